What follows belongs to an exercise in optimizing a design on an open flow for small area and few clock cycles; a production flow would make more cautious choices.
Only simulation tests tie the RTL to the original design; equivalence was not proved.
Order is by start time. A run may have started before the one above it ended, and the first run may already hold edits.
The series may have gaps, and a smaller design here may also do less where the tests do not look.
Power figures rest on the tool's default switching activity, not on a simulated workload.

[flow/run.sh]
#!/bin/bash
# synth_recipe.tcl (not shown) runs the flow's synth.tcl, then flattens the netlist and writes it again
# the make line also repeats each setting of config.mk as NAME=value (left out here)
make -C /OpenROAD-flow-scripts/flow DESIGN_CONFIG=/design/flow/config.mk WORK_HOME=/design/flow/orfs CLKGATE_MAP_FILE= SYNTH_SCRIPT=/design/flow/synth_recipe.tcl finish
[flow/config.mk]
export PLATFORM = sky130hd
export DESIGN_NAME = mfc_codec
export DESIGN_NICKNAME = mfc_codec
export VERILOG_FILES = /design/flow/design.v
export SDC_FILE = /design/flow/constraint.sdc
export NUM_CORES = 4
export LEC_CHECK = 0
export CAP_MARGIN = 20
export CORE_MARGIN = 2
export CORE_UTILIZATION = 40
export SLEW_MARGIN = 20
[flow/design.v]
module mfc_codec (
    input  wire        clk,
    input  wire        rst,           
    input  wire        cmd_valid,
    output wire        cmd_ready,
    input  wire [95:0] cmd_word,
    input  wire        din_valid,
    output wire        din_ready,
    input  wire [7:0]  din_data,
    output wire        val_valid,
    input  wire        val_ready,
    output wire [63:0] val_data,
    output wire        done,
    output wire [3:0]  done_code,
    output wire [3:0]  done_sub,
    output wire [31:0] done_res,
    output wire        rx_valid,
    output wire [16:0] rx_len,
    output wire        rsp_valid,
    output wire        rsp_trail,
    output reg  [15:0] rsp_tid,
    output reg  [15:0] rsp_pid,
    output reg  [15:0] rsp_len,
    output reg  [7:0]  rsp_unit,
    output reg  [7:0]  rsp_fc,
    output reg  [7:0]  rsp_bc
);
    localparam OP_RESET  = 8'h01;
    localparam OP_LOADF  = 8'h20;
    localparam OP_DECODE = 8'h21;
    localparam OP_VALUES = 8'h28;
    localparam OP_VALUE  = 8'h29;
    localparam C_OK        = 4'd0;
    localparam C_MALFORMED = 4'd3;
    localparam C_STRUCT    = 4'd4;
    localparam C_RANGE     = 4'd5;
    localparam C_ILLEGAL   = 4'd10;
    localparam C_PRECOND   = 4'd11;
    localparam RXKEEP = 263;
    localparam DKEEP  = 254;
    localparam K_RESET  = 3'd0;
    localparam K_LOAD   = 3'd1;
    localparam K_DECODE = 3'd2;
    localparam K_VALUES = 3'd3;
    localparam K_VALUE  = 3'd4;
    localparam K_E0     = 3'd5;        
    localparam K_E1     = 3'd6;        
    localparam K_E2     = 3'd7;        
    localparam QD = 8;                 
    localparam QA = 3;
    reg [8*RXKEEP-1:0]   rxbuf;         
    reg [8*DKEEP-1:0]    rspdata;       
    reg [2:0]            q_kind [0:QD-1];
    reg [2:0]            q_type [0:QD-1];
    reg [7:0]            q_idx  [0:QD-1];
    reg                  q_ihi  [0:QD-1];    
    reg [QA-1:0]         q_wp, q_rp;
    reg [QA:0]           q_cnt;
    reg                  ld_pend;       
    reg                  ld_busy;       
    reg [16:0]           ld_total;
    reg [16:0]           ld_cnt;
    reg                  ld_last;       
    reg                  dec_pend;      
    reg [6:0]            vcur;          
    reg                  dec_adj;       
    reg                  last_load;     
    reg                  rxv;
    reg [16:0]           rxl;
    reg                  rspv;
    reg                  trail;
    reg                  rdone;
    reg [3:0]            rcode;
    reg [3:0]            rsub;
    reg [16:0]           rres;
    wire [7:0]  op       = cmd_word[95:88];
    wire [2:0]  c_type   = cmd_word[82:80];
    wire [15:0] c_index  = cmd_word[79:64];
    wire [23:0] c_nbytes = cmd_word[23:0];
    wire op_known = (op == OP_RESET) || (op == OP_LOADF) || (op == OP_DECODE) ||
                    (op == OP_VALUES) || (op == OP_VALUE);
    reg resv_bad;
    always @(*) begin
        case (op)
            OP_LOADF:  resv_bad = |cmd_word[87:24];
            OP_VALUES: resv_bad = (|cmd_word[87:83]) || (|cmd_word[79:64]) || (|cmd_word[63:0]);
            OP_VALUE:  resv_bad = (|cmd_word[87:83]) || (|cmd_word[63:0]);
            default:   resv_bad = |cmd_word[87:0];
        endcase
    end
    reg [2:0] c_kind;
    always @(*) begin
        if (!op_known)                                     c_kind = K_E0;
        else if (resv_bad)                                 c_kind = K_E1;
        else if (op == OP_RESET)                           c_kind = K_RESET;
        else if (op == OP_LOADF && c_nbytes > 24'd65541)   c_kind = K_E2;
        else if (op == OP_LOADF)                           c_kind = K_LOAD;
        else if (op == OP_DECODE)                          c_kind = K_DECODE;
        else if (op == OP_VALUES)                          c_kind = K_VALUES;
        else                                               c_kind = K_VALUE;
    end
    wire       h_valid = (q_cnt != 0);
    wire [2:0] h_kind  = q_kind[q_rp];
    wire [2:0] h_type  = q_type[q_rp];
    wire [7:0] h_idx   = q_idx[q_rp];
    wire       h_ihi   = q_ihi[q_rp];
    function [7:0] chunk_count(input [2:0] t, input [7:0] bc);
        case (t)
            3'd0, 3'd1:       chunk_count = {1'b0, bc[7:1]};
            3'd2, 3'd3, 3'd4: chunk_count = {2'b0, bc[7:2]};
            default:          chunk_count = {3'b0, bc[7:3]};
        endcase
    endfunction
    wire [7:0] h_count = chunk_count(h_type, rsp_bc);
    wire       h_isval = (h_kind == K_VALUES) || (h_kind == K_VALUE);
    wire       h_inrange = (h_kind == K_VALUES) ? (h_count != 8'd0)
                                                : (!h_ihi && (h_idx < h_count));
    wire       v_active = h_valid && !rdone && h_isval && rspv && h_inrange;
    wire [6:0] v_chunk  = (h_kind == K_VALUES) ? vcur : h_idx[6:0];
    wire       v_last   = (h_kind == K_VALUE) || ({1'b0, vcur} == h_count - 8'd1);
    wire       ld_fin   = ld_busy && din_valid && ld_last;
    wire       ld_ready = !ld_busy || ld_fin;
    wire h_go     = h_valid && !rdone;
    wire dec_now  = h_go && (h_kind == K_DECODE);
    wire load_now = h_go && (h_kind == K_LOAD) && ld_ready;
    wire rst_now  = h_go && (h_kind == K_RESET);
    wire h_retire = h_go && (
                        (h_kind == K_LOAD) ? ld_ready :
                        h_isval            ? (!v_active || (val_ready && v_last)) :
                        1'b1);
    wire crec     = h_retire && (h_kind != K_DECODE);
    wire ld_free  = (!ld_pend || load_now) &&
                    (!dec_pend || dec_now || (load_now && dec_adj));
    assign cmd_ready = ((q_cnt != QD) || h_retire) &&
                       !(c_kind == K_LOAD && !ld_free) &&
                       !(c_kind == K_DECODE && dec_pend);
    wire q_push = cmd_valid && cmd_ready;
    assign din_ready = ld_busy;
    reg [3:0]  ccode, csub;
    reg [16:0] cres;
    always @(*) begin
        ccode = C_OK; csub = 4'd0; cres = 17'd0;
        if (h_kind == K_LOAD)
            cres = ld_total;
        else if (h_kind == K_RESET)
            ;
        else if (!h_isval) begin
            ccode = C_ILLEGAL;
            csub  = (h_kind == K_E0) ? 4'd0 : (h_kind == K_E1) ? 4'd1 : 4'd2;
        end else if (!rspv) begin
            ccode = C_PRECOND; csub = 4'd2;
        end else if (!h_inrange) begin
            ccode = (h_kind == K_VALUE) ? C_RANGE : C_OK;
        end else
            cres = (h_kind == K_VALUE) ? 17'd1 : {9'd0, h_count};
    end
    assign done      = rdone | crec;
    assign done_code = rdone ? rcode : ccode;
    assign done_sub  = rdone ? rsub  : csub;
    assign done_res  = {15'd0, rdone ? rres : cres};
    assign rx_valid  = load_now | (rxv & !rst_now);
    assign rx_len    = load_now ? ld_total : rst_now ? 17'd0 : rxl;
    assign rsp_valid = rspv & !rst_now;
    assign rsp_trail = trail & !rst_now;
    wire [7:0]  f_bc   = rxbuf[8*8 +: 8];
    wire [15:0] f_len  = {rxbuf[8*4 +: 8], rxbuf[8*5 +: 8]};
    wire [16:0] f_need = {1'b0, f_len} + 17'd6;
    wire [16:0] f_avail = rxl - 17'd9;
    wire        f_short = rxl < 17'd9;
    wire        f_lenbad = rxl != f_need;
    wire        f_bcbad  = f_avail < {9'b0, f_bc};
    wire [63:0] rows [0:31];
    genvar gr;
    generate
        for (gr = 0; gr < 31; gr = gr + 1) begin : g_rows
            assign rows[gr] = rspdata[64*gr +: 64];
        end
    endgenerate
    assign rows[31] = {16'd0, rspdata[8*DKEEP-1 : 64*31]};
    wire t_w2 = (h_type == 3'd0) || (h_type == 3'd1);
    wire t_w4 = (h_type == 3'd2) || (h_type == 3'd3) || (h_type == 3'd4);
    wire [4:0] rowsel = t_w2 ? v_chunk[6:2] : t_w4 ? v_chunk[5:1] : v_chunk[4:0];
    wire [63:0] R = rows[rowsel];
    wire [7:0] b0 = R[7:0],   b1 = R[15:8],  b2 = R[23:16], b3 = R[31:24];
    wire [7:0] b4 = R[39:32], b5 = R[47:40], b6 = R[55:48], b7 = R[63:56];
    reg [15:0] r2;
    always @(*) begin
        case (v_chunk[1:0])
            2'd0: r2 = {b0, b1};
            2'd1: r2 = {b2, b3};
            2'd2: r2 = {b4, b5};
            default: r2 = {b6, b7};
        endcase
    end
    wire [31:0] r4 = v_chunk[0] ? {b4, b5, b6, b7} : {b0, b1, b2, b3};
    wire [63:0] r8 = {b0, b1, b2, b3, b4, b5, b6, b7};
    reg [63:0] v_word;
    always @(*) begin
        case (h_type)
            3'd0:    v_word = {{48{r2[15]}}, r2};
            3'd1:    v_word = {48'd0, r2};
            3'd2:    v_word = {{32{r4[31]}}, r4};
            3'd3,
            3'd4:    v_word = {32'd0, r4};
            default: v_word = r8;
        endcase
    end
    assign val_valid = v_active;
    assign val_data  = v_word;
    integer k;
    always @(posedge clk) begin
        if (rst) begin
            rdone     <= 1'b0;
            rcode     <= 4'd0;
            rsub      <= 4'd0;
            rres      <= 17'd0;
            rxv       <= 1'b0;
            rxl       <= 17'd0;
            rspv      <= 1'b0;
            trail     <= 1'b0;
            q_wp      <= {QA{1'b0}};
            q_rp      <= {QA{1'b0}};
            q_cnt     <= {(QA+1){1'b0}};
            ld_pend   <= 1'b0;
            ld_busy   <= 1'b0;
            ld_total  <= 17'd0;
            ld_cnt    <= 17'd0;
            ld_last   <= 1'b0;
            dec_pend  <= 1'b0;
            dec_adj   <= 1'b0;
            last_load <= 1'b0;
            vcur      <= 7'd0;
        end else begin
            rdone <= 1'b0;
            if (h_retire)
                q_rp <= q_rp + 1'b1;
            if (v_active && val_ready)
                vcur <= v_last ? 7'd0 : vcur + 7'd1;
            if (rst_now) begin
                rxv   <= 1'b0;
                rxl   <= 17'd0;
                rspv  <= 1'b0;
                trail <= 1'b0;
            end
            if (load_now) begin
                rxv     <= 1'b1;
                rxl     <= ld_total;
                ld_pend <= 1'b0;
            end
            if (dec_now) begin
                dec_pend <= 1'b0;
                rdone <= 1'b1; rsub <= 4'd0; rres <= 17'd0;
                if (!rxv) begin
                    rcode <= C_PRECOND; rsub <= 4'd1;
                end else begin
                    rspv  <= 1'b0;
                    trail <= 1'b0;
                    if (f_short)
                        rcode <= C_MALFORMED;
                    else if (f_lenbad)
                        rcode <= C_STRUCT;
                    else if (f_bcbad) begin
                        rcode <= C_STRUCT; rsub <= 4'd1;
                    end else begin
                        rsp_tid  <= {rxbuf[8*0 +: 8], rxbuf[8*1 +: 8]};
                        rsp_pid  <= {rxbuf[8*2 +: 8], rxbuf[8*3 +: 8]};
                        rsp_len  <= f_len;
                        rsp_unit <= rxbuf[8*6 +: 8];
                        rsp_fc   <= rxbuf[8*7 +: 8];
                        rsp_bc   <= f_bc;
                        rspdata  <= rxbuf[8*(9+DKEEP)-1 : 8*9];
                        trail    <= f_avail > {9'b0, f_bc};
                        rspv     <= 1'b1;
                        rcode    <= C_OK;
                        rres     <= {9'd0, f_bc};
                    end
                end
            end
            if (ld_busy && din_valid) begin
                for (k = 0; k < RXKEEP; k = k + 1)
                    if (ld_cnt == k)
                        rxbuf[8*k +: 8] <= din_data;
                ld_cnt  <= ld_cnt + 17'd1;
                ld_last <= (ld_cnt + 17'd2 == ld_total);
                if (ld_fin)
                    ld_busy <= 1'b0;
            end
            if (q_push) begin
                q_kind[q_wp] <= c_kind;
                q_type[q_wp] <= c_type;
                q_idx[q_wp]  <= c_index[7:0];
                q_ihi[q_wp]  <= |c_index[15:8];
                q_wp <= q_wp + 1'b1;
                last_load <= (c_kind == K_LOAD);
                if (c_kind == K_LOAD) begin
                    ld_pend  <= 1'b1;
                    ld_total <= c_nbytes[16:0];
                    ld_cnt   <= 17'd0;
                    ld_busy  <= |c_nbytes[16:0];
                    ld_last  <= (c_nbytes[16:0] == 17'd1);
                end
                if (c_kind == K_DECODE) begin
                    dec_pend <= 1'b1;
                    dec_adj  <= last_load && ld_pend && !load_now;
                end
            end
            q_cnt <= q_cnt + (q_push ? 1'b1 : 1'b0) - (h_retire ? 1'b1 : 1'b0);
        end
    end
endmodule
[flow/constraint.sdc]
create_clock -name core_clock -period 15.0 [get_ports {clk}]
set_input_delay 3.0000 -clock core_clock [delete_from_list [all_inputs] [get_ports {clk}]]
set_output_delay 3.0000 -clock core_clock [all_outputs]
set_load 0.01 [all_outputs]
==> results of run 1 <==
## worst max-delay path, stage by stage (launching register included)
cell             delay (ns)
dfxtp_1                0.31
buf_4                  0.46
mux4_2                 0.40
mux2_2                 0.43
o21ai_4                0.61
buf_4                  0.51
nand2_2                0.24
a21oi_1                0.56
or3_2                  0.61
and3_4                 0.74
nand4b_1               0.33
or3_4                  0.57
buf_4                  0.71
nor2_1                 0.09
a41oi_1                0.67
nor2_1                 0.12
nor3_1                 0.83
clkdlybuf4s50_1        0.70
## area by class of cell
type	count	area [µm²]	share of cell area, %
clock buffers	524	11000	6.16
well taps	5038	6300	3.54
clock inverters	244	2570	1.44
multi-input cells	2997	20800	11.6
flip-flops and latches	4421	132000	74.0
repair buffers	605	5520	3.10
diodes	18	45.0	0.0253
inverters	53	199	0.112
## per-stage QoR
stage          total power, mW  instances  util (%)
2_1_floorplan             19.1       7857         -
3_3_place_gp              27.4      13100      42.9
3_5_place_dp              27.5      13100      43.0
4_1_cts                   37.9      13900      46.5
5_1_grt                   38.8      13900      46.6
6_report                  38.4      13900      46.6
## cell usage after synthesis, types with 27 or more instances
| cell type | n |
|---|---|
| nor2_1 | 401 |
| xor2_1 | 31 |
| and4_1 | 32 |
| nor4_1 | 55 |
| nand3_1 | 155 |
| mux2_2 | 40 |
| a221oi_1 | 104 |
| dfxtp_1 | 93 |
| buf_2 | 128 |
| ha_1 | 27 |
| nand2_1 | 338 |
| nor3_1 | 90 |
| nor2b_1 | 33 |
| a222oi_1 | 93 |
| inv_1 | 50 |
| mux4_2 | 29 |
| and2_1 | 44 |
| a22oi_1 | 450 |
| mux2i_1 | 50 |
| buf_1 | 56 |
| xnor2_1 | 48 |
| and3_1 | 58 |
| clkbuf_1 | 171 |
| nand4_1 | 116 |
| a21oi_1 | 124 |
| edfxtp_1 | 4328 |
| o21ai_0 | 76 |
| o211ai_1 | 31 |
| a22o_1 | 139 |
| a2111oi_0 | 34 |
## cells by family after synthesis
logic type	after synthesis	synth area share, %
flip-flops	4421	85.7
AND/OR/NAND/NOR	1431	4.60
AO/OA/AOI/OAI	1319	6.64
buffers and inverters	439	1.27
multiplexers	123	1.09
XOR/XNOR	79	0.450
adder cells (fa/ha/maj)	28	0.233
other	1	0.00244
## metal layers
layer	global-route usage [%]	vias to the layer above	share of wire (%)
met1	31.7	43100	37
met4	13.8	4	6.6
met3	4.66	1142	11
met2	38.0	5987	46
met5	0	-	0.013
li1	-	33200	-
## cells in the final DEF (no fill, tap or decap), types with 24 or more instances in the layout
cell	netlist	final
a2111oi_0	34	27
a21oi_1	124	120
a221o_1	24	24
a221oi_1	104	104
a222oi_1	93	93
a22o_1	139	139
a22oi_1	450	450
and2_1	44	31
and3_1	58	53
and4_1	32	32
buf_4	24	295
bufinv_16	0	44
clkbuf_1	171	98
clkbuf_16	0	422
clkdlybuf4s50_1	0	282
clkinv_1	2	95
clkinv_2	0	64
dfxtp_1	93	92
edfxtp_1	4328	4328
ha_1	27	27
inv_1	50	50
mux2_2	40	40
mux2i_1	50	49
mux4_2	29	29
nand2_1	338	335
nand3_1	155	148
nand4_1	116	116
nor2_1	401	319
nor2_2	2	83
nor2b_1	33	33
nor3_1	90	76
nor4_1	55	51
o211ai_1	31	31
o21ai_0	76	74
xnor2_1	48	48
xor2_1	31	31
## power breakdown
part           total [mW]  internal [mW]  switching (mW)
Combinational        14.3           3.82            10.5
Clock                10.5           5.96            4.57
Sequential           13.5           13.5          0.0231
Total                38.4           23.3            15.1
## path summary, 6_finish.rpt
kind,to,cells past startpoint
setup / recovery,val_data[7],17
hold / removal,rspdata[1227]$_DFFE_PP_,0
setup reg to reg,q_cnt[2]$_SDFF_PP0_,21
hold reg to reg,rspdata[1227]$_DFFE_PP_,0
## state kept, by name, indices dropped and copies added, names as in the netlist, 8 cells and up, named ones only
signal	cells
ld_cnt	17
ld_total	17
q_idx	64
q_ihi	8
q_kind	24
q_type	24
rres	8
rsp_bc	8
rsp_fc	8
rsp_len	16
rsp_pid	16
rsp_tid	16
rsp_unit	8
rspdata	2032
rxbuf	2104
rxl	17
==> flow_metrics.tcl, run 1 <==
set metrics [dict create \
    status "finished clean" \
    crit_required_ns 12.00 \
    yosys_warnings 1 \
    synthArstFlopShare_pct 0 \
    drc_errors 0 \
    synth_flop_cell "edfxtp_1" \
    synth_edf_count 4328 \
    nNetsFinal 8633 \
    period_share_pct 86.5 \
    die_w_um 624 \
    die_height_um 624 \
    drtPass1Iterations 9 \
    synth_area_per_cell_um2 19.6 \
    fp.dieArea_um2 389000 \
    finalSetupTns_ns 0 \
    dp.final_hpwl_um 293000 \
    grt_overflow 0 \
    htree_num_levels 5 \
    place_ws_ns 3.14 \
    ctsHoldBuffers 0 \
    hold_violations 0 \
    ant_nets 0 \
    place_area_um2 164000 \
    min-delay-start "rxbuf[1299]$_DFFE_PP_" \
    critPathCaptureType "primary output" \
    fin_area_um2 178000 \
    cp.arrival_ns 9.98 \
    gp_congestion 0.935 \
    synth_cell_types 101 \
    hold_path_class "reg -> reg" \
    cts_root_buffer "clkbuf_16" \
    ys_seq_area_share_pct 85.7 \
    yosys_register_bits 4421 \
    numPortBuffers 291 \
    synth.area.top_cells "edfxtp_1 (85%), a22oi_1 (2.2%), dfxtp_1 (1.2%), nor2_1 (0.98%), nand2_1 (0.82%)" \
    worst_setup_path_start_kind "flip-flop" \
    drt_iter0_drc 15000 \
    pin_count 309 \
    antenna_found_initial 23 \
    relSlewSlack_pct 7.73 \
    grt_pass1_wl_um 655000 \
    num_rows 227 \
    fmax_ghz 0.0771 \
    viasPerCell 6.00 \
    r2r_slack_ns 7.44 \
    grt_max_degree 165 \
    netlist_instances 7841 \
    critPathMaxFanout 53 \
    synth_top_area_cell "edfxtp_1" \
    setup_viol 0 \
    wl_per_cell_um 34.9 \
    vias 83500 \
    rsz0062_at_grt "false" \
    postRouteWirelength_um 485000 \
    core_area_um2 383000 \
    grt_pass1_vias 79600 \
    cts_tree "done" \
    drive_gt1_share_pct 13.3 \
    power_density_nw_per_um2 215 \
    clk_pin_slew_ns 0.06 \
    postCtsSetupBuffers 0 \
    whs_ns 0.389 \
    grt_use_total_pct 24.2 \
    nFillCells 31400 \
    cts.path.max_buffers 4 \
    maxCapViolCount 0 \
    leakage_nw 55.6 \
    clock_sinks 4421 \
    clock_latency_ns 1.00 \
    area_growth_pct 15.9 \
    synth_top_cell_area_share_pct 84.5 \
    cts_resized 0 \
    worst_slack_ns 2.02 \
    path_class "reg -> out" \
    vdd_drop_max_uv 380 \
    cts_inserted_buffers 418 \
    initial_utilization_pct 40.2 \
    slew_viol_final 0 \
    fin_crit_ns 12.98 \
    syn_area_um2 154000 \
    worst_slew_pin_slew_ns 1.38 \
    finalClockSkew_ns 0.0674 \
]
Testbench counts, summed over its fixed seeds: cycles 13,160.
==> run 2: changes to the inputs <==
--- a/flow/design.v
+++ b/flow/design.v
@@ -37,7 +37,6 @@
     localparam C_ILLEGAL   = 4'd10;
     localparam C_PRECOND   = 4'd11;
     localparam RXKEEP = 263;
-    localparam DKEEP  = 254;
     localparam K_RESET  = 3'd0;
     localparam K_LOAD   = 3'd1;
     localparam K_DECODE = 3'd2;
@@ -48,8 +47,20 @@
     localparam K_E2     = 3'd7;        
     localparam QD = 8;                 
     localparam QA = 3;
-    reg [8*RXKEEP-1:0]   rxbuf;         
-    reg [8*DKEEP-1:0]    rspdata;       
+    reg [63:0]           ra [0:31];     
+    reg [63:0]           rb [0:31];     
+    reg [71:0]           hdr;           
+    reg [55:0]           stg;           
+    reg [63:0]           hold;          
+    reg                  inj_pend;      
+    reg                  inj_dual;      
+    reg [4:0]            inj_row;
+    reg [4:0]            tc;            
+    reg [4:0]            bphase;        
+    reg [4:0]            aphase;        
+    reg                  xfer_req;      
+    reg                  xfer_act;      
+    reg [2:0]            xfer_cnt;
     reg [2:0]            q_kind [0:QD-1];
     reg [2:0]            q_type [0:QD-1];
     reg [7:0]            q_idx  [0:QD-1];
@@ -115,10 +126,23 @@
     wire       h_isval = (h_kind == K_VALUES) || (h_kind == K_VALUE);
     wire       h_inrange = (h_kind == K_VALUES) ? (h_count != 8'd0)
                                                 : (!h_ihi && (h_idx < h_count));
-    wire       v_active = h_valid && !rdone && h_isval && rspv && h_inrange;
+    wire       v_hold;
+    wire       v_active = h_valid && !rdone && !v_hold && h_isval && rspv && h_inrange;
     wire [6:0] v_chunk  = (h_kind == K_VALUES) ? vcur : h_idx[6:0];
     wire       v_last   = (h_kind == K_VALUE) || ({1'b0, vcur} == h_count - 8'd1);
-    wire       ld_fin   = ld_busy && din_valid && ld_last;
+    wire [8:0] d_idx    = ld_cnt[8:0] - 9'd9;             
+    wire       in_hdr   = (ld_cnt < 17'd9);
+    wire       in_data  = !in_hdr && (ld_cnt < RXKEEP);
+    wire [2:0] d_lane   = d_idx[2:0];
+    wire [4:0] d_row    = d_idx[7:3];
+    wire       closing  = in_data && ((d_lane == 3'd7) || (d_idx == 9'd253) || ld_last);
+    wire [4:0] f_inj    = {inj_row[1:0], inj_row[4:2]};
+    wire       inj_now  = inj_pend && ((inj_row == 5'd0) || (tc == bphase - 5'd1 + f_inj));
+    wire       din_ok   = !closing || ((!inj_pend || inj_now) && !xfer_req && !xfer_act);
+    assign din_ready = ld_busy && din_ok;
+    wire       din_take = din_valid && ld_busy && din_ok;
+    wire       ld_fin   = din_take && ld_last;
+    wire       xfer_go  = xfer_req && !xfer_act;
     wire       ld_ready = !ld_busy || ld_fin;
     wire h_go     = h_valid && !rdone;
     wire dec_now  = h_go && (h_kind == K_DECODE);
@@ -126,7 +150,7 @@
     wire rst_now  = h_go && (h_kind == K_RESET);
     wire h_retire = h_go && (
                         (h_kind == K_LOAD) ? ld_ready :
-                        h_isval            ? (!v_active || (val_ready && v_last)) :
+                        h_isval            ? (!v_hold && (!v_active || (val_ready && v_last))) :
                         1'b1);
     wire crec     = h_retire && (h_kind != K_DECODE);
     wire ld_free  = (!ld_pend || load_now) &&
@@ -135,7 +159,6 @@
                        !(c_kind == K_LOAD && !ld_free) &&
                        !(c_kind == K_DECODE && dec_pend);
     wire q_push = cmd_valid && cmd_ready;
-    assign din_ready = ld_busy;
     reg [3:0]  ccode, csub;
     reg [16:0] cres;
     always @(*) begin
@@ -162,25 +185,19 @@
     assign rx_len    = load_now ? ld_total : rst_now ? 17'd0 : rxl;
     assign rsp_valid = rspv & !rst_now;
     assign rsp_trail = trail & !rst_now;
-    wire [7:0]  f_bc   = rxbuf[8*8 +: 8];
-    wire [15:0] f_len  = {rxbuf[8*4 +: 8], rxbuf[8*5 +: 8]};
+    wire [7:0]  f_bc   = hdr[8*8 +: 8];
+    wire [15:0] f_len  = {hdr[8*4 +: 8], hdr[8*5 +: 8]};
     wire [16:0] f_need = {1'b0, f_len} + 17'd6;
     wire [16:0] f_avail = rxl - 17'd9;
     wire        f_short = rxl < 17'd9;
     wire        f_lenbad = rxl != f_need;
     wire        f_bcbad  = f_avail < {9'b0, f_bc};
-    wire [63:0] rows [0:31];
-    genvar gr;
-    generate
-        for (gr = 0; gr < 31; gr = gr + 1) begin : g_rows
-            assign rows[gr] = rspdata[64*gr +: 64];
-        end
-    endgenerate
-    assign rows[31] = {16'd0, rspdata[8*DKEEP-1 : 64*31]};
     wire t_w2 = (h_type == 3'd0) || (h_type == 3'd1);
     wire t_w4 = (h_type == 3'd2) || (h_type == 3'd3) || (h_type == 3'd4);
     wire [4:0] rowsel = t_w2 ? v_chunk[6:2] : t_w4 ? v_chunk[5:1] : v_chunk[4:0];
-    wire [63:0] R = rows[rowsel];
+    wire [4:0] rpos  = tc - aphase - {rowsel[1:0], rowsel[4:2]};
+    wire [63:0] R = ra[rpos];
+    assign v_hold = xfer_req || xfer_act || (inj_pend && inj_dual && (rowsel == inj_row));
     wire [7:0] b0 = R[7:0],   b1 = R[15:8],  b2 = R[23:16], b3 = R[31:24];
     wire [7:0] b4 = R[39:32], b5 = R[47:40], b6 = R[55:48], b7 = R[63:56];
     reg [15:0] r2;
@@ -207,6 +224,15 @@
     end
     assign val_valid = v_active;
     assign val_data  = v_word;
+    integer p;
+    always @(posedge clk) begin
+        rb[0] <= inj_now ? hold : rb[31];
+        for (p = 1; p < 32; p = p + 1)
+            rb[p] <= rb[p-1];
+        for (p = 0; p < 32; p = p + 1)
+            ra[p] <= (p == 0 && inj_now && inj_dual) ? hold :
+                     (xfer_act && (p % 8 == 0)) ? rb[(p+31) % 32] : ra[(p+31) % 32];
+    end
     integer k;
     always @(posedge clk) begin
         if (rst) begin
@@ -230,7 +256,17 @@
             dec_adj   <= 1'b0;
             last_load <= 1'b0;
             vcur      <= 7'd0;
+            inj_pend  <= 1'b0;
+            inj_dual  <= 1'b0;
+            inj_row   <= 5'd0;
+            tc        <= 5'd0;
+            bphase    <= 5'd0;
+            aphase    <= 5'd0;
+            xfer_req  <= 1'b0;
+            xfer_act  <= 1'b0;
+            xfer_cnt  <= 3'd0;
         end else begin
+            tc <= tc + 5'd1;
             rdone <= 1'b0;
             if (h_retire)
                 q_rp <= q_rp + 1'b1;
@@ -262,13 +298,14 @@
                     else if (f_bcbad) begin
                         rcode <= C_STRUCT; rsub <= 4'd1;
                     end else begin
-                        rsp_tid  <= {rxbuf[8*0 +: 8], rxbuf[8*1 +: 8]};
-                        rsp_pid  <= {rxbuf[8*2 +: 8], rxbuf[8*3 +: 8]};
+                        rsp_tid  <= {hdr[8*0 +: 8], hdr[8*1 +: 8]};
+                        rsp_pid  <= {hdr[8*2 +: 8], hdr[8*3 +: 8]};
                         rsp_len  <= f_len;
-                        rsp_unit <= rxbuf[8*6 +: 8];
-                        rsp_fc   <= rxbuf[8*7 +: 8];
+                        rsp_unit <= hdr[8*6 +: 8];
+                        rsp_fc   <= hdr[8*7 +: 8];
                         rsp_bc   <= f_bc;
-                        rspdata  <= rxbuf[8*(9+DKEEP)-1 : 8*9];
+                        xfer_req <= 1'b1;
+                        inj_dual <= inj_pend && !inj_now;
                         trail    <= f_avail > {9'b0, f_bc};
                         rspv     <= 1'b1;
                         rcode    <= C_OK;
@@ -276,15 +313,44 @@
                     end
                 end
             end
-            if (ld_busy && din_valid) begin
-                for (k = 0; k < RXKEEP; k = k + 1)
+            if (din_take) begin
+                for (k = 0; k < 9; k = k + 1)
                     if (ld_cnt == k)
-                        rxbuf[8*k +: 8] <= din_data;
+                        hdr[8*k +: 8] <= din_data;
+                for (k = 0; k < 7; k = k + 1)
+                    if (in_data && d_lane == k)
+                        stg[8*k +: 8] <= din_data;
                 ld_cnt  <= ld_cnt + 17'd1;
                 ld_last <= (ld_cnt + 17'd2 == ld_total);
                 if (ld_fin)
                     ld_busy <= 1'b0;
             end
+            if (inj_now) begin
+                inj_pend <= 1'b0;
+                inj_dual <= 1'b0;
+                if (inj_row == 5'd0)
+                    bphase <= tc + 5'd1;
+            end
+            if (din_take && closing) begin
+                for (k = 0; k < 8; k = k + 1)
+                    hold[8*k +: 8] <= (d_lane == k) ? din_data :
+                                      (k < 7) ? stg[8*k +: 8] : 8'd0;
+                inj_pend <= 1'b1;
+                inj_row  <= d_row;
+            end
+            if (xfer_go) begin
+                xfer_req <= 1'b0;
+                xfer_act <= 1'b1;
+                xfer_cnt <= 3'd0;
+                aphase   <= bphase;
+            end
+            if (inj_now && inj_dual && inj_row == 5'd0)
+                aphase <= tc + 5'd1;
+            if (xfer_act) begin
+                xfer_cnt <= xfer_cnt + 3'd1;
+                if (xfer_cnt == 3'd7)
+                    xfer_act <= 1'b0;
+            end
             if (q_push) begin
                 q_kind[q_wp] <= c_kind;
                 q_type[q_wp] <= c_type;
==> flow_metrics.tcl, run 2 <==
set metrics [dict create \
    postRouteWirelength_um 351000 \
    slew_viol_final 0 \
    synth_cell_types 115 \
    ant_nets 0 \
    finalClockSkew_ns 0.0954 \
    vias 72700 \
    critPathCaptureType "primary output" \
    fp.dieArea_um2 315000 \
    numPortBuffers 291 \
    cpMostUsedCell "buf_4" \
    utilization_pct 47.6 \
    synthArstFlopShare_pct 0 \
    crit_required_ns 12.00 \
    ctsHoldBuffers 0 \
    grt_pass1_vias 72700 \
    num_rows 204 \
    clock_sinks 4600 \
    viasPerCell 5.27 \
    critPathMaxStageDelay_ns 0.93 \
    gp_congestion 0.921 \
    synth_flop_cell "dfxtp_1" \
    grt_max_degree 108 \
    worst_slew_pin_slew_ns 1.25 \
    netlist_instances 8849 \
    synth_top_cell_area_share_pct 67.9 \
    yosys_warnings 3 \
    grt_use_total_pct 21.6 \
    die_height_um 561 \
    htree_num_levels 5 \
    core_area_um2 309000 \
    status "finished clean" \
    syn_area_um2 124000 \
    grt_pass1_wl_um 503000 \
    slowest_stage "or3_2" \
    cts_resized 0 \
    path_class "reg -> out" \
    crit_path_cell_trace "buf_4 -> mux4_2 -> and2_4 -> a22oi_4 -> mux2_2 -> a211oi_1 -> nor2_1 -> fa_1 -> inv_1 -> ha_1 -> or3_2 -> a211oi_4 -> buf_12 -> a22oi_1 -> o21ai_0 -> o31ai_1 -> a21oi_1 -> o22ai_1 -> o21bai_1 -> nand3_1 -> o211ai_1 -> buf_4" \
    synth_edf_count 384 \
    period_share_pct 92.1 \
    die_w_um 561 \
    drive_gt1_share_pct 13.5 \
    rsz0062_at_grt "false" \
    ys_top_cells_by_count "dfxtp_1 (4216), nand2_1 (726), a22oi_1 (385), edfxtp_1 (384), mux2_2 (301)" \
    synth_area_per_cell_um2 14.0 \
    nNetsFinal 9479 \
    cp.arrival_ns 10.81 \
    maxCapViolCount 0 \
    hold_path_class "reg -> reg" \
    hold_violations 0 \
    postCtsSetupBuffers 0 \
    relSlewSlack_pct 16.6 \
    synth_top_area_cell "dfxtp_1" \
    clk_pin_slew_ns 0.06 \
    finalSetupTns_ns 0 \
    yosysMostFrequentCell "dfxtp_1" \
    clock_latency_ns 0.98 \
    dp.final_hpwl_um 222000 \
    initial_utilization_pct 40.2 \
    cts_inserted_buffers 425 \
    crit_family "compound AO/OA/AOI/OAI gates" \
    crit_buf_inv 4 \
    wl_per_cell_um 25.4 \
    setup_viol 0 \
    drt_iter0_drc 7768 \
    cts_tree "done" \
    cts_root_buffer "clkbuf_16" \
    ys_seq_area_share_pct 77.2 \
    worst_setup_path_start_kind "flip-flop" \
    drtPass1Iterations 6 \
    cts.path.max_buffers 4 \
    critPathMaxFanout 74 \
    grt_overflow 0 \
    final_cell_mix "dfxtp_1 (4215), nand2_1 (719), clkbuf_16 (443), a22oi_1 (385), edfxtp_1 (384)" \
    yosys_register_bits 4600 \
    antenna_found_initial 19 \
    final_common_cell "dfxtp_1" \
    pin_count 309 \
    synth.area.top_cells "dfxtp_1 (68%), edfxtp_1 (9.3%), mux2_2 (2.7%), a22oi_1 (2.3%), nand2_1 (2.2%)" \
    reg_top3 "ra x2048, rb x2048, hdr x72" \
    drc_errors 0 \
    fmax_ghz 0.0724 \
    fin_crit_ns 13.81 \
    area_growth_pct 18.2 \
]
-- run 2: changes by cell type after synthesis, moves of 158 or more --
| cell | change |
|---|---|
| nand2_1 | +388 |
| mux2i_1 | +175 |
| nor2_1 | -158 |
| edfxtp_1 | -3944 |
| mux2_2 | +261 |
| dfxtp_1 | +4123 |
-- run 2: final cells by class --
type / instances / area (µm²)
antenna: 12 / 30.0
clock buffer: 609 / 12400
clock inverter: 174 / 2070
fill: 26800 / 162000
inverter: 76 / 287
multi-input combinational: 3759 / 26600
sequential: 4600 / 95900
tap: 4120 / 5150
timing repair buffer: 453 / 4340
-- run 2: kinds of logic (layout without fill, tap and decap cells) --
logic type	Yosys count	in the layout	share of synthesized area, %
adders and majority gates	55	55	0.590
xor gates and xnor gates	89	89	0.649
buffers and inverters	506	1312	1.75
other	1	29	0.00302
DFF	4600	4600	77.2
and+or+nand+nor	1576	1576	5.86
AOI/OAI and AO/OA	1464	1464	8.82
muxes	558	558	5.09
-- run 2: per-layer routing --
layer  up-vias  track usage [%]  wire length (µm)  part of all wire, %
li1      32500                -                 -                    -
met2      3388             33.2            153000                   44
met5         -                0                12               0.0034
met4         2             10.9             19500                  5.6
met3       776             4.23             28100                  8.0
met1     36100             29.1            150000                   43
-- run 2: stage by stage --
| stage | area (µm²) | hold WS, ns | setup slack [ns] | instances |
|---|---|---|---|---|
| global placement | 132000 | 0.310 | 2.26 | 13000 |
| CTS | 147000 | 0.270 | 1.03 | 13800 |
| global route | 147000 | 0.268 | 0.730 | 13800 |
| floorplan | 124000 | 0.310 | 5.65 | 8865 |
| detailed placement | 132000 | 0.312 | 2.07 | 13000 |
| finish | 147000 | 0.260 | 1.19 | 13800 |
-- run 2: worst paths after layout --
kind                              end  slack, ns          startpoint  depth (start not counted)
setup / recovery         val_data[31]       1.19           flip-flop                         22
hold / removal     rb[28][52]$_DFF_P_       0.26  rb[27][52]$_DFF_P_                          0
setup reg to reg  q_cnt[2]$_SDFF_PP0_       7.83           flip-flop                         20
hold reg to reg    rb[28][52]$_DFF_P_       0.26  rb[27][52]$_DFF_P_                          0
Testbench counts for the RTL of run 2, summed over its fixed seeds: cycles 13,469.
Power of run 2 is not shown: the default activity estimate is doubtful for this run.
==> run 3: changes to the inputs <==
--- a/flow/design.v
+++ b/flow/design.v
@@ -42,9 +42,8 @@
     localparam K_DECODE = 3'd2;
     localparam K_VALUES = 3'd3;
     localparam K_VALUE  = 3'd4;
-    localparam K_E0     = 3'd5;        
-    localparam K_E1     = 3'd6;        
-    localparam K_E2     = 3'd7;        
+    localparam K_ERR    = 3'd5;        
+    localparam K_VOOR   = 3'd6;        
     localparam QD = 8;                 
     localparam QA = 3;
     reg [63:0]           ra [0:31];     
@@ -55,16 +54,14 @@
     reg                  inj_pend;      
     reg                  inj_dual;      
     reg [4:0]            inj_row;
-    reg [4:0]            tc;            
-    reg [4:0]            bphase;        
-    reg [4:0]            aphase;        
+    reg [4:0]            brot;          
+    reg [4:0]            arot;          
     reg                  xfer_req;      
     reg                  xfer_act;      
     reg [2:0]            xfer_cnt;
     reg [2:0]            q_kind [0:QD-1];
     reg [2:0]            q_type [0:QD-1];
-    reg [7:0]            q_idx  [0:QD-1];
-    reg                  q_ihi  [0:QD-1];    
+    reg [6:0]            q_idx  [0:QD-1];
     reg [QA-1:0]         q_wp, q_rp;
     reg [QA:0]           q_cnt;
     reg                  ld_pend;       
@@ -83,7 +80,7 @@
     reg                  rdone;
     reg [3:0]            rcode;
     reg [3:0]            rsub;
-    reg [16:0]           rres;
+    reg [7:0]            rres;
     wire [7:0]  op       = cmd_word[95:88];
     wire [2:0]  c_type   = cmd_word[82:80];
     wire [15:0] c_index  = cmd_word[79:64];
@@ -100,21 +97,32 @@
         endcase
     end
     reg [2:0] c_kind;
+    reg [2:0] c_tfield;                    
     always @(*) begin
-        if (!op_known)                                     c_kind = K_E0;
-        else if (resv_bad)                                 c_kind = K_E1;
-        else if (op == OP_RESET)                           c_kind = K_RESET;
-        else if (op == OP_LOADF && c_nbytes > 24'd65541)   c_kind = K_E2;
-        else if (op == OP_LOADF)                           c_kind = K_LOAD;
-        else if (op == OP_DECODE)                          c_kind = K_DECODE;
-        else if (op == OP_VALUES)                          c_kind = K_VALUES;
-        else                                               c_kind = K_VALUE;
+        c_tfield = c_type;
+        if (!op_known) begin
+            c_kind = K_ERR; c_tfield = 3'd0;
+        end else if (resv_bad) begin
+            c_kind = K_ERR; c_tfield = 3'd1;
+        end else if (op == OP_RESET)
+            c_kind = K_RESET;
+        else if (op == OP_LOADF && c_nbytes > 24'd65541) begin
+            c_kind = K_ERR; c_tfield = 3'd2;
+        end else if (op == OP_LOADF)
+            c_kind = K_LOAD;
+        else if (op == OP_DECODE)
+            c_kind = K_DECODE;
+        else if (op == OP_VALUES)
+            c_kind = K_VALUES;
+        else if (|c_index[15:7])
+            c_kind = K_VOOR;
+        else
+            c_kind = K_VALUE;
     end
     wire       h_valid = (q_cnt != 0);
     wire [2:0] h_kind  = q_kind[q_rp];
     wire [2:0] h_type  = q_type[q_rp];
-    wire [7:0] h_idx   = q_idx[q_rp];
-    wire       h_ihi   = q_ihi[q_rp];
+    wire [6:0] h_idx   = q_idx[q_rp];
     function [7:0] chunk_count(input [2:0] t, input [7:0] bc);
         case (t)
             3'd0, 3'd1:       chunk_count = {1'b0, bc[7:1]};
@@ -123,12 +131,12 @@
         endcase
     endfunction
     wire [7:0] h_count = chunk_count(h_type, rsp_bc);
-    wire       h_isval = (h_kind == K_VALUES) || (h_kind == K_VALUE);
-    wire       h_inrange = (h_kind == K_VALUES) ? (h_count != 8'd0)
-                                                : (!h_ihi && (h_idx < h_count));
+    wire       h_isval = (h_kind == K_VALUES) || (h_kind == K_VALUE) || (h_kind == K_VOOR);
+    wire       h_inrange = (h_kind == K_VALUES) ? (h_count != 8'd0) :
+                           (h_kind == K_VALUE)  ? ({1'b0, h_idx} < h_count) : 1'b0;
     wire       v_hold;
     wire       v_active = h_valid && !rdone && !v_hold && h_isval && rspv && h_inrange;
-    wire [6:0] v_chunk  = (h_kind == K_VALUES) ? vcur : h_idx[6:0];
+    wire [6:0] v_chunk  = (h_kind == K_VALUES) ? vcur : h_idx;
     wire       v_last   = (h_kind == K_VALUE) || ({1'b0, vcur} == h_count - 8'd1);
     wire [8:0] d_idx    = ld_cnt[8:0] - 9'd9;             
     wire       in_hdr   = (ld_cnt < 17'd9);
@@ -137,7 +145,7 @@
     wire [4:0] d_row    = d_idx[7:3];
     wire       closing  = in_data && ((d_lane == 3'd7) || (d_idx == 9'd253) || ld_last);
     wire [4:0] f_inj    = {inj_row[1:0], inj_row[4:2]};
-    wire       inj_now  = inj_pend && ((inj_row == 5'd0) || (tc == bphase - 5'd1 + f_inj));
+    wire       inj_now  = inj_pend && ((inj_row == 5'd0) || (brot + 5'd1 == f_inj));
     wire       din_ok   = !closing || ((!inj_pend || inj_now) && !xfer_req && !xfer_act);
     assign din_ready = ld_busy && din_ok;
     wire       din_take = din_valid && ld_busy && din_ok;
@@ -169,18 +177,18 @@
             ;
         else if (!h_isval) begin
             ccode = C_ILLEGAL;
-            csub  = (h_kind == K_E0) ? 4'd0 : (h_kind == K_E1) ? 4'd1 : 4'd2;
+            csub  = {1'b0, h_type};
         end else if (!rspv) begin
             ccode = C_PRECOND; csub = 4'd2;
         end else if (!h_inrange) begin
-            ccode = (h_kind == K_VALUE) ? C_RANGE : C_OK;
+            ccode = (h_kind == K_VALUES) ? C_OK : C_RANGE;
         end else
             cres = (h_kind == K_VALUE) ? 17'd1 : {9'd0, h_count};
     end
     assign done      = rdone | crec;
     assign done_code = rdone ? rcode : ccode;
     assign done_sub  = rdone ? rsub  : csub;
-    assign done_res  = {15'd0, rdone ? rres : cres};
+    assign done_res  = {15'd0, rdone ? {9'd0, rres} : cres};
     assign rx_valid  = load_now | (rxv & !rst_now);
     assign rx_len    = load_now ? ld_total : rst_now ? 17'd0 : rxl;
     assign rsp_valid = rspv & !rst_now;
@@ -195,7 +203,7 @@
     wire t_w2 = (h_type == 3'd0) || (h_type == 3'd1);
     wire t_w4 = (h_type == 3'd2) || (h_type == 3'd3) || (h_type == 3'd4);
     wire [4:0] rowsel = t_w2 ? v_chunk[6:2] : t_w4 ? v_chunk[5:1] : v_chunk[4:0];
-    wire [4:0] rpos  = tc - aphase - {rowsel[1:0], rowsel[4:2]};
+    wire [4:0] rpos  = arot - {rowsel[1:0], rowsel[4:2]};
     wire [63:0] R = ra[rpos];
     assign v_hold = xfer_req || xfer_act || (inj_pend && inj_dual && (rowsel == inj_row));
     wire [7:0] b0 = R[7:0],   b1 = R[15:8],  b2 = R[23:16], b3 = R[31:24];
@@ -239,7 +247,7 @@
             rdone     <= 1'b0;
             rcode     <= 4'd0;
             rsub      <= 4'd0;
-            rres      <= 17'd0;
+            rres      <= 8'd0;
             rxv       <= 1'b0;
             rxl       <= 17'd0;
             rspv      <= 1'b0;
@@ -259,14 +267,14 @@
             inj_pend  <= 1'b0;
             inj_dual  <= 1'b0;
             inj_row   <= 5'd0;
-            tc        <= 5'd0;
-            bphase    <= 5'd0;
-            aphase    <= 5'd0;
+            brot      <= 5'd0;
+            arot      <= 5'd0;
             xfer_req  <= 1'b0;
             xfer_act  <= 1'b0;
             xfer_cnt  <= 3'd0;
         end else begin
-            tc <= tc + 5'd1;
+            brot <= brot + 5'd1;
+            arot <= arot + 5'd1;
             rdone <= 1'b0;
             if (h_retire)
                 q_rp <= q_rp + 1'b1;
@@ -285,7 +293,7 @@
             end
             if (dec_now) begin
                 dec_pend <= 1'b0;
-                rdone <= 1'b1; rsub <= 4'd0; rres <= 17'd0;
+                rdone <= 1'b1; rsub <= 4'd0; rres <= 8'd0;
                 if (!rxv) begin
                     rcode <= C_PRECOND; rsub <= 4'd1;
                 end else begin
@@ -309,7 +317,7 @@
                         trail    <= f_avail > {9'b0, f_bc};
                         rspv     <= 1'b1;
                         rcode    <= C_OK;
-                        rres     <= {9'd0, f_bc};
+                        rres     <= f_bc;
                     end
                 end
             end
@@ -329,7 +337,7 @@
                 inj_pend <= 1'b0;
                 inj_dual <= 1'b0;
                 if (inj_row == 5'd0)
-                    bphase <= tc + 5'd1;
+                    brot <= 5'd0;
             end
             if (din_take && closing) begin
                 for (k = 0; k < 8; k = k + 1)
@@ -342,10 +350,10 @@
                 xfer_req <= 1'b0;
                 xfer_act <= 1'b1;
                 xfer_cnt <= 3'd0;
-                aphase   <= bphase;
+                arot     <= brot + 5'd1;
             end
             if (inj_now && inj_dual && inj_row == 5'd0)
-                aphase <= tc + 5'd1;
+                arot <= 5'd0;
             if (xfer_act) begin
                 xfer_cnt <= xfer_cnt + 3'd1;
                 if (xfer_cnt == 3'd7)
@@ -353,9 +361,8 @@
             end
             if (q_push) begin
                 q_kind[q_wp] <= c_kind;
-                q_type[q_wp] <= c_type;
-                q_idx[q_wp]  <= c_index[7:0];
-                q_ihi[q_wp]  <= |c_index[15:8];
+                q_type[q_wp] <= c_tfield;
+                q_idx[q_wp]  <= c_index[6:0];
                 q_wp <= q_wp + 1'b1;
                 last_load <= (c_kind == K_LOAD);
                 if (c_kind == K_LOAD) begin
--- a/flow/config.mk
+++ b/flow/config.mk
@@ -7,5 +7,7 @@
 export LEC_CHECK = 0
 export CAP_MARGIN = 20
 export CORE_MARGIN = 2
-export CORE_UTILIZATION = 40
+export CORE_UTILIZATION = 60
+export CTS_CLUSTER_DIAMETER = 150
+export CTS_CLUSTER_SIZE = 24
 export SLEW_MARGIN = 20
==> flow_metrics.tcl, run 3 <==
set metrics [dict create \
    area_growth_pct 9.85 \
    synth_cell_types 96 \
    multiInputGateArea_um2 25400 \
    ys_top_cells_by_count "dfxtp_1 (4211), a22oi_1 (497), nand2_1 (474), edfxtp_1 (368), mux2_2 (339)" \
    cts_root_buffer "clkbuf_16" \
    grt_overflow 0 \
    switchingPower_mw 11.3 \
    hold_path_class "reg -> reg" \
    cts_inserted_buffers 208 \
    synth_flop_cell "dfxtp_1" \
    vdd_drop_max_uv 376 \
    numPortBuffers 292 \
    ant_nets 0 \
    num_rows 165 \
    htree_num_levels 4 \
    crit_path_cell_trace "mux4_1 -> mux2i_2 -> nand3_2 -> nand2_1 -> buf_4 -> o21ai_0 -> and2_1 -> ha_1 -> fa_1 -> buf_4 -> nor2b_1 -> nand2_1 -> a21oi_4 -> buf_4 -> a22oi_1 -> nand4_1 -> a2111oi_0 -> mux2_4 -> o221a_4 -> o311a_1 -> o41a_2 -> o21ai_0 -> clkdlybuf4s50_1" \
    critPathMaxFanout 32 \
    drc_errors 0 \
    vias 68800 \
    yosys_register_bits 4579 \
    status "finished clean" \
    cts_tree "done" \
    synth_top_cell_area_share_pct 69.0 \
    postCtsSetupBuffers 0 \
    synth_top_area_cell "dfxtp_1" \
    fin_area_um2 134000 \
    grt_pass1_wl_um 464000 \
    synth_area_per_cell_um2 14.2 \
    viasPerCell 5.93 \
    combPwrFrac_pct 34.7 \
    crit_end "val_data[47]" \
    worst_setup_path_start_kind "flip-flop" \
    finalSetupTns_ns 0 \
    syn_area_um2 122000 \
    whs_ns 0.300 \
    crit_required_ns 12.00 \
    utilization_pct 66.3 \
    critPathMaxStageDelay_ns 1.04 \
    seqPwrFrac_pct 43.3 \
    relSlewSlack_pct 19.3 \
    die_height_um 455 \
    netlist_instances 8591 \
    clock_sinks 4579 \
    synthArstFlopShare_pct 0 \
    worstRegToRegCells 19 \
    grt_pass1_vias 66700 \
    p_clk_share_pct 21.9 \
    internal_power_mw 17.2 \
    ctsHoldBuffers 0 \
    wl_per_cell_um 28.3 \
    slowest_stage "fa_1" \
    yosys_warnings 3 \
    path_class "reg -> out" \
    maxCapViolCount 0 \
    swShare_pct 39.8 \
    drtPass1Iterations 8 \
    r2r_end "q_cnt[2]$_SDFF_PP0_" \
    critPathCaptureType "primary output" \
    fmax_ghz 0.0749 \
    fp.dieArea_um2 207000 \
    slew_viol_final 0 \
    cts_resized 0 \
    place_ws_ns 2.45 \
    hold_violations 0 \
    power_density_nw_per_um2 213 \
    cts.path.max_buffers 3 \
    clock_latency_ns 0.92 \
    drive_gt1_share_pct 9.41 \
    place_area_um2 128000 \
    antenna_found_initial 18 \
    grt_use_total_pct 31.0 \
    rsz0062_at_grt "false" \
    drt_iter0_drc 7889 \
    die_w_um 455 \
    cpMostUsedCell "buf_4" \
    clk_pin_slew_ns 0.09 \
    postRouteWirelength_um 328000 \
    yosysMostFrequentCell "dfxtp_1" \
    nNetsFinal 8987 \
    leakage_nw 50.2 \
    worst_slack_ns 1.65 \
    seq_area_um2 95400 \
    gp_congestion 0.911 \
    final_cell_mix "dfxtp_1 (4209), a22oi_1 (497), nand2_1 (470), edfxtp_1 (368), mux2_2 (339)" \
    grt_max_degree 120 \
    setup_viol 0 \
    synth.area.top_cells "dfxtp_1 (69%), edfxtp_1 (9.0%), mux2_2 (3.1%), a22oi_1 (3.1%), nand2_1 (1.5%)" \
    cp.arrival_ns 10.35 \
    worst_slew_pin_slew_ns 1.20 \
    ys_seq_area_share_pct 78.0 \
    core_area_um2 202000 \
    initial_utilization_pct 60.4 \
    reg_top3 "ra x2048, rb x2048, hdr x72" \
    fin_crit_ns 13.35 \
    pin_count 309 \
    r2r_slack_ns 8.57 \
    period_share_pct 89.0 \
    dp.final_hpwl_um 205000 \
    nFillCells 14700 \
    final_common_cell "dfxtp_1" \
    finalClockSkew_ns 0.0615 \
    synth_edf_count 368 \
]
==> run 3: cell families (layout without fill, tap and decap cells) <==
kind of cell	after synthesis	after routing	share of synthesized area (%)
adders and majority gates	43	43	0.453
AOI/OAI and AO/OA	1558	1558	9.09
muxes	542	542	5.08
DFF	4579	4579	78.0
buffers and inverters	467	785	1.57
and+or+nand+nor	1299	1299	5.03
other	1	23	0.00307
xor gates and xnor gates	102	102	0.731
==> run 3: power groups by stage <==
stage	registers, mW	clock network (mW)	logic [mW]
3_3_place_gp	12.7	0	9.58
2_1_floorplan	12.6	0	4.21
5_1_grt	12.4	6.76	9.87
3_5_place_dp	12.7	0	9.62
4_1_cts	12.4	6.33	9.63
6_report	12.4	6.25	9.92
==> run 3: how the worst min path moves through the flow <==
stage | startpoint | endpoint | slack, ns | cells after the start
after CTS | rb[18][16]$_DFF_P_ | rb[19][16]$_DFF_P_ | 0.29 | 0
after global placement | rb[4][27]$_DFF_P_ | rb[5][27]$_DFF_P_ | 0.31 | 0
final | rb[6][38]$_DFF_P_ | rb[7][38]$_DFF_P_ | 0.30 | 0
after global routing | rb[20][16]$_DFF_P_ | rb[21][16]$_DFF_P_ | 0.30 | 0
after floorplan | rb[9][0]$_DFF_P_ | rb[10][0]$_DFF_P_ | 0.31 | 0
after detailed placement | rb[9][59]$_DFF_P_ | rb[10][59]$_DFF_P_ | 0.31 | 0
==> run 3: cell type report <==
class / count / area share [%]
inverters: 55 / 0.154
repair buffers: 431 / 3.03
clock buffers: 283 / 4.09
diodes: 7 / 0.0131
clock inverters: 16 / 0.266
flip-flops and latches: 4579 / 71.1
multi-input cells: 3560 / 18.9
well taps: 2672 / 2.49
==> run 3: metal layers <==
metal / global-route usage, % / vias to the layer above / part of all wire (%)
met5: 0 / - / 0.011
met4: 14.3 / 6 / 5.3
met3: 5.16 / 637 / 7.7
met2: 47.5 / 3126 / 44
met1: 43.3 / 34200 / 43
li1: - / 30800 / -
==> run 3: critical path, delay by kind of cell (launching register included) <==
kind	cells	cell delay [ns]
AO/OA/AOI/OAI	8	2.74
adder cells (fa/ha/maj)	2	1.25
buffers and inverters	4	1.62
flip-flops	1	0.73
multiplexers	3	1.53
AND/OR/NAND/NOR	6	1.58
==> run 3: metrics by stage <==
stage          power [mW]  cells
2_1_floorplan        16.8   8606
3_3_place_gp         22.2  11300
3_5_place_dp         22.3  11300
4_1_cts              28.3  11600
5_1_grt              29.0  11600
6_report             28.5  11600
Testbench counts for the RTL of run 3, summed over its fixed seeds: cycles 13,469.
==> run 4: changes to the inputs <==
--- a/flow/design.v
+++ b/flow/design.v
@@ -46,11 +46,12 @@
     localparam K_VOOR   = 3'd6;        
     localparam QD = 8;                 
     localparam QA = 3;
-    reg [63:0]           ra [0:31];     
-    reg [63:0]           rb [0:31];     
+    reg [63:0]           ra [0:30];     
+    reg [63:0]           rb [0:30];     
+    reg [47:0]           ra31;          
+    reg [47:0]           rb31;          
     reg [71:0]           hdr;           
     reg [55:0]           stg;           
-    reg [63:0]           hold;          
     reg                  inj_pend;      
     reg                  inj_dual;      
     reg [4:0]            inj_row;
@@ -80,7 +81,7 @@
     reg                  rdone;
     reg [3:0]            rcode;
     reg [3:0]            rsub;
-    reg [7:0]            rres;
+    reg [16:0]           rres;
     wire [7:0]  op       = cmd_word[95:88];
     wire [2:0]  c_type   = cmd_word[82:80];
     wire [15:0] c_index  = cmd_word[79:64];
@@ -143,24 +144,37 @@
     wire       in_data  = !in_hdr && (ld_cnt < RXKEEP);
     wire [2:0] d_lane   = d_idx[2:0];
     wire [4:0] d_row    = d_idx[7:3];
-    wire       closing  = in_data && ((d_lane == 3'd7) || (d_idx == 9'd253) || ld_last);
-    wire [4:0] f_inj    = {inj_row[1:0], inj_row[4:2]};
-    wire       inj_now  = inj_pend && ((inj_row == 5'd0) || (brot + 5'd1 == f_inj));
-    wire       din_ok   = !closing || ((!inj_pend || inj_now) && !xfer_req && !xfer_act);
+    wire       in_ring  = in_data && (d_row != 5'd31);
+    wire       full_end = in_ring && (d_lane == 3'd7);
+    wire       part_end = in_ring && (d_lane != 3'd7) && ld_last;
+    function [4:0] inc31(input [4:0] a);
+        inc31 = (a == 5'd30) ? 5'd0 : a + 5'd1;
+    endfunction
+    wire [4:0] brot1    = inc31(brot);
+    wire       slot_row = (d_row == 5'd0) || (brot1 == {d_row[1:0], d_row[4:2]});
+    wire       slot_inj = (inj_row == 5'd0) || (brot1 == {inj_row[1:0], inj_row[4:2]});
+    wire       inj_part = inj_pend && slot_inj;
+    wire       din_ok   = !in_data ||
+                          (!inj_pend && !xfer_req && !xfer_act && (!full_end || slot_row));
     assign din_ready = ld_busy && din_ok;
     wire       din_take = din_valid && ld_busy && din_ok;
+    wire       inj_full = din_take && full_end;
+    wire       inj_now  = inj_full || inj_part;
+    wire [4:0] inj_rnow = inj_full ? d_row : inj_row;
     wire       ld_fin   = din_take && ld_last;
-    wire       xfer_go  = xfer_req && !xfer_act;
+    wire       dec_ok;
+    wire       xfer_go  = ((dec_now && dec_ok) || xfer_req) && !xfer_act;
+    wire       inj_to_a = inj_part && (inj_dual || xfer_go);
     wire       ld_ready = !ld_busy || ld_fin;
-    wire h_go     = h_valid && !rdone;
+    wire h_go     = h_valid;
     wire dec_now  = h_go && (h_kind == K_DECODE);
     wire load_now = h_go && (h_kind == K_LOAD) && ld_ready;
     wire rst_now  = h_go && (h_kind == K_RESET);
     wire h_retire = h_go && (
                         (h_kind == K_LOAD) ? ld_ready :
-                        h_isval            ? (!v_hold && (!v_active || (val_ready && v_last))) :
+                        h_isval            ? (!(rspv && h_inrange) || (v_active && val_ready && v_last)) :
                         1'b1);
-    wire crec     = h_retire && (h_kind != K_DECODE);
+    wire crec     = h_retire && (h_kind != K_DECODE);      
     wire ld_free  = (!ld_pend || load_now) &&
                     (!dec_pend || dec_now || (load_now && dec_adj));
     assign cmd_ready = ((q_cnt != QD) || h_retire) &&
@@ -185,14 +199,14 @@
         end else
             cres = (h_kind == K_VALUE) ? 17'd1 : {9'd0, h_count};
     end
-    assign done      = rdone | crec;
-    assign done_code = rdone ? rcode : ccode;
-    assign done_sub  = rdone ? rsub  : csub;
-    assign done_res  = {15'd0, rdone ? {9'd0, rres} : cres};
-    assign rx_valid  = load_now | (rxv & !rst_now);
-    assign rx_len    = load_now ? ld_total : rst_now ? 17'd0 : rxl;
-    assign rsp_valid = rspv & !rst_now;
-    assign rsp_trail = trail & !rst_now;
+    assign done      = rdone;
+    assign done_code = rcode;
+    assign done_sub  = rsub;
+    assign done_res  = {15'd0, rres};
+    assign rx_valid  = rxv;
+    assign rx_len    = rxl;
+    assign rsp_valid = rspv;
+    assign rsp_trail = trail;
     wire [7:0]  f_bc   = hdr[8*8 +: 8];
     wire [15:0] f_len  = {hdr[8*4 +: 8], hdr[8*5 +: 8]};
     wire [16:0] f_need = {1'b0, f_len} + 17'd6;
@@ -200,12 +214,15 @@
     wire        f_short = rxl < 17'd9;
     wire        f_lenbad = rxl != f_need;
     wire        f_bcbad  = f_avail < {9'b0, f_bc};
+    assign      dec_ok   = rxv && !f_short && !f_lenbad && !f_bcbad;
     wire t_w2 = (h_type == 3'd0) || (h_type == 3'd1);
     wire t_w4 = (h_type == 3'd2) || (h_type == 3'd3) || (h_type == 3'd4);
     wire [4:0] rowsel = t_w2 ? v_chunk[6:2] : t_w4 ? v_chunk[5:1] : v_chunk[4:0];
-    wire [4:0] rpos  = arot - {rowsel[1:0], rowsel[4:2]};
-    wire [63:0] R = ra[rpos];
-    assign v_hold = xfer_req || xfer_act || (inj_pend && inj_dual && (rowsel == inj_row));
+    wire [4:0] f_sel = {rowsel[1:0], rowsel[4:2]};
+    wire [4:0] rpos  = (arot >= f_sel) ? arot - f_sel : arot - f_sel - 5'd1;    
+    wire [63:0] R = (rowsel == 5'd31) ? {16'd0, ra31} : ra[rpos];
+    assign v_hold = xfer_req || (xfer_act && (rowsel != 5'd31) && (rpos[2:0] >= xfer_cnt)) ||
+                    (inj_pend && inj_dual && (rowsel == inj_row));
     wire [7:0] b0 = R[7:0],   b1 = R[15:8],  b2 = R[23:16], b3 = R[31:24];
     wire [7:0] b4 = R[39:32], b5 = R[47:40], b6 = R[55:48], b7 = R[63:56];
     reg [15:0] r2;
@@ -232,14 +249,15 @@
     end
     assign val_valid = v_active;
     assign val_data  = v_word;
+    wire [63:0] inj_data = {inj_full ? din_data : 8'd0, stg};
     integer p;
     always @(posedge clk) begin
-        rb[0] <= inj_now ? hold : rb[31];
-        for (p = 1; p < 32; p = p + 1)
+        rb[0] <= inj_now ? inj_data : rb[30];
+        for (p = 1; p < 31; p = p + 1)
             rb[p] <= rb[p-1];
-        for (p = 0; p < 32; p = p + 1)
-            ra[p] <= (p == 0 && inj_now && inj_dual) ? hold :
-                     (xfer_act && (p % 8 == 0)) ? rb[(p+31) % 32] : ra[(p+31) % 32];
+        for (p = 0; p < 31; p = p + 1)
+            ra[p] <= (p == 0 && inj_to_a) ? inj_data :
+                     ((xfer_go || xfer_act) && (p % 8 == 0)) ? rb[(p+30) % 31] : ra[(p+30) % 31];
     end
     integer k;
     always @(posedge clk) begin
@@ -247,7 +265,7 @@
             rdone     <= 1'b0;
             rcode     <= 4'd0;
             rsub      <= 4'd0;
-            rres      <= 8'd0;
+            rres      <= 17'd0;
             rxv       <= 1'b0;
             rxl       <= 17'd0;
             rspv      <= 1'b0;
@@ -273,9 +291,12 @@
             xfer_act  <= 1'b0;
             xfer_cnt  <= 3'd0;
         end else begin
-            brot <= brot + 5'd1;
-            arot <= arot + 5'd1;
+            brot <= inc31(brot);
+            arot <= inc31(arot);
             rdone <= 1'b0;
+            if (crec) begin
+                rdone <= 1'b1; rcode <= ccode; rsub <= csub; rres <= cres;
+            end
             if (h_retire)
                 q_rp <= q_rp + 1'b1;
             if (v_active && val_ready)
@@ -293,7 +314,7 @@
             end
             if (dec_now) begin
                 dec_pend <= 1'b0;
-                rdone <= 1'b1; rsub <= 4'd0; rres <= 8'd0;
+                rdone <= 1'b1; rsub <= 4'd0; rres <= 17'd0;
                 if (!rxv) begin
                     rcode <= C_PRECOND; rsub <= 4'd1;
                 end else begin
@@ -312,12 +333,12 @@
                         rsp_unit <= hdr[8*6 +: 8];
                         rsp_fc   <= hdr[8*7 +: 8];
                         rsp_bc   <= f_bc;
-                        xfer_req <= 1'b1;
-                        inj_dual <= inj_pend && !inj_now;
+                        xfer_req <= xfer_act;
+                        inj_dual <= inj_pend && !inj_part;
                         trail    <= f_avail > {9'b0, f_bc};
                         rspv     <= 1'b1;
                         rcode    <= C_OK;
-                        rres     <= f_bc;
+                        rres     <= {9'd0, f_bc};
                     end
                 end
             end
@@ -326,39 +347,41 @@
                     if (ld_cnt == k)
                         hdr[8*k +: 8] <= din_data;
                 for (k = 0; k < 7; k = k + 1)
-                    if (in_data && d_lane == k)
+                    if (in_ring && d_lane == k)
                         stg[8*k +: 8] <= din_data;
+                for (k = 0; k < 6; k = k + 1)
+                    if (in_data && d_row == 5'd31 && d_lane == k)
+                        rb31[8*k +: 8] <= din_data;
                 ld_cnt  <= ld_cnt + 17'd1;
                 ld_last <= (ld_cnt + 17'd2 == ld_total);
                 if (ld_fin)
                     ld_busy <= 1'b0;
             end
-            if (inj_now) begin
+            if (inj_part) begin
                 inj_pend <= 1'b0;
                 inj_dual <= 1'b0;
-                if (inj_row == 5'd0)
-                    brot <= 5'd0;
             end
-            if (din_take && closing) begin
-                for (k = 0; k < 8; k = k + 1)
-                    hold[8*k +: 8] <= (d_lane == k) ? din_data :
-                                      (k < 7) ? stg[8*k +: 8] : 8'd0;
+            if (inj_now && inj_rnow == 5'd0)
+                brot <= 5'd0;
+            if (din_take && part_end) begin
                 inj_pend <= 1'b1;
                 inj_row  <= d_row;
             end
-            if (xfer_go) begin
-                xfer_req <= 1'b0;
-                xfer_act <= 1'b1;
-                xfer_cnt <= 3'd0;
-                arot     <= brot + 5'd1;
-            end
-            if (inj_now && inj_dual && inj_row == 5'd0)
-                arot <= 5'd0;
             if (xfer_act) begin
                 xfer_cnt <= xfer_cnt + 3'd1;
                 if (xfer_cnt == 3'd7)
                     xfer_act <= 1'b0;
             end
+            if (xfer_go) begin
+                if (xfer_req && !dec_now)
+                    xfer_req <= 1'b0;
+                xfer_act <= 1'b1;
+                xfer_cnt <= 3'd1;
+                arot     <= brot1;
+                ra31     <= rb31;
+            end
+            if (inj_to_a && inj_row == 5'd0)
+                arot <= 5'd0;
             if (q_push) begin
                 q_kind[q_wp] <= c_kind;
                 q_type[q_wp] <= c_tfield;
==> flow/flow/run.sh (new file) <==
#!/bin/bash
# Own flow: the standard layout (standard.sh, all steps unchanged), except that the
# input and output ports are buffered with sky130_fd_sc_hd__buf_1 cells instead of the
# resizer's default buffer cell. Every port still gets its own buffer.
set -euo pipefail
W=$(pwd)
cp config.mk config_own.mk
echo 'export BUFFER_PORTS_ARGS = -buffer_cell sky130_fd_sc_hd__buf_1' >> config_own.mk
sed "s#DESIGN_CONFIG=[^ ]*#DESIGN_CONFIG=$W/config_own.mk#" standard.sh > standard_own.sh
bash standard_own.sh > standard_own.log 2>&1
==> flow/standard.sh (new file) <==
#!/bin/bash
# synth_recipe.tcl (not shown) runs the flow's synth.tcl, then flattens the netlist and writes it again
# the make line also repeats each setting of config.mk as NAME=value (left out here)
make -C /OpenROAD-flow-scripts/flow DESIGN_CONFIG=/design/flow/config.mk WORK_HOME=/design/flow/orfs CLKGATE_MAP_FILE= SYNTH_SCRIPT=/design/flow/synth_recipe.tcl "${@:-finish}"
--- a/flow/config.mk
+++ b/flow/config.mk
@@ -7,7 +7,7 @@
 export LEC_CHECK = 0
 export CAP_MARGIN = 20
 export CORE_MARGIN = 2
-export CORE_UTILIZATION = 60
-export CTS_CLUSTER_DIAMETER = 150
-export CTS_CLUSTER_SIZE = 24
+export CORE_UTILIZATION = 70
+export CTS_CLUSTER_DIAMETER = 80
+export CTS_CLUSTER_SIZE = 28
 export SLEW_MARGIN = 20
removed: flow/run.sh
==> flow_metrics.tcl, run 4 <==
set metrics [dict create \
    area_growth_pct 8.14 \
    antenna_found_initial 30 \
    fmax_ghz 0.0674 \
    reg_top3 "ra x1984, rb x1984, hdr x72" \
    synth_comb_area_leader "compound AO/OA/AOI/OAI gates" \
    r2r_end "q_cnt[2]$_SDFF_PP0_" \
    hold_violations 0 \
    die_w_um 421 \
    ys_seq_area_share_pct 77.4 \
    synth_edf_count 400 \
    cp.arrival_ns 11.84 \
    synth.area.top_cells "dfxtp_1 (68%), edfxtp_1 (9.9%), nand2_1 (3.4%), a22oi_1 (2.0%), mux2_2 (0.94%)" \
    synthAdderAreaFrac_pct 0.555 \
    crit_end "val_data[53]" \
    clk_pin_slew_ns 0.11 \
    yosys_register_bits 4495 \
    grt_use_total_pct 41.4 \
    yosysMostFrequentCell "dfxtp_1" \
    nNetsFinal 9374 \
    synth_xor_xnor_area_share_pct 0.816 \
    syn_area_um2 121000 \
    nFillCells 10400 \
    numPortBuffers 292 \
    netlist_instances 8921 \
    postRouteWirelength_um 373000 \
    vias 76100 \
    grt_overflow 0 \
    num_rows 152 \
    grt_pass1_vias 73200 \
    clock_latency_ns 0.89 \
    synth_compound_area_share_pct 9.83 \
    ys_top_cells_by_count "dfxtp_1 (4095), nand2_1 (1093), edfxtp_1 (400), a22oi_1 (328), nor2_1 (298)" \
    slew_viol_final 0 \
    pin_count 309 \
    grt_pass1_wl_um 518000 \
    synth_flop_cell "dfxtp_1" \
    synthMuxAreaShare_pct 2.23 \
    cts.path.max_buffers 3 \
    htree_num_levels 4 \
    synth_top_area_cell "dfxtp_1" \
    relSlewSlack_pct 9.64 \
    drt_iter0_drc 11800 \
    critPathMaxFanout 26 \
    core_area_um2 172000 \
    maxCapViolCount 0 \
    cts_root_buffer "clkbuf_16" \
    drtPass1Iterations 9 \
    dp.final_hpwl_um 234000 \
    viasPerCell 6.52 \
    synthSimpleGateAreaFrac_pct 7.39 \
    status "finished clean" \
    fp.dieArea_um2 177000 \
    initial_utilization_pct 70.6 \
    die_height_um 421 \
    setup_viol 0 \
    drive_gt1_share_pct 7.67 \
    final_cell_mix "dfxtp_1 (4095), nand2_1 (1092), edfxtp_1 (400), a22oi_1 (320), nor2_1 (287)" \
    synth_cell_types 124 \
    worst_setup_path_start_kind "flip-flop" \
    synth_area_per_cell_um2 13.6 \
    worst_slew_pin_slew_ns 1.35 \
    worst_slack_ns 0.158 \
    clock_sinks 4495 \
    ctsHoldBuffers 0 \
    fin_crit_ns 14.84 \
    critPathCaptureType "primary output" \
    worstRegToRegCells 29 \
    place_ws_ns 1.73 \
    cts_resized 0 \
    path_class "reg -> out" \
    r2r_slack_ns 5.33 \
    finalClockSkew_ns 0.0526 \
    crit_required_ns 12.00 \
    cts_tree "done" \
    synth_top_cell_area_share_pct 67.5 \
    grt_max_degree 144 \
    rsz0062_at_grt "false" \
    hold_path_class "reg -> reg" \
    drc_errors 0 \
    finalSetupTns_ns 0 \
    final_common_cell "dfxtp_1" \
    yosys_warnings 3 \
    ant_nets 0 \
    gp_congestion 1.02 \
    postCtsSetupBuffers 0 \
    synthArstFlopShare_pct 0 \
    utilization_pct 76.4 \
    whs_ns 0.305 \
    cts_inserted_buffers 185 \
    period_share_pct 98.9 \
    wl_per_cell_um 32.0 \
]
-- run 4: cell count changes in the layout (fill, tap and decap cells not counted), sizes merged, moves of 58 or more --
cell | previous run | this run
mux2i | 173 | 89
clkdlybuf4s50 | 284 | 0
a22oi | 497 | 333
a31oi | 42 | 100
mux2 | 343 | 105
buf | 147 | 494
nor2 | 239 | 307
dfxtp | 4211 | 4095
a21oi | 319 | 215
nand2 | 477 | 1098
-- run 4: logic make-up after synthesis --
kind of cell,after synthesis
and+or+nand+nor,2006
buffers and inverters,475
muxes,220
other,1
adders and majority gates,53
xor gates and xnor gates,106
AOI/OAI and AO/OA,1565
DFF,4495
-- run 4: worst max-delay path: stages (launching register included) --
cell	delay (ns)
dfxtp_1	0.33
buf_4	0.44
mux4_2	0.63
mux2_4	0.35
nor3_2	0.75
mux2_2	0.44
or2_2	0.27
nand3_1	0.10
inv_1	0.10
ha_1	0.50
nand2b_1	0.28
a311oi_1	0.75
o221ai_1	0.39
nor3_1	0.33
o21ai_0	0.19
nand3_2	0.40
o211ai_2	0.66
buf_4	0.45
nor2_4	0.79
a22o_1	0.24
nor4_1	0.07
a41o_1	0.22
a21oi_1	1.03
nand2_1	0.67
nand3_1	0.36
buf_1	0.18
-- run 4: through the flow --
step                      cells  area [µm²]
final                     11700      131000
after global routing      11600      131000
after CTS                 11600      131000
after global placement    11300      126000
after floorplan            8936      122000
after detailed placement  11300      126000
-- run 4: cell type report --
class | count | area [µm²] | share of cell area, %
clock inverters | 27 | 444 | 0.338
diodes | 38 | 95.1 | 0.0724
repair buffers | 500 | 2900 | 2.21
inverters | 66 | 250 | 0.191
multi-input cells | 3966 | 25800 | 19.7
well taps | 2310 | 2890 | 2.20
flip-flops and latches | 4495 | 94000 | 71.6
clock buffers | 259 | 4950 | 3.77
-- run 4: routing by layer --
| layer | global-route usage [%] | routed length (µm) |
|---|---|---|
| met4 | 27.0 | 28300 |
| met2 | 60.2 | 159000 |
| met1 | 54.2 | 139000 |
| met5 | 0 | 208 |
| met3 | 12.2 | 46800 |
-- run 4: worst min-delay path by stage --
stage / slack (ns) / cells after the start / startpoint / end
6_report: 0.31 / 0 / rb[6][11]$_DFF_P_ / rb[7][11]$_DFF_P_
5_1_grt: 0.30 / 0 / rb[22][55]$_DFF_P_ / rb[23][55]$_DFF_P_
3_3_place_gp: 0.31 / 0 / rb[5][36]$_DFF_P_ / rb[6][36]$_DFF_P_
2_1_floorplan: 0.31 / 0 / rb[9][0]$_DFF_P_ / rb[10][0]$_DFF_P_
4_1_cts: 0.29 / 0 / rb[6][11]$_DFF_P_ / rb[7][11]$_DFF_P_
3_5_place_dp: 0.31 / 0 / rb[9][36]$_DFF_P_ / rb[10][36]$_DFF_P_
Testbench counts for the RTL of run 4, summed over its fixed seeds: cycles 13,326.
Power of run 4 is left out: the tool's default activity adds up to more than one toggle a clock period on the data nets, which glitch-free logic cannot reach.
==> run 5: changes to the inputs <==
--- a/flow/design.v
+++ b/flow/design.v
@@ -49,7 +49,6 @@
     reg [63:0]           ra [0:30];     
     reg [63:0]           rb [0:30];     
     reg [47:0]           ra31;          
-    reg [47:0]           rb31;          
     reg [71:0]           hdr;           
     reg [55:0]           stg;           
     reg                  inj_pend;      
@@ -347,11 +346,8 @@
                     if (ld_cnt == k)
                         hdr[8*k +: 8] <= din_data;
                 for (k = 0; k < 7; k = k + 1)
-                    if (in_ring && d_lane == k)
+                    if (in_data && d_lane == k)
                         stg[8*k +: 8] <= din_data;
-                for (k = 0; k < 6; k = k + 1)
-                    if (in_data && d_row == 5'd31 && d_lane == k)
-                        rb31[8*k +: 8] <= din_data;
                 ld_cnt  <= ld_cnt + 17'd1;
                 ld_last <= (ld_cnt + 17'd2 == ld_total);
                 if (ld_fin)
@@ -378,7 +374,7 @@
                 xfer_act <= 1'b1;
                 xfer_cnt <= 3'd1;
                 arot     <= brot1;
-                ra31     <= rb31;
+                ra31     <= stg[47:0];
             end
             if (inj_to_a && inj_row == 5'd0)
                 arot <= 5'd0;
--- a/flow/config.mk
+++ b/flow/config.mk
@@ -7,7 +7,7 @@
 export LEC_CHECK = 0
 export CAP_MARGIN = 20
 export CORE_MARGIN = 2
-export CORE_UTILIZATION = 70
+export CORE_UTILIZATION = 55
 export CTS_CLUSTER_DIAMETER = 80
 export CTS_CLUSTER_SIZE = 28
 export SLEW_MARGIN = 20
==> flow_metrics.tcl, run 5 <==
set metrics [dict create \
    seq_area_um2 92500 \
    area_growth_pct 8.69 \
    fin_crit_ns 14.30 \
    reg_top3 "ra x1984, rb x1984, hdr x72" \
    ant_nets 0 \
    synth_flop_cell "dfxtp_1" \
    final_common_cell "dfxtp_1" \
    synth_area_per_cell_um2 14.0 \
    yosys_warnings 3 \
    grt_pass1_vias 67600 \
    finalSetupTns_ns 0 \
    netlist_instances 8614 \
    period_share_pct 95.3 \
    die_w_um 472 \
    path_class "reg -> out" \
    maxCapViolCount 0 \
    fp.dieArea_um2 223000 \
    fin_cells 11900 \
    dpl.cell_count 11600 \
    ys_top_cells_by_count "dfxtp_1 (4095), nand2_1 (532), edfxtp_1 (352), a21oi_1 (342), a22oi_1 (339)" \
    gp_congestion 0.947 \
    grt_overflow 0 \
    synthArstFlopShare_pct 0 \
    pin_count 309 \
    yosysMostFrequentCell "dfxtp_1" \
    cts_resized 0 \
    drtPass1Iterations 6 \
    fmax_ghz 0.0699 \
    die_height_um 472 \
    htree_num_levels 4 \
    drive_gt1_share_pct 9.47 \
    rsz0062_at_grt "false" \
    multiInputGateArea_um2 26300 \
    num_rows 171 \
    finalClockSkew_ns 0.0675 \
    wl_per_cell_um 29.5 \
    hold_path_class "reg -> reg" \
    ctsHoldBuffers 0 \
    cts.path.max_buffers 3 \
    relSlewSlack_pct 17.9 \
    critPathCaptureType "primary output" \
    slowest_stage "fa_1" \
    r2r_end "q_cnt[2]$_SDFF_PP0_" \
    initial_utilization_pct 55.4 \
    synth_top_area_cell "dfxtp_1" \
    ys_seq_area_share_pct 76.8 \
    vias 70200 \
    postRouteWirelength_um 351000 \
    min_delay_worst_endpoint "rb[20][7]$_DFF_P_" \
    nNetsFinal 9064 \
    status "finished clean" \
    synth.area.top_cells "dfxtp_1 (68%), edfxtp_1 (8.8%), mux2_2 (2.6%), a22oi_1 (2.1%), nand2_1 (1.7%)" \
    antenna_found_initial 19 \
    worstRegToRegCells 33 \
    clk_pin_slew_ns 0.10 \
    synth_top_cell_area_share_pct 68.1 \
    numPortBuffers 292 \
    worst_slack_ns 0.698 \
    hold_violations 0 \
    min-delay-start "rb[19][7]$_DFF_P_" \
    drt_iter0_drc 7550 \
    drc_errors 0 \
    clock_sinks 4447 \
    yosys_register_bits 4447 \
    worst_setup_path_start_kind "flip-flop" \
    cts_inserted_buffers 184 \
    postCtsSetupBuffers 0 \
    setup_viol 0 \
    synth_edf_count 352 \
    critPathMaxFanout 33 \
    cp.arrival_ns 11.30 \
    crit_required_ns 12.00 \
    hold_path_depth 0 \
    final_cell_mix "dfxtp_1 (4095), nand2_1 (529), edfxtp_1 (352), a21oi_1 (341), a22oi_1 (327)" \
    grt_pass1_wl_um 492000 \
    place_ws_ns 1.82 \
    clock_latency_ns 0.94 \
    worst_slew_pin_slew_ns 1.23 \
    nFillCells 17100 \
    core_area_um2 217000 \
    dp.final_hpwl_um 225000 \
    cts_root_buffer "clkbuf_16" \
    cpMostUsedCell "buf_4" \
    syn_area_um2 120000 \
    r2r_slack_ns 3.86 \
    grt_max_degree 113 \
    slew_viol_final 0 \
    viasPerCell 5.91 \
    grt_use_total_pct 30.8 \
    synth_cell_types 117 \
    critPathMaxStageDelay_ns 0.97 \
    cts_tree "done" \
]
==> run 5: cell count changes after synthesis, moves of 34 or more <==
cell / change
a21oi_1: +131
a222oi_1: -39
buf_2: -36
mux2_2: +179
edfxtp_1: -48
nand2_1: -561
mux2i_1: +107
a31oi_1: -55
a22o_1: -34
==> run 5: per-layer routing <==
layer / global-route usage (%) / part of all wire [%] / up-vias
met1: 42.2 / 42 / 35100
met3: 4.60 / 7.5 / 741
met4: 15.8 / 5.8 / 4
li1: - / - / 31000
met5: 0 / 0.0091 / -
met2: 47.7 / 45 / 3235
==> run 5: per-stage QoR <==
step                      cell area (µm²)  utilization (%)  hold slack [ns]
after CTS                          131000             60.2            0.304
after global routing               131000             60.2            0.310
after floorplan                    120000                -            0.310
final                              131000             60.2            0.312
after detailed placement           125000             57.7            0.312
after global placement             125000             57.7            0.310
==> run 5: worst max-delay path: cells and delay by family, from the launching register on <==
family,cells,cell delay [ns]
buf+inv,5,1.79
simple gates,8,2.25
flops,1,0.78
fa+ha+maj,3,1.57
compound gates,8,2.81
mux,3,1.13
==> run 5: kinds of logic after synthesis <==
group,Yosys count,share of synthesized area [%]
buf+inv,473,1.70
fa+ha+maj,52,0.551
xor+xnor,120,0.930
simple gates,1392,5.39
mux,498,4.69
other cells,1,0.00311
compound gates,1631,9.88
flops,4447,76.8
==> run 5: worst max path at each step <==
stage | from | to | slack, ns | cells after the start
after floorplan | flip-flop | val_data[2] | 5.16 | 27
final | flip-flop | val_data[11] | 0.70 | 27
after CTS | flip-flop | val_data[11] | 0.82 | 26
after global routing | flip-flop | val_data[11] | 0.29 | 26
after detailed placement | flip-flop | val_data[11] | 1.82 | 26
after global placement | flip-flop | val_data[11] | 1.98 | 26
==> run 5: layout make-up <==
class	instances	area share (%)
Sequential cell	4447	70.7
Multi-Input combinational cell	3709	20.1
Clock buffer	247	3.73
Tap cell	2854	2.73
Timing Repair Buffer	485	2.14
Clock inverter	33	0.355
Inverter	77	0.221
Antenna cell	19	0.0363
Testbench counts for the RTL of run 5, summed over its fixed seeds: cycles 13,326.
Power of run 5 is not shown: the default activity estimate is doubtful for this run.
==> run 6: changes to the inputs <==
--- a/flow/design.v
+++ b/flow/design.v
@@ -120,9 +120,12 @@
             c_kind = K_VALUE;
     end
     wire       h_valid = (q_cnt != 0);
-    wire [2:0] h_kind  = q_kind[q_rp];
-    wire [2:0] h_type  = q_type[q_rp];
-    wire [6:0] h_idx   = q_idx[q_rp];
+    reg  [2:0] hd_kind, hd_type;
+    reg  [6:0] hd_idx;
+    wire [2:0] h_kind  = hd_kind;
+    wire [2:0] h_type  = hd_type;
+    wire [6:0] h_idx   = hd_idx;
+    wire [QA-1:0] q_rp1 = q_rp + 1'b1;
     function [7:0] chunk_count(input [2:0] t, input [7:0] bc);
         case (t)
             3'd0, 3'd1:       chunk_count = {1'b0, bc[7:1]};
@@ -397,6 +400,15 @@
                 end
             end
             q_cnt <= q_cnt + (q_push ? 1'b1 : 1'b0) - (h_retire ? 1'b1 : 1'b0);
+            if (q_push && (q_cnt == 0 || (q_cnt == 1 && h_retire))) begin
+                hd_kind <= c_kind;
+                hd_type <= c_tfield;
+                hd_idx  <= c_index[6:0];
+            end else if (h_retire && q_cnt > 1) begin
+                hd_kind <= q_kind[q_rp1];
+                hd_type <= q_type[q_rp1];
+                hd_idx  <= q_idx[q_rp1];
+            end
         end
     end
 endmodule
==> flow_metrics.tcl, run 6 <==
set metrics [dict create \
    relSlewSlack_pct 14.6 \
    synth_top_cell_area_share_pct 67.7 \
    numPortBuffers 292 \
    setup_viol 0 \
    status "finished clean" \
    grt_overflow 0 \
    crit_required_ns 12.00 \
    die_w_um 473 \
    clock_latency_ns 0.91 \
    grt_pass1_vias 71600 \
    drc_errors 0 \
    viasPerCell 6.02 \
    path_class "reg -> out" \
    hold_violations 0 \
    fin_crit_ns 13.71 \
    worstRegToRegCells 23 \
    cts_inserted_buffers 185 \
    yosys_warnings 3 \
    hold_path_class "reg -> reg" \
    ys_seq_area_share_pct 76.8 \
    drive_gt1_share_pct 7.76 \
    rsz0062_at_grt "false" \
    clk_pin_slew_ns 0.10 \
    initial_utilization_pct 55.2 \
    grt_max_degree 113 \
    cts_tree "done" \
    cp.arrival_ns 10.71 \
    r2r_slack_ns 5.42 \
    wl_per_cell_um 31.7 \
    cts.path.max_buffers 3 \
    drt_iter0_drc 9459 \
    clock_sinks 4457 \
    dp.final_hpwl_um 257000 \
    critPathCaptureType "primary output" \
    synth.area.top_cells "dfxtp_1 (68%), edfxtp_1 (9.1%), nand2_1 (3.8%), a22oi_1 (1.9%), a21oi_1 (1.2%)" \
    pin_count 309 \
    worst_setup_path_start_kind "flip-flop" \
    synth_edf_count 365 \
    period_share_pct 91.4 \
    ant_nets 0 \
    num_rows 172 \
    fp.dieArea_um2 224000 \
    htree_num_levels 4 \
    finalSetupTns_ns 0 \
    fmax_ghz 0.0730 \
    yosys_register_bits 4457 \
    cts_root_buffer "clkbuf_16" \
    grt_use_total_pct 34.4 \
    seq_area_um2 92900 \
    reg_top3 "ra x1984, rb x1984, hdr x72" \
    core_area_um2 219000 \
    drtPass1Iterations 9 \
    finalClockSkew_ns 0.0535 \
    antenna_found_initial 24 \
    grt_pass1_wl_um 543000 \
    postCtsSetupBuffers 0 \
    final_common_cell "dfxtp_1" \
    maxCapViolCount 0 \
    ctsHoldBuffers 0 \
    synth_area_per_cell_um2 13.2 \
    cts_resized 0 \
    worst_slew_pin_slew_ns 1.28 \
    reg2reg_from "hd_kind[2]$_DFFE_PP_" \
    syn_area_um2 121000 \
    final_cell_mix "dfxtp_1 (4091), nand2_1 (1233), edfxtp_1 (365), a22oi_1 (313), a21oi_1 (287)" \
    netlist_instances 9152 \
    synth_top_area_cell "dfxtp_1" \
    slew_viol_final 0 \
    area_growth_pct 9.16 \
    nFillCells 17500 \
    crit_end "val_data[21]" \
    die_height_um 473 \
    r2r_end "hd_type[2]$_DFFE_PP_" \
    nNetsFinal 9592 \
    ys_top_cells_by_count "dfxtp_1 (4092), nand2_1 (1236), edfxtp_1 (365), a22oi_1 (313), nor2_1 (312)" \
    synth_flop_cell "dfxtp_1" \
    vias 74800 \
    critPathMaxFanout 32 \
    synthArstFlopShare_pct 0 \
    yosysMostFrequentCell "dfxtp_1" \
    gp_congestion 1.02 \
    synth_cell_types 109 \
    multiInputGateArea_um2 26700 \
    postRouteWirelength_um 394000 \
    setup.worst_path.start "hd_kind[2]$_DFFE_PP_" \
]
[run 6: cell count changes in the layout (fill, tap and decap cells not counted), moves of 38 or more]
cell,previous run,this run
a22o_1,84,125
buf_4,172,210
nand2_1,529,1233
a31oi_1,39,82
mux2_2,280,100
mux2i_1,190,93
and3_1,29,72
a21oi_1,341,287
a222oi_1,64,18
[run 6: stage by stage]
step | util (%) | worst slack [ns] | instance area [µm²] | instances | hold WS, ns
final | 60.3 | 1.29 | 132000 | 12400 | 0.315
after detailed placement | 57.7 | 2.38 | 126000 | 12100 | 0.312
after global routing | 60.2 | 0.915 | 132000 | 12400 | 0.307
after global placement | 57.7 | 2.64 | 126000 | 12100 | 0.310
after floorplan | - | 5.94 | 121000 | 9167 | 0.310
after CTS | 60.2 | 1.44 | 132000 | 12400 | 0.305
[run 6: per-layer routing]
layer / vias to the layer above / track usage, % / wire length (µm)
li1: 32500 / - / -
met1: 36900 / 46.4 / 161000
met2: 4362 / 50.4 / 165000
met3: 1084 / 8.92 / 40700
met4: 14 / 19.5 / 26600
met5: - / 0 / 81
[run 6: cell type report]
type	count	area share [%]
Multi-Input combinational cell	4207	20.2
Antenna cell	17	0.0322
Tap cell	2871	2.72
Inverter	62	0.179
Clock inverter	35	0.471
Timing Repair Buffer	518	2.25
Sequential cell	4457	70.4
Clock buffer	254	3.77
[run 6: worst min path at each step]
stage / start / end / slack [ns] / depth (start not counted)
finish: rb[16][58]$_DFF_P_ / rb[17][58]$_DFF_P_ / 0.32 / 0
global route: rb[3][0]$_DFF_P_ / rb[4][0]$_DFF_P_ / 0.31 / 0
CTS: rb[3][0]$_DFF_P_ / rb[4][0]$_DFF_P_ / 0.30 / 0
detailed placement: rb[14][17]$_DFF_P_ / rb[15][17]$_DFF_P_ / 0.31 / 0
global placement: rb[4][54]$_DFF_P_ / rb[5][54]$_DFF_P_ / 0.31 / 0
floorplan: rb[9][0]$_DFF_P_ / rb[10][0]$_DFF_P_ / 0.31 / 0
[run 6: logic make-up (layout without fill, tap and decap cells)]
kind of cell	Yosys count	in the layout	synth area share, %
flip-flops	4457	4457	76.8
multiplexers	242	242	2.46
adder cells (fa/ha/maj)	52	52	0.550
other	1	33	0.00310
buffers and inverters	503	869	1.75
AND/OR/NAND/NOR	2244	2244	8.28
AO/OA/AOI/OAI	1543	1543	9.31
XOR/XNOR	110	110	0.843
[run 6: critical path, cell delays in order (launching register included)]
cell,delay [ns]
edfxtp_1,0.55
nand3b_1,0.67
a2111oi_0,0.70
a221o_1,0.26
inv_1,0.06
ha_1,0.21
fa_1,0.98
ha_1,0.35
inv_1,0.12
or4_1,0.51
o21a_1,0.29
a21oi_4,0.20
clkinv_2,0.71
o21ai_2,0.30
buf_4,0.45
nor2_4,0.08
a2111o_1,0.42
or4_1,0.48
o22ai_2,0.28
o22ai_1,0.19
o211ai_4,0.90
buf_4,0.52
o221ai_1,0.34
buf_1,0.21
Testbench counts for the RTL of run 6, summed over its fixed seeds: cycles 13,326.
Power of run 6 is left out: the tool's default activity adds up to more than one toggle a clock period on the data nets, which glitch-free logic cannot reach.
==> run 7: changes to the inputs <==
--- a/flow/design.v
+++ b/flow/design.v
@@ -120,12 +120,9 @@
             c_kind = K_VALUE;
     end
     wire       h_valid = (q_cnt != 0);
-    reg  [2:0] hd_kind, hd_type;
-    reg  [6:0] hd_idx;
-    wire [2:0] h_kind  = hd_kind;
-    wire [2:0] h_type  = hd_type;
-    wire [6:0] h_idx   = hd_idx;
-    wire [QA-1:0] q_rp1 = q_rp + 1'b1;
+    wire [2:0] h_kind  = q_kind[q_rp];
+    wire [2:0] h_type  = q_type[q_rp];
+    wire [6:0] h_idx   = q_idx[q_rp];
     function [7:0] chunk_count(input [2:0] t, input [7:0] bc);
         case (t)
             3'd0, 3'd1:       chunk_count = {1'b0, bc[7:1]};
@@ -176,7 +173,6 @@
                         (h_kind == K_LOAD) ? ld_ready :
                         h_isval            ? (!(rspv && h_inrange) || (v_active && val_ready && v_last)) :
                         1'b1);
-    wire crec     = h_retire && (h_kind != K_DECODE);      
     wire ld_free  = (!ld_pend || load_now) &&
                     (!dec_pend || dec_now || (load_now && dec_adj));
     assign cmd_ready = ((q_cnt != QD) || h_retire) &&
@@ -191,6 +187,18 @@
             cres = ld_total;
         else if (h_kind == K_RESET)
             ;
+        else if (h_kind == K_DECODE) begin
+            if (!rxv) begin
+                ccode = C_PRECOND; csub = 4'd1;
+            end else if (f_short)
+                ccode = C_MALFORMED;
+            else if (f_lenbad)
+                ccode = C_STRUCT;
+            else if (f_bcbad) begin
+                ccode = C_STRUCT; csub = 4'd1;
+            end else
+                cres = {9'd0, f_bc};
+        end
         else if (!h_isval) begin
             ccode = C_ILLEGAL;
             csub  = {1'b0, h_type};
@@ -263,11 +271,13 @@
     end
     integer k;
     always @(posedge clk) begin
+        rcode <= ccode;
+        rsub  <= csub;
+        rres  <= cres;
+    end
+    always @(posedge clk) begin
         if (rst) begin
             rdone     <= 1'b0;
-            rcode     <= 4'd0;
-            rsub      <= 4'd0;
-            rres      <= 17'd0;
             rxv       <= 1'b0;
             rxl       <= 17'd0;
             rspv      <= 1'b0;
@@ -295,10 +305,7 @@
         end else begin
             brot <= inc31(brot);
             arot <= inc31(arot);
-            rdone <= 1'b0;
-            if (crec) begin
-                rdone <= 1'b1; rcode <= ccode; rsub <= csub; rres <= cres;
-            end
+            rdone <= h_retire;
             if (h_retire)
                 q_rp <= q_rp + 1'b1;
             if (v_active && val_ready)
@@ -316,19 +323,10 @@
             end
             if (dec_now) begin
                 dec_pend <= 1'b0;
-                rdone <= 1'b1; rsub <= 4'd0; rres <= 17'd0;
-                if (!rxv) begin
-                    rcode <= C_PRECOND; rsub <= 4'd1;
-                end else begin
+                if (rxv) begin
                     rspv  <= 1'b0;
                     trail <= 1'b0;
-                    if (f_short)
-                        rcode <= C_MALFORMED;
-                    else if (f_lenbad)
-                        rcode <= C_STRUCT;
-                    else if (f_bcbad) begin
-                        rcode <= C_STRUCT; rsub <= 4'd1;
-                    end else begin
+                    if (dec_ok) begin
                         rsp_tid  <= {hdr[8*0 +: 8], hdr[8*1 +: 8]};
                         rsp_pid  <= {hdr[8*2 +: 8], hdr[8*3 +: 8]};
                         rsp_len  <= f_len;
@@ -339,8 +337,6 @@
                         inj_dual <= inj_pend && !inj_part;
                         trail    <= f_avail > {9'b0, f_bc};
                         rspv     <= 1'b1;
-                        rcode    <= C_OK;
-                        rres     <= {9'd0, f_bc};
                     end
                 end
             end
@@ -400,15 +396,6 @@
                 end
             end
             q_cnt <= q_cnt + (q_push ? 1'b1 : 1'b0) - (h_retire ? 1'b1 : 1'b0);
-            if (q_push && (q_cnt == 0 || (q_cnt == 1 && h_retire))) begin
-                hd_kind <= c_kind;
-                hd_type <= c_tfield;
-                hd_idx  <= c_index[6:0];
-            end else if (h_retire && q_cnt > 1) begin
-                hd_kind <= q_kind[q_rp1];
-                hd_type <= q_type[q_rp1];
-                hd_idx  <= q_idx[q_rp1];
-            end
         end
     end
 endmodule
==> flow_metrics.tcl, run 7 <==
set metrics [dict create \
    cts.path.max_buffers 3 \
    r2r_slack_ns 5.21 \
    pin_count 309 \
    hold_violations 0 \
    slew_viol_final 0 \
    postRouteWirelength_um 363000 \
    min-delay-start "rb[18][19]$_DFF_P_" \
    min_delay_worst_endpoint "rb[19][19]$_DFF_P_" \
    antenna_found_initial 32 \
    setup_viol 0 \
    viasPerCell 6.06 \
    grt_max_degree 124 \
    area_growth_pct 8.79 \
    rsz0062_at_grt "false" \
    yosys_register_bits 4447 \
    worst_slew_pin_slew_ns 1.35 \
    grt_pass1_vias 65900 \
    path_class "reg -> out" \
    core_area_um2 215000 \
    cts_inserted_buffers 184 \
    synth_top_area_cell "dfxtp_1" \
    clock_latency_ns 0.90 \
    drc_errors 0 \
    maxCapViolCount 0 \
    clock_sinks 4447 \
    worst_setup_path_start_kind "flip-flop" \
    ys_seq_area_share_pct 77.8 \
    grt_pass1_wl_um 498000 \
    synth_area_per_cell_um2 14.4 \
    numPortBuffers 292 \
    r2r_end "q_kind[6][1]$_DFFE_PP_" \
    num_rows 170 \
    crit_required_ns 12.00 \
    finalClockSkew_ns 0.0438 \
    postCtsSetupBuffers 0 \
    wl_per_cell_um 31.5 \
    status "finished clean" \
    synth_top_cell_area_share_pct 68.9 \
    cts_tree "done" \
    synth_flop_cell "dfxtp_1" \
    fin_crit_ns 14.20 \
    drive_gt1_share_pct 9.67 \
    worstRegToRegCells 23 \
    cts_resized 0 \
    drt_iter0_drc 9438 \
    grt_overflow 0 \
    period_share_pct 94.7 \
    drtPass1Iterations 7 \
    cp.arrival_ns 11.20 \
    initial_utilization_pct 55.4 \
    critPathCaptureType "primary output" \
    ctsHoldBuffers 0 \
    synth_cell_types 114 \
    syn_area_um2 119000 \
    netlist_instances 8281 \
    cts_root_buffer "clkbuf_16" \
    clk_pin_slew_ns 0.10 \
    nNetsFinal 8730 \
    grt_use_total_pct 32.2 \
    finalSetupTns_ns 0 \
    reg_top3 "ra x1984, rb x1984, hdr x72" \
    ys_top_cells_by_count "dfxtp_1 (4095), a22oi_1 (399), nand2_1 (391), edfxtp_1 (352), mux2_2 (274)" \
    yosysMostFrequentCell "dfxtp_1" \
    hold_path_class "reg -> reg" \
    die_height_um 469 \
    final_common_cell "dfxtp_1" \
    dp.final_hpwl_um 232000 \
    synthArstFlopShare_pct 0 \
    ant_nets 0 \
    synth_edf_count 352 \
    critPathMaxFanout 28 \
    fmax_ghz 0.0704 \
    htree_num_levels 4 \
    fp.dieArea_um2 220000 \
    yosys_warnings 3 \
    die_w_um 469 \
    relSlewSlack_pct 9.88 \
    hold_path_depth 0 \
    synth.area.top_cells "dfxtp_1 (69%), edfxtp_1 (8.9%), mux2_2 (2.6%), a22oi_1 (2.5%), mux2i_1 (1.3%)" \
    gp_congestion 1.02 \
    vias 69800 \
    final_cell_mix "dfxtp_1 (4095), a22oi_1 (399), nand2_1 (388), edfxtp_1 (352), buf_1 (283)" \
]
## run 7: cell count changes in the layout (fill, tap and decap cells not counted), sizes merged, moves of 62 or more
cell / before / now
a21oi: 292 / 194
a22oi: 313 / 401
nand2: 1236 / 392
mux2: 114 / 276
a31oi: 84 / 21
buf: 511 / 449
## run 7: metrics by stage
stage          worst slack [ns]  util (%)  hold slack (ns)  cell area, µm²  cells
2_1_floorplan              5.45         -            0.310          119000   8296
3_3_place_gp               2.18      57.6            0.309          124000  11200
3_5_place_dp               1.94      57.6            0.312          124000  11200
4_1_cts                   0.982      60.2            0.323          129000  11500
5_1_grt                   0.445      60.2            0.324          129000  11500
6_report                  0.798      60.2            0.317          129000  11500
## run 7: worst max path at each step
stage,cells past startpoint,endpoint,slack [ns],startpoint
finish,26,val_data[6],0.80,flip-flop
global route,26,val_data[6],0.45,flip-flop
CTS,26,val_data[6],0.98,flip-flop
detailed placement,26,val_data[6],1.94,flip-flop
global placement,22,val_data[39],2.18,flip-flop
floorplan,26,val_data[9],5.45,flip-flop
## run 7: cell families (layout without fill, tap and decap cells)
family	after synthesis	count (layout)	share of synthesized area [%]
DFF	4447	4447	77.8
AOI/OAI and AO/OA	1519	1519	9.61
and+or+nand+nor	1271	1271	5.25
muxes	451	451	4.32
buffers and inverters	424	795	1.56
xor gates and xnor gates	116	116	0.880
adders and majority gates	52	52	0.560
other	1	36	0.00315
## run 7: critical path, stage by stage (launching register included)
cell and delay [ns]:
dfxtp_1 0.32, buf_4 0.40, mux4_2 0.55, mux2_2 0.40, a21oi_1 0.81, a21boi_4 0.27, o221ai_1 0.43, inv_1 0.10
ha_1 0.23, fa_1 0.91, ha_1 0.51, inv_1 0.20, o32ai_1 0.11, buf_4 0.18, or2_2 0.65, o21ai_1 0.21
buf_4 0.23, a21oi_1 0.09, a211oi_1 0.39, and3_2 0.68, buf_4 0.67, nor4_1 0.15, o21ai_0 0.51, nand2_1 0.11
a311o_1 0.35, a22oi_1 0.55, buf_1 0.22
## run 7: layout make-up
| cell class | instances | area (µm²) |
|---|---|---|
| multi-input combinational | 3425 | 25000 |
| antenna | 20 | 50.0 |
| sequential | 4447 | 92500 |
| inverter | 53 | 199 |
| fill | 16800 | 85500 |
| clock inverter | 33 | 453 |
| tap | 2838 | 3550 |
| timing repair buffer | 458 | 2540 |
| clock buffer | 251 | 5010 |
## run 7: per-layer routing
metal | vias to the layer above | track usage (%) | share of wire, % | wire (µm)
met5 | - | 0 | 0.044 | 161
met4 | 4 | 18.3 | 6.7 | 24400
li1 | 30100 | - | - | -
met2 | 4176 | 46.7 | 42 | 152000
met3 | 1042 | 8.44 | 10 | 37900
met1 | 34500 | 43.9 | 41 | 149000
Testbench counts for the RTL of run 7, summed over its fixed seeds: cycles 13,326.
Power of run 7 is left out for the same reason.

port drivers added, routing unchanged:
In the flow no input, the clock included, has a driving cell. The finished layouts below were timed again as built, in two steps.
Step 1, drivers: a clkbuf_16 drives clk and a buf_2 each remaining input, both assumed.
Step 2 adds t to the input delays and takes it off the output delays; t is the mean of the earliest and latest rising clock arrival at the registers after step 1. Input paths then give back, and output paths get back, about the clock's delay inside the block.
Slacks: ideal ports / drivers / drivers and shift; pairs: ideal ports / drivers.
run	t (ns)	setup slack, ns	hold slack, ns	worst slew at a driven data input, ns
run 1	1.062	2.022 / 1.922 / 2.984	0.389 / 0.389 / 0.389	0.12
run 2	1.033	1.189 / 1.083 / 2.116	0.260 / 0.260 / 0.260	0.04
run 3	0.982	1.647 / 1.552 / 2.535	0.300 / 0.300 / 0.300	0.09
run 4	0.953	0.158 / 0.067 / 1.020	0.305 / 0.305 / 0.305	0.09
run 5	0.986	0.698 / 0.615 / 1.601	0.312 / 0.312 / 0.312	0.05
run 6	0.984	1.293 / 1.188 / 2.173	0.315 / 0.315 / 0.315	0.04
run 7	0.982	0.798 / 0.697 / 1.679	0.317 / 0.317 / 0.317	0.04
After both steps every run listed still meets setup and hold.
